From an optimization exercise on the open Yosys and OpenROAD flow, aimed at small area, a short achievable clock period and few clock cycles per item; shortcuts taken in it are not production practice.
In this exercise RTL edits were held to simulation tests only and were not proved equivalent to the original.
Order is by start time. A run may have started before the one above it ended, and the first run may already hold edits.
The series may have gaps, and a smaller design here may also do less where the tests do not look.

--- flow/design.v ---
module bme280_comp (
    input  wire         clk,
    input  wire         rst,         
    input  wire         cal_load,    
    input  wire [207:0] cal1,        
    input  wire [55:0]  cal2,        
    input  wire         start,       
    input  wire [63:0]  raw,         
    output wire         ready,
    output reg          done,
    output reg          err,
    output reg  [31:0]  temp,
    output reg  [31:0]  t_fine,
    output reg  [31:0]  press,
    output reg  [31:0]  hum
);
    localparam [4:0] S_IDLE = 5'd0,
                     S_T0   = 5'd1,  S_T1 = 5'd2,  S_T2 = 5'd3,
                     S_P0   = 5'd4,  S_P1 = 5'd5,  S_P2 = 5'd6,  S_P3 = 5'd7,
                     S_P4   = 5'd8,  S_P5 = 5'd9,  S_P6 = 5'd10,
                     S_DIV  = 5'd11, S_DIVF = 5'd12,
                     S_P7   = 5'd13, S_P8 = 5'd14, S_P9 = 5'd15,
                     S_H0   = 5'd16, S_H1 = 5'd17, S_H2 = 5'd18, S_H3 = 5'd19,
                     S_H4   = 5'd20, S_H5 = 5'd21, S_H6 = 5'd22, S_H7 = 5'd23;
    reg [4:0] state;
    assign ready = (state == S_IDLE);
    reg        calv;
    reg [15:0] T1, T2, T3;
    reg [15:0] P1, P2, P3, P4, P5, P6, P7, P8, P9;
    reg [7:0]  H1, H3, H6;
    reg [15:0] H2;
    reg [11:0] H4, H5;    
    function [7:0] cb1;
        input integer i;
        cb1 = cal1[8*i +: 8];
    endfunction
    function [7:0] cb2;
        input integer i;
        cb2 = cal2[8*i +: 8];
    endfunction
    reg [19:0] raw_p, raw_t;
    reg [15:0] raw_h;
    reg [63:0] r_a, r_b, r_c;
    reg [63:0] v1, v2, p;
    reg [63:0] mul_a, mul_b;
    wire [63:0] prod = mul_a * mul_b;        
    reg [64:0] rem;
    reg [63:0] quo, dvsr;
    reg        qneg;
    reg [6:0]  cnt;
    wire [64:0] rem_sh  = {rem[63:0], quo[63]};
    wire [64:0] rem_sub = rem_sh - {1'b0, dvsr};
    wire        rem_ge  = ~rem_sub[64];
    function [63:0] sx16; input [15:0] v; sx16 = {{48{v[15]}}, v}; endfunction
    function [63:0] sx32; input [31:0] v; sx32 = {{32{v[31]}}, v}; endfunction
    function [63:0] sx8;  input [7:0]  v; sx8  = {{56{v[7]}},  v}; endfunction
    wire [31:0] t_d1 = {15'd0, raw_t[19:3]} - {15'd0, T1, 1'b0};
    wire [31:0] t_d2 = {16'd0, raw_t[19:4]} - {16'd0, T1};
    wire [31:0] t_v2 = $signed(prod[31:0]) >>> 14;
    wire [31:0] t_fine_n = r_a[31:0] + t_v2;
    wire [31:0] t_x5 = t_fine_n * 32'd5 + 32'd128;
    wire [63:0] px   = sx32(t_fine) - 64'd128000;
    wire [63:0] pp13 = $signed(p) >>> 13;
    wire [63:0] p_raw = 64'd1048576 - {44'd0, raw_p};
    wire [63:0] p_num_in = (p_raw << 31) - v2;
    wire [63:0] p_w2  = $signed(prod) >>> 19;
    wire [63:0] p_sum = p + r_a + p_w2;
    wire [63:0] p_sum8 = $signed(p_sum) >>> 8;
    wire [63:0] p_fin = p_sum8 + (sx16(P7) << 4);
    wire [31:0] hx   = t_fine - 32'd76800;
    wire [31:0] m_s7  = $signed(prod[31:0]) >>> 7;
    wire [31:0] m_s10 = $signed(prod[31:0]) >>> 10;
    wire [31:0] m_s11 = $signed(prod[31:0]) >>> 11;
    wire [31:0] m_s12 = $signed(prod[31:0]) >>> 12;
    wire [31:0] m_b   = prod[31:0] + 32'd8192;
    wire [31:0] m_bs  = $signed(m_b) >>> 14;
    wire [31:0] h_as  = $signed(h_a) >>> 15;
    wire [31:0] t_s8  = $signed(t_x5) >>> 8;
    wire [63:0] m_s8  = $signed(prod) >>> 8;
    wire [63:0] m_s25 = $signed(prod) >>> 25;
    wire [63:0] m_s33 = $signed(prod) >>> 33;
    wire [31:0] h_a  = (({raw_h, 14'd0} - {H4, 20'd0}) - prod[31:0]) + 32'd16384;
    wire [31:0] h_s  = $signed(r_a[31:0]) >>> 15;
    wire [31:0] h_c4 = $signed(prod[31:0]) >>> 4;
    wire [31:0] h_v  = r_a[31:0] - h_c4;
    wire [31:0] h_vc = $signed(h_v) < 0 ? 32'd0 :
                       ($signed(h_v) > 32'sd419430400 ? 32'd419430400 : h_v);
    always @(*) begin
        mul_a = 64'd0;
        mul_b = 64'd0;
        case (state)
            S_T0: begin mul_a = sx32(t_d1);  mul_b = sx16(T2); end
            S_T1: begin mul_a = sx32(t_d2);  mul_b = sx32(t_d2); end
            S_T2: begin mul_a = sx32(r_b[31:0]); mul_b = sx16(T3); end
            S_P0: begin mul_a = px;          mul_b = px; end
            S_P1: begin mul_a = r_a;         mul_b = sx16(P6); end
            S_P2: begin mul_a = px;          mul_b = sx16(P5); end
            S_P3: begin mul_a = r_a;         mul_b = sx16(P3); end
            S_P4: begin mul_a = px;          mul_b = sx16(P2); end
            S_P5: begin mul_a = (64'd1 << 47) + v1; mul_b = {48'd0, P1}; end
            S_P6: begin mul_a = p_num_in;    mul_b = 64'd3125; end
            S_P7: begin mul_a = sx16(P9);    mul_b = pp13; end
            S_P8: begin mul_a = r_a;         mul_b = pp13; end
            S_P9: begin mul_a = sx16(P8);    mul_b = p; end
            S_H0: begin mul_a = {52'd0, H5}; mul_b = sx32(hx); end
            S_H1: begin mul_a = sx32(hx);    mul_b = sx8(H6); end
            S_H2: begin mul_a = sx32(hx);    mul_b = {56'd0, H3}; end
            S_H3: begin mul_a = sx32(r_b[31:0]); mul_b = sx32(r_c[31:0]); end
            S_H4: begin mul_a = sx32(r_b[31:0]); mul_b = sx16(H2); end
            S_H5: begin mul_a = sx32(r_a[31:0]); mul_b = sx32(r_b[31:0]); end
            S_H6: begin mul_a = sx32(h_s);   mul_b = sx32(h_s); end
            S_H7: begin mul_a = sx32(r_b[31:0]); mul_b = {56'd0, H1}; end
            default: ;
        endcase
    end
    always @(posedge clk) begin
        if (rst) begin
            state <= S_IDLE;
            calv  <= 1'b0;
            done  <= 1'b0;
            err   <= 1'b0;
        end else begin
            done <= 1'b0;
            case (state)
                S_IDLE: begin
                    if (cal_load) begin
                        T1 <= {cb1(1), cb1(0)};
                        T2 <= {cb1(3), cb1(2)};
                        T3 <= {cb1(5), cb1(4)};
                        P1 <= {cb1(7), cb1(6)};
                        P2 <= {cb1(9), cb1(8)};
                        P3 <= {cb1(11), cb1(10)};
                        P4 <= {cb1(13), cb1(12)};
                        P5 <= {cb1(15), cb1(14)};
                        P6 <= {cb1(17), cb1(16)};
                        P7 <= {cb1(19), cb1(18)};
                        P8 <= {cb1(21), cb1(20)};
                        P9 <= {cb1(23), cb1(22)};
                        H1 <= cb1(25);
                        H2 <= {cb2(1), cb2(0)};
                        H3 <= cb2(2);
                        H4 <= {cb2(3), cal2[35:32]};
                        H5 <= {cb2(5), cal2[39:36]};
                        H6 <= cb2(6);
                        calv <= 1'b1;
                    end
                    if (start) begin
                        if (cal_load || calv) begin
                            raw_p <= {raw[7:0],   raw[15:8],  raw[23:20]};
                            raw_t <= {raw[31:24], raw[39:32], raw[47:44]};
                            raw_h <= {raw[55:48], raw[63:56]};
                            state <= S_T0;
                        end else begin
                            done <= 1'b1;        
                            err  <= 1'b1;
                        end
                    end
                end
                S_T0: begin
                    r_a   <= sx32(m_s11);       
                    state <= S_T1;
                end
                S_T1: begin
                    r_b   <= sx32(m_s12);       
                    state <= S_T2;
                end
                S_T2: begin
                    t_fine <= t_fine_n;
                    temp   <= t_s8;
                    state  <= S_P0;
                end
                S_P0: begin
                    r_a   <= prod;                                   
                    state <= S_P1;
                end
                S_P1: begin
                    v2    <= prod;                                   
                    state <= S_P2;
                end
                S_P2: begin
                    v2    <= v2 + (prod << 17) + (sx16(P4) << 35);
                    state <= S_P3;
                end
                S_P3: begin
                    v1    <= m_s8;                    
                    state <= S_P4;
                end
                S_P4: begin
                    v1    <= v1 + (prod << 12);
                    state <= S_P5;
                end
                S_P5: begin
                    v1    <= m_s33;                   
                    state <= S_P6;
                end
                S_P6: begin
                    if (v1 == 64'd0) begin
                        press <= 32'd0;                              
                        state <= S_H0;
                    end else begin
                        rem   <= 65'd0;
                        quo   <= prod[63] ? -prod : prod;
                        dvsr  <= v1[63] ? -v1 : v1;
                        qneg  <= prod[63] ^ v1[63];
                        cnt   <= 7'd64;
                        state <= S_DIV;
                    end
                end
                S_DIV: begin
                    if (rem_ge) begin
                        rem <= rem_sub;
                        quo <= {quo[62:0], 1'b1};
                    end else begin
                        rem <= rem_sh;
                        quo <= {quo[62:0], 1'b0};
                    end
                    cnt <= cnt - 7'd1;
                    if (cnt == 7'd1)
                        state <= S_DIVF;
                end
                S_DIVF: begin
                    p     <= qneg ? -quo : quo;
                    state <= S_P7;
                end
                S_P7: begin
                    r_a   <= prod;                                   
                    state <= S_P8;
                end
                S_P8: begin
                    r_a   <= m_s25;                   
                    state <= S_P9;
                end
                S_P9: begin
                    press <= p_fin[31:0];
                    state <= S_H0;
                end
                S_H0: begin
                    r_a   <= sx32(h_as);              
                    state <= S_H1;
                end
                S_H1: begin
                    r_b   <= sx32(m_s10);       
                    state <= S_H2;
                end
                S_H2: begin
                    r_c   <= sx32(m_s11 + 32'd32768);    
                    state <= S_H3;
                end
                S_H3: begin
                    r_b   <= sx32(m_s10 + 32'd2097152);  
                    state <= S_H4;
                end
                S_H4: begin
                    r_b   <= sx32(m_bs);       
                    state <= S_H5;
                end
                S_H5: begin
                    r_a   <= sx32(prod[31:0]);                       
                    state <= S_H6;
                end
                S_H6: begin
                    r_b   <= sx32(m_s7);        
                    state <= S_H7;
                end
                S_H7: begin
                    hum   <= h_vc >> 12;
                    err   <= 1'b0;
                    done  <= 1'b1;
                    state <= S_IDLE;
                end
                default: state <= S_IDLE;
            endcase
        end
    end
endmodule
--- flow/run.sh ---
#!/bin/bash
# synth_recipe.tcl (not shown) runs the flow's synth.tcl, then flattens the netlist and writes it again
# the make line also repeats each setting of config.mk as NAME=value (left out here)
make -C /OpenROAD-flow-scripts/flow DESIGN_CONFIG=/design/flow/config.mk WORK_HOME=/design/flow/orfs CLKGATE_MAP_FILE= SYNTH_SCRIPT=/design/flow/synth_recipe.tcl finish
--- flow/config.mk ---
export PLATFORM = sky130hd
export DESIGN_NAME = bme280_comp
export DESIGN_NICKNAME = bme280_comp
export VERILOG_FILES = /design/flow/design.v
export SDC_FILE = /design/flow/constraint.sdc
export NUM_CORES = 4
export LEC_CHECK = 0
export CAP_MARGIN = 20
export CORE_MARGIN = 2
export CORE_UTILIZATION = 30
export PLACE_DENSITY = 0.5
export SLEW_MARGIN = 20
--- flow/constraint.sdc ---
create_clock -name core_clock -period 18.0 [get_ports {clk}]
set_input_delay 3.6000 -clock core_clock [delete_from_list [all_inputs] [get_ports {clk}]]
set_output_delay 3.6000 -clock core_clock [all_outputs]
set_load 0.01 [all_outputs]
==> results.sh, run 1 <==
export IMPL_worstSetupEndpointType="register"
export IMPL_status="no timing/DRC/antenna violations"
export IMPL_finalSetupTns_ns=0
export IMPL_clk_pin_slew_ns=0.07
export IMPL_min_to="calv$_SDFFE_PP0P_"
export IMPL_ctsLongestPathBuffers=3
export IMPL_slew_viol_final=0
export IMPL_setup_viol=0
export IMPL_die_x_um=655.9
export IMPL_grt_max_degree=78
export IMPL_synth_area_sq_um=127500
export IMPL_r2r_cells=55
export IMPL_hpwlAfterDp_um=506600
export IMPL_antenna_found_initial=56
export IMPL_drt_initial_drc_count=12440
export IMPL_wl_met1_um=243800
export IMPL_grt_pass1_wl_um=856300
export IMPL_synth_edf_count=920
export IMPL_worstPathArrival_ns=17.87
export IMPL_cts_sinks=928
export IMPL_dieArea_sq_um=430200
export IMPL_dr_max_layer_used="met5"
export IMPL_r2r_start="t_fine[17]$_DFFE_PP_"
export IMPL_slowest_stage="or3_1"
export IMPL_io_pins=463
export IMPL_timing_final_crit_share_pct=96.67
export IMPL_worstPathMaxFanout=13
export IMPL_ys_seq_area_share_pct=21.80
export IMPL_remaining_drc_errors=0
export IMPL_ant_nets=0
export IMPL_overflow=0
export IMPL_htree_levels=3
export IMPL_worst_pin_slew_ns=1.258
export IMPL_vias_per_cell=5.409
export IMPL_vias=109100
export IMPL_portBuffers=431
export IMPL_wl_met2_um=270400
export IMPL_hp_class="register to register"
export IMPL_cts_buffers=101
export IMPL_insertion_delay_ns=0.79
export IMPL_cts_tree="done"
export IMPL_worst_setup_path_start_kind="register"
export IMPL_hold_depth=1
export IMPL_fin_skew_ns=0.05973
export IMPL_root_buffer="clkbuf_16"
export IMPL_maxCapViolCount=0
export IMPL_area_delta_synth_final_pct=15.11
export IMPL_hp_start="calv$_SDFFE_PP0P_"
export IMPL_ys_async_sr_fraction_pct=0
export IMPL_syn_inst=13730
export IMPL_coreArea_sq_um=423400
export IMPL_syn_avg_cell_area_sq_um=9.285
export IMPL_start_util_pct=30.11
export IMPL_drive_above_1_share_pct=8.151
export IMPL_synth_distinct_cells=99
export IMPL_dieHeight_um=655.9
export IMPL_final_hold_viol_count=0
export IMPL_grt_pass1_vias=107700
export IMPL_cpMostUsedCell="fa_1"
export IMPL_fmax_mhz=57.47
export IMPL_layout_min_cycle_time_ns=17.40
export IMPL_criticalPathCategory="register to register"
export IMPL_routed_wl_um=619500
export IMPL_yosys_top_cells_area="fa_1, edfxtp_1, ha_1"
export IMPL_route_met3_wl_um=55640
export IMPL_synth_top_area_cell="fa_1"
export IMPL_wl_per_cell_um=30.72
export IMPL_required_ns=18.47
export IMPL_relSlewSlack_pct=16.11
export IMPL_yosys_warnings=1
export IMPL_nNetsFinal=17460
export IMPL_firstDrtPassIters=7
export IMPL_synth_main_ff_cell="edfxtp_1"
export IMPL_grt_usage_pct=28.25
export IMPL_r2r_end="press[31]$_SDFFCE_PP0P_"
export IMPL_ys_ff_latch=928
export IMPL_grt_setup_unrepaired="no"
export IMPL_fillers=44240
export IMPL_hold_buffers=0
export IMPL_rrSetupSlack_ns=0.60
export IMPL_core_rowCount=239
export IMPL_gp_congestion=1.011
export IMPL_yosys_area_top_type_share_pct=30.09
export IMPL_cpPeakStageDelay_ns=0.79
cells by family (layout without fill, tap and decap cells):
| family | Yosys count | count (layout) | share of synthesized area, % |
|---|---|---|---|
| muxes | 32 | 32 | 0.2581 |
| and+or+nand+nor | 4124 | 4124 | 14.15 |
| buffers and inverters | 3018 | 3750 | 8.967 |
| other | 1 | 44 | 0.002941 |
| DFF | 928 | 928 | 21.80 |
| adders and majority gates | 2737 | 2737 | 38.14 |
| xor gates and xnor gates | 731 | 731 | 5.224 |
| AOI/OAI and AO/OA | 2159 | 2159 | 11.46 |
state kept, by name (all words and copies together), names as in the netlist, 17 cells and up:
register  cells
dvsr         64
p            64
quo          64
r_a          64
rem          64
v1           64
v2           64
press        32
t_fine       32
r_b          25
temp         24
r_c          22
hum          20
raw_p        20
raw_t        17
critical path, delay by kind of cell, from the launching register on:
| kind | cells | cell delay, ns |
|---|---|---|
| adders and majority gates | 14 | 6.71 |
| AOI/OAI and AO/OA | 19 | 4.18 |
| and+or+nand+nor | 10 | 3.92 |
| DFF | 1 | 0.39 |
| buffers and inverters | 8 | 0.81 |
| xor gates and xnor gates | 4 | 1.05 |
layer usage:
layer | global-route usage, % | vias to the layer above
li1 | - | 46040
met3 | 5.426 | 1266
met2 | 43.38 | 5767
met1 | 36.42 | 55990
met4 | 18.26 | 28
met5 | 0 | -
how the worst max path moves through the flow:
stage / startpoint / end / slack (ns) / cells past startpoint
finish: t_fine[17]$_DFFE_PP_ / press[31]$_SDFFCE_PP0P_ / 0.60 / 55
floorplan: T1[1]$_DFFE_PP_ / press[31]$_SDFFCE_PP0P_ / 1.06 / 66
CTS: t_fine[17]$_DFFE_PP_ / press[31]$_SDFFCE_PP0P_ / 0.29 / 54
detailed placement: t_fine[17]$_DFFE_PP_ / press[31]$_SDFFCE_PP0P_ / 0.40 / 54
global placement: t_fine[17]$_DFFE_PP_ / press[31]$_SDFFCE_PP0P_ / 0.48 / 52
global route: t_fine[17]$_DFFE_PP_ / press[31]$_SDFFCE_PP0P_ / 0.05 / 55
metrics by stage:
stage / area [sq um] / hold slack (ns) / util [%] / instances / setup WS [ns]
finish: 146700 / 0.4899 / 34.66 / 20170 / 0.5995
global route: 146700 / 0.5034 / 34.64 / 20140 / 0.05203
CTS: 146300 / 0.4868 / 34.55 / 20120 / 0.2855
detailed placement: 142900 / 0.4714 / 33.76 / 19930 / 0.3961
global placement: 142900 / 0.4649 / 33.75 / 19930 / 0.4833
floorplan: 127500 / 0.4444 / - / 13740 / 1.064
layout by cell type (no fill, tap or decap), drive strengths merged, types with 61 or more instances in the layout:
master and instances:
nand2b 111, o31ai 68, o21bai 61, clkdlybuf4s50 430, and2 112, nand2 1648, xnor2 519, nand3 140
ha 821, o21ai 412, a21oi 509, buf 788, a21o 209, nor2b 75, or3 75, a22oi 139
edfxtp 920, nor3 188, clkbuf 116, o21a 88, a211oi 62, fa 1916, and3 74, o221ai 61
nor2 1395, inv 2343, nand4 71, xor2 194
repair_timing:
item	4_1_cts	5_1_grt
setup endpoints to repair	0	12
gates resized for setup	0	31
setup buffers	0	19
area by class of cell:
cell class / instances / area, sq um / share of cell area (%)
antenna: 29 / 72.57 / 0.04945
inverter: 2343 / 8798 / 5.996
clock buffer: 116 / 2625 / 1.789
tap: 5663 / 7086 / 4.829
sequential: 928 / 27790 / 18.94
clock inverter: 72 / 724.4 / 0.4937
timing repair buffer: 1219 / 10410 / 7.097
multi-input combinational: 9798 / 89230 / 60.81
synth_stat cells (all sizes together) (58+ instances only):
master  instances
o21a           88
edfxtp        920
ha            821
nand2b        111
a211oi         62
buf            98
and2          112
nor2b          75
o221ai         61
a21o          209
clkbuf        577
xnor2         519
nand4          71
o21bai         61
nand2        1648
a21oi         509
o21ai         412
nor3          188
and3           74
inv          2333
a22oi         139
o31ai          68
nand3         140
or3            75
fa           1916
xor2          194
or4            58
nor2         1395
Testbench counts, summed over its fixed seeds: cycles 44,544, samples 512.
Power of run 1 is not shown: default switching activity piles up to over one toggle a cycle in this logic, so the estimate is an artifact.
==> run 2, diff against run 1 <==
==> flow/design.v (replaced) <==
module bme280_comp (
    input  wire         clk,
    input  wire         rst,         
    input  wire         cal_load,    
    input  wire [207:0] cal1,        
    input  wire [55:0]  cal2,        
    input  wire         start,       
    input  wire [63:0]  raw,         
    output wire         ready,
    output reg          done,
    output reg          err,
    output wire [31:0]  temp,
    output wire [31:0]  t_fine,
    output wire [31:0]  press,
    output wire [31:0]  hum
);
    localparam [4:0] S_IDLE = 5'd0,
                     S_P12  = 5'd1,
                     S_T1   = 5'd2,  S_T2 = 5'd3,  S_T3 = 5'd4,  S_T4 = 5'd5,
                     S_Y1   = 5'd6,  S_W  = 5'd7,  S_DA = 5'd8,  S_DB = 5'd9,
                     S_Y2   = 5'd10, S_M  = 5'd11, S_N  = 5'd12, S_FIX = 5'd13,
                     S_H2   = 5'd14, S_H3 = 5'd15, S_H4 = 5'd16, S_H5 = 5'd17,
                     S_H6   = 5'd18, S_H7 = 5'd19, S_H8 = 5'd20, S_H9 = 5'd21,
                     S_H10  = 5'd22, S_WT = 5'd23,
                     S_PP   = 5'd24, S_PT = 5'd25, S_PS = 5'd26,
                     S_PW   = 5'd27, S_PW1 = 5'd28, S_PW2 = 5'd29;
    reg [4:0] state;
    assign ready = (state == S_IDLE);
    reg        calv, pend;
    reg [15:0] T1, T2, T3;
    reg [15:0] P1, P3, P4, P5, P6, P7, P8, P9;
    reg [31:0] P12;       
    reg [7:0]  H1, H3, H6;
    reg [15:0] H2;
    reg [11:0] H4, H5;
    wire [15:0] T1_in = cal_load ? cal1[15:0]    : T1;
    wire [15:0] P4_in = cal_load ? cal1[111:96]  : P4;
    wire [11:0] H4_in = cal_load ? {cal2[31:24], cal2[35:32]} : H4;
    reg [17:0] DD;        
    reg [21:0] K;         
    reg [19:0] RH;        
    wire [19:0] rawp = {raw[7:0],   raw[15:8],  raw[23:20]};
    wire [19:0] rawt = {raw[31:24], raw[39:32], raw[47:44]};
    wire [15:0] rawh = {raw[55:48], raw[63:56]};
    wire [16:0] d_in  = {1'b0, rawt[19:4]} - {1'b0, T1_in};
    wire [21:0] k_in  = 22'd1048576 - {2'd0, rawp} - {{2{P4_in[15]}}, P4_in, 4'd0};
    wire [19:0] rh_in = {4'd0, rawh} + 20'd1 - {2'd0, H4_in, 6'd0};
    reg [63:0] R, S1, S2, Q;
    reg [22:0] X, HX;
    reg [30:0] D;
    reg [30:0] REM;
    reg [16:0] AH;
    reg [21:0] B1;
    reg [31:0] V;
    reg [4:0]  cnt;
    reg        divbusy, qneg, dz;
    reg  [63:0] mA, mC;
    reg  [23:0] mB;
    reg         mNeg;
    reg  [27:0] nar;      
    function [63:0] sx28; input [27:0] v; sx28 = {{36{v[27]}}, v}; endfunction
    wire [22:0] s1c = {{2{S1[31]}}, S1[31:11]} - 23'd128000;    
    wire [63:0] S1c = {{41{s1c[22]}}, s1c};
    always @(*) begin
        nar  = 28'd0;
        mA   = 64'd0;
        mB   = 24'd0;
        mC   = 64'd0;
        mNeg = 1'b0;
        case (state)
            S_P12: begin nar = {{12{P12[15]}}, P12[15:0]}; mA = sx28(nar); mB = {8'd0, P1}; end
            S_T1:  begin nar = {{12{T2[15]}}, T2}; mA = sx28(nar); mB = {{6{DD[17]}}, DD}; end
            S_T2:  begin nar = {{11{DD[17]}}, DD[17:1]}; mA = sx28(nar); mB = {{7{DD[17]}}, DD[17:1]}; end
            S_T3:  begin nar = {{12{T3[15]}}, T3}; mA = sx28(nar); mB = {{4{R[31]}}, R[31:12]}; end
            S_T4:  begin nar = 28'd1; mA = sx28(nar); mB = {{6{R[31]}}, R[31:14]}; mC = S1c; end
            S_Y1:  begin nar = {{12{P3[15]}}, P3}; mA = sx28(nar); mB = {X[22], X}; end
            S_W:   begin mA = S2; mB = {X[22], X}; end
            S_DA:  begin mA = {{8{R[63]}}, R[63:8]}; mB = {8'd0, P1}; mC = {1'b0, P1, 47'd0}; end
            S_DB:  begin mA = {{20{P12[31]}}, P12, 12'd0}; mB = {X[22], X}; mC = R; end
            S_Y2:  begin nar = {{12{P6[15]}}, P6}; mA = sx28(nar); mB = {X[22], X};
                         mC = {{31{P5[15]}}, P5, 17'd0}; end
            S_M:   begin mA = S2; mB = {X[22], X}; mNeg = 1'b1; mC = {{11{K[21]}}, K, 31'd0}; end
            S_N:   begin mA = R; mB = 24'd3125; mNeg = R[63]; end
            S_FIX: begin mA = R; mB = 24'd1; mNeg = 1'b1; end
            S_H2:  begin nar = {16'd0, H5}; mA = sx28(nar); mB = {HX[22], HX}; mNeg = 1'b1;
                         mC = {{30{RH[19]}}, RH, 14'd0}; end
            S_H3:  begin nar = {{20{H6[7]}}, H6}; mA = sx28(nar); mB = {HX[22], HX}; end
            S_H4:  begin nar = {20'd0, H3}; mA = sx28(nar); mB = {HX[22], HX}; end
            S_H5:  begin nar = {{6{B1[21]}}, B1}; mA = sx28(nar); mB = {{3{R[31]}}, R[31:11]};
                         mC = {{27{B1[21]}}, B1, 15'd0}; end
            S_H6:  begin nar = {{12{H2[15]}}, H2}; mA = sx28(nar); mB = {{2{R[31]}}, R[31:10]};
                         mC = {{27{H2[15]}}, H2, 21'd8192}; end
            S_H7:  begin nar = {{11{AH[16]}}, AH}; mA = sx28(nar); mB = {{6{R[31]}}, R[31:14]}; end
            S_H8:  begin nar = {{11{R[31]}}, R[31:15]}; mA = sx28(nar); mB = {{7{R[31]}}, R[31:15]}; end
            S_H9:  begin nar = {{3{R[31]}}, R[31:7]}; mA = sx28(nar); mB = {16'd0, H1}; end
            S_H10: begin nar = R[31:4]; mA = sx28(nar); mB = 24'd1; mNeg = 1'b1;
                         mC = {{32{V[31]}}, V}; end
            S_PP:  begin mA = Q; mB = 24'd1; mNeg = qneg; end
            S_PT:  begin mA = {{13{Q[63]}}, Q[63:13]}; mB = {{8{P9[15]}}, P9}; end
            S_PS:  begin mA = Q; mB = {4'd0, P8[15] ? 4'b0111 : 4'b1000, P8}; mC = {{17{P7[15]}}, P7, 31'd0}; end
            S_PW:  begin mA = S2;
                         if (pw_fit) mB = Q[36:13];
                         else        mB = {1'b0, Q[35:13]};
                   end
            S_PW1: begin mA = {S2[40:0], 23'd0}; mB = {1'b0, Q[58:36]}; mC = R; end
            S_PW2: begin mA = {S2[17:0], 46'd0}; mB = {{19{Q[63]}}, Q[63:59]}; mC = R; end
            default: ;
        endcase
    end
    wire pw_fit = (Q[63:36] == {28{Q[36]}});
    wire [63:0] pp [0:11];
    wire [11:0] bneg;
    wire [24:0] mBx = {mB, 1'b0};
    genvar j;
    generate
        for (j = 0; j < 12; j = j + 1) begin : g_booth
            wire b2 = mBx[2*j+2];
            wire b1 = mBx[2*j+1];
            wire b0 = mBx[2*j];
            wire one = b1 ^ b0;
            wire two = (b2 & ~b1 & ~b0) | (~b2 & b1 & b0);
            wire ng  = (b2 ^ mNeg) & (one | two);
            wire [64:0] mag = ({65{one}} & {1'b0, mA}) | ({65{two}} & {mA, 1'b0});
            wire [63:0] sel = mag[63:0] ^ {64{ng}};
            assign bneg[j] = ng;
            if (j == 0) begin : g0
                assign pp[j] = sel;
            end else begin : gn
                assign pp[j] = (sel << (2*j)) | ({63'd0, bneg[j-1]} << (2*j-2));
            end
        end
    endgenerate
    wire [63:0] corr = {41'd0, bneg[11], 22'd0};
    function [127:0] csa;
        input [63:0] a, b, c;
        begin
            csa[63:0]   = a ^ b ^ c;
            csa[127:64] = ((a & b) | (a & c) | (b & c)) << 1;
        end
    endfunction
    wire [127:0] l1a = csa(pp[0], pp[1], pp[2]);
    wire [127:0] l1b = csa(pp[3], pp[4], pp[5]);
    wire [127:0] l1c = csa(pp[6], pp[7], pp[8]);
    wire [127:0] l1d = csa(pp[9], pp[10], pp[11]);
    wire [127:0] l2a = csa(l1a[63:0], l1a[127:64], l1b[63:0]);
    wire [127:0] l2b = csa(l1b[127:64], l1c[63:0], l1c[127:64]);
    wire [127:0] l2c = csa(l1d[63:0], l1d[127:64], mC);
    wire [127:0] l3a = csa(l2a[63:0], l2a[127:64], l2b[63:0]);
    wire [127:0] l3b = csa(l2b[127:64], l2c[63:0], l2c[127:64]);
    wire [127:0] l4a = csa(l3a[63:0], l3a[127:64], l3b[63:0]);
    wire [127:0] l5a = csa(l4a[63:0], l4a[127:64], l3b[127:64]);
    wire [127:0] l6a = csa(l5a[63:0], l5a[127:64], corr);
    wire [63:0]  mac = l6a[63:0] + l6a[127:64];
    wire [32:0] dsub = D[30] ? {{2{1'b1}}, D} : {2'b11, ~D};    
    wire        dcin = ~D[30];
    reg  [30:0] rr;
    reg  [63:0] qq;
    reg  [32:0] tt;
    integer k;
    always @(*) begin
        rr = REM;
        qq = Q;
        for (k = 0; k < 4; k = k + 1) begin
            tt = {1'b0, rr, qq[63]} + dsub + {32'd0, dcin};
            if (!tt[32]) rr = tt[30:0];
            else         rr = {rr[29:0], qq[63]};
            qq = {qq[62:0], ~tt[32]};
        end
    end
    wire dbig = D[30] ? ~(D[29] & D[28]) : (D[29] | D[28]);    
    wire dzero = (D == 31'd0);
    wire [24:0] tf_o = {{2{X[22]}}, X} + 25'd128000;
    assign t_fine = {{7{tf_o[24]}}, tf_o};
    wire [26:0] t5 = {{4{X[22]}}, X} + {{2{X[22]}}, X, 2'b00} + 27'd640128;
    assign temp = {{13{t5[26]}}, t5[26:8]};
    wire [39:0] psum = S1[58:19] + {R[63], R[63:25]};
    assign press = dz ? 32'd0 : psum[39:8];
    assign hum = V[31] ? 32'd0 :
                 ($signed(V) > 32'sd419430400) ? 32'd102400 : {15'd0, V[28:12]};
    wire acc = start && (cal_load || calv);
    always @(posedge clk) begin
        if (state == S_IDLE) begin
            DD <= {d_in, rawt[3]};
            K  <= k_in;
            RH <= rh_in;
            if (cal_load) begin
                T1 <= cal1[15:0];
                T2 <= cal1[31:16];
                T3 <= cal1[47:32];
                P1 <= cal1[63:48];
                P12 <= {16'd0, cal1[79:64]};
                P3 <= cal1[95:80];
                P4 <= cal1[111:96];
                P5 <= cal1[127:112];
                P6 <= cal1[143:128];
                P7 <= cal1[159:144];
                P8 <= cal1[175:160];
                P9 <= cal1[191:176];
                H1 <= cal1[207:200];
                H2 <= cal2[15:0];
                H3 <= cal2[23:16];
                H4 <= {cal2[31:24], cal2[35:32]};
                H5 <= {cal2[47:40], cal2[39:36]};
                H6 <= cal2[55:48];
            end
        end
        R <= mac;
        case (state)
            S_P12: P12 <= mac[31:0];
            S_T1:  S1 <= mac;
            S_T4:  X  <= mac[22:0];
            S_Y1:  begin S2 <= mac; HX <= X + 23'd51200; end
            S_DB:  D  <= mac[63:33];
            S_Y2:  S2 <= mac;
            S_H2:  AH <= mac[31:15];
            S_H3:  B1 <= mac[31:10];
            S_H7:  V  <= mac[31:0];
            S_H10: V  <= mac[31:0];
            S_PT:  S2 <= mac;
            S_PS:  S1 <= mac;
            default: ;
        endcase
        if (state == S_N || state == S_FIX) begin
            if (dbig) begin
                Q   <= {mac[35:0], 28'd0};
                REM <= {3'd0, mac[63:36]};
                cnt <= 5'd9;
            end else begin
                Q   <= mac;
                REM <= 31'd0;
                cnt <= 5'd16;
            end
            if (state == S_N)
                qneg <= D[30] ^ R[63] ^ mac[63];
            else
                qneg <= D[30] ^ ((qneg ^ D[30]) | mac[63]);
        end else if (divbusy) begin
            Q   <= qq;
            REM <= rr;
            cnt <= cnt - 5'd1;
        end else if (state == S_PP) begin
            Q <= mac;
        end
        if (rst) begin
            state   <= S_IDLE;
            calv    <= 1'b0;
            pend    <= 1'b0;
            done    <= 1'b0;
            err     <= 1'b0;
            divbusy <= 1'b0;
        end else begin
            done <= 1'b0;
            case (state)
                S_IDLE: begin
                    if (cal_load) begin
                        calv <= 1'b1;
                        pend <= 1'b1;
                    end
                    if (start) begin
                        if (cal_load || calv) begin
                            state <= (cal_load || pend) ? S_P12 : S_T1;
                        end else begin
                            done <= 1'b1;        
                            err  <= 1'b1;
                        end
                    end
                end
                S_P12: begin pend <= 1'b0; state <= S_T1; end
                S_N: begin
                    dz <= dzero;
                    if (mac[63] && !dzero) state <= S_FIX;
                    else begin
                        state   <= S_H2;
                        divbusy <= !dzero;
                    end
                end
                S_FIX: begin
                    state   <= S_H2;
                    divbusy <= 1'b1;
                end
                S_H10: state <= (divbusy && cnt != 5'd1) ? S_WT : S_PP;
                S_WT:  if (cnt == 5'd1 || !divbusy) state <= S_PP;
                S_PW: begin
                    if (pw_fit) begin
                        state <= S_IDLE;
                        err   <= 1'b0;
                        done  <= 1'b1;
                    end else
                        state <= S_PW1;
                end
                S_PW1: state <= S_PW2;
                S_PW2: begin
                    state <= S_IDLE;
                    err   <= 1'b0;
                    done  <= 1'b1;
                end
                default: state <= state + 5'd1;
            endcase
            if (divbusy && state != S_N && state != S_FIX) begin
                if (cnt == 5'd1) divbusy <= 1'b0;
            end
        end
    end
endmodule
==> results.sh, run 2 <==
export IMPL_syn_inst=8014
export IMPL_area_delta_synth_final_pct=16.10
export IMPL_reg_largest_list="Q x64, R x64, S2 x64"
export IMPL_synth_comb_area_leader="adder cells"
export IMPL_layout_commonest_cell="inv_1"
export IMPL_worstSetupEndpointType="register"
export IMPL_grt_setup_unrepaired="no"
export IMPL_status="no timing/DRC/antenna violations"
export IMPL_ctsLongestPathBuffers=3
export IMPL_final_hold_viol_count=0
export IMPL_hp_class="register to register"
export IMPL_overflow=0
export IMPL_yosys_top_cells_count="inv_1, edfxtp_1, xnor2_1"
export IMPL_layout_common_cells="inv_1, edfxtp_1, xnor2_1"
export IMPL_dieHeight_um=511.7
export IMPL_finalSetupTns_ns=0
export IMPL_cpPeakStageDelay_ns=0.86
export IMPL_ys_seq_area_share_pct=28.82
export IMPL_firstDrtPassIters=13
export IMPL_vias=69220
export IMPL_synth_top_area_cell="edfxtp_1"
export IMPL_grt_usage_pct=28.29
export IMPL_vias_per_cell=5.918
export IMPL_timing_final_crit_share_pct=93.22
export IMPL_yosys_top_cells_area="edfxtp_1, fa_1, xnor2_1"
export IMPL_cts_resized=0
export IMPL_synth_simple_gate_area_share_pct=9.019
export IMPL_required_ns=18.49
export IMPL_slowest_stage="nor4_1"
export IMPL_worst_path_buf_inv=5
export IMPL_ant_nets=0
export IMPL_cts_sinks=767
export IMPL_start_util_pct=30.13
export IMPL_drive_above_1_share_pct=8.969
export IMPL_cts_tree="done"
export IMPL_layout_min_cycle_time_ns=16.78
export IMPL_drt_initial_drc_count=9487
export IMPL_fmax_mhz=59.59
export IMPL_die_x_um=511.7
export IMPL_grt_pass1_wl_um=532000
export IMPL_synth_main_ff_cell="edfxtp_1"
export IMPL_worst_pin_slew_ns=1.255
export IMPL_worst_setup_path_start_kind="register"
export IMPL_maxCapViolCount=0
export IMPL_hpwlAfterDp_um=285800
export IMPL_synth_most_common_cell="inv_1"
export IMPL_nNetsFinal=9561
export IMPL_antenna_found_initial=52
export IMPL_ys_ff_latch=767
export IMPL_hold_buffers=0
export IMPL_crit_cells=54
export IMPL_core_rowCount=186
export IMPL_grt_max_degree=104
export IMPL_syn_avg_cell_area_sq_um=9.650
export IMPL_htree_levels=3
export IMPL_yosys_area_top_type_share_pct=26.91
export IMPL_insertion_delay_ns=0.77
export IMPL_cts_setup_buffers=0
export IMPL_synth_edf_count=693
export IMPL_clk_pin_slew_ns=0.06
export IMPL_coreArea_sq_um=256700
export IMPL_criticalPathCategory="register to register"
export IMPL_routed_wl_um=382200
export IMPL_synth_xor_area_share_pct=10.66
export IMPL_wl_per_cell_um=32.68
export IMPL_layout_setup_ws_ns=1.220
export IMPL_whs_ns=0.4884
export IMPL_worstPathArrival_ns=17.27
export IMPL_cts_buffers=89
export IMPL_dieArea_sq_um=261900
export IMPL_r2r_cells=54
export IMPL_fin_skew_ns=0.06956
export IMPL_relSlewSlack_pct=16.26
export IMPL_grt_pass1_vias=68270
export IMPL_final_core_util_pct=34.98
export IMPL_portBuffers=428
export IMPL_worstPathMaxFanout=26
export IMPL_gp_congestion=0.9860
export IMPL_muxShareOfSynthArea_pct=2.257
export IMPL_dp_slack_ns=1.331
export IMPL_slew_viol_final=0
export IMPL_cpMostUsedCell="a21oi_1"
export IMPL_synth_distinct_cells=103
export IMPL_remaining_drc_errors=0
export IMPL_synth_compound_area_share_pct=20.00
export IMPL_synthAdderAreaFrac_pct=21.99
export IMPL_synth_area_sq_um=77340
export IMPL_ys_async_sr_fraction_pct=0
export IMPL_root_buffer="clkbuf_16"
export IMPL_hold_depth=2
export IMPL_crit_family="compound AO/OA/AOI/OAI gates"
export IMPL_setup_viol=0
export IMPL_io_pins=463
export IMPL_yosys_warnings=1
## run 2: logic make-up after synthesis
group | Yosys count
AOI/OAI and AO/OA | 2256
and+or+nand+nor | 1447
buffers and inverters | 1421
adders and majority gates | 1020
xor gates and xnor gates | 936
DFF | 767
muxes | 166
other | 1
## run 2: final timing paths
check | start | endpoint | slack (ns)
setup reg to reg | D[30]$_DFFE_PN_ | REM[1]$_DFFE_PP_ | 1.22
setup / recovery | D[30]$_DFFE_PN_ | REM[1]$_DFFE_PP_ | 1.22
hold reg to reg | calv$_SDFFE_PP0P_ | calv$_SDFFE_PP0P_ | 0.49
hold / removal | calv$_SDFFE_PP0P_ | calv$_SDFFE_PP0P_ | 0.49
## run 2: tightest hold or removal path, stage by stage, from the launching register on
cell and delay [ns]:
dfxtp_1 0.34, nor2_1 0.05, nor2_1 0.07
## run 2: stage by stage
| step | area (sq um) | instances |
|---|---|---|
| after floorplan | 77390 | 8028 |
| after CTS | 89710 | 11670 |
| after global placement | 86600 | 11500 |
| after global routing | 89720 | 11670 |
| after detailed placement | 86640 | 11500 |
| final | 89790 | 11700 |
## run 2: final cells by class
type | count | area [sq um]
fill | 25940 | 166900
multi-input combinational | 5840 | 50650
sequential | 767 | 22300
timing repair buffer | 706 | 6444
tap | 3384 | 4234
inverter | 806 | 3025
clock buffer | 120 | 2487
clock inverter | 45 | 579.3
antenna | 28 | 70.07
## run 2: layer usage
metal,up-vias,GRT usage (%),share of wire (%)
met5,-,0,0.060
met4,36,17.07,6.9
met3,1013,6.732,10
met2,4607,43.57,44
met1,34380,35.87,39
li1,29180,-,-
Testbench counts for the RTL of run 2, summed over its fixed seeds: cycles 12,832, samples 512.
Power of run 2 is left out for the same reason.
==> run 3, diff against run 2 <==
==> flow/design.v (replaced) <==
module bme280_comp (
    input  wire         clk,
    input  wire         rst,         
    input  wire         cal_load,    
    input  wire [207:0] cal1,        
    input  wire [55:0]  cal2,        
    input  wire         start,       
    input  wire [63:0]  raw,         
    output wire         ready,
    output reg          done,
    output reg          err,
    output wire [31:0]  temp,
    output wire [31:0]  t_fine,
    output wire [31:0]  press,
    output wire [31:0]  hum
);
    localparam I_IDLE = 0,  I_P12 = 1,  I_T1 = 2,   I_T2 = 3,   I_T3 = 4,   I_T4 = 5,
               I_Y1   = 6,  I_W   = 7,  I_DA = 8,   I_DB = 9,   I_Y2 = 10,  I_M  = 11,
               I_N    = 12, I_FIX = 13, I_H2 = 14,  I_H3 = 15,  I_H4 = 16,  I_H5 = 17,
               I_H6   = 18, I_H7  = 19, I_H8 = 20,  I_H9 = 21,  I_H10 = 22, I_WT = 23,
               I_PT   = 24, I_PS  = 25, I_PW = 26,  I_PW1 = 27, I_PW2 = 28;
    localparam NS = 29;
    reg [NS-1:0] st;
    reg [NS-1:0] ns;
    assign ready = st[I_IDLE];
    reg        calv, pend;
    reg [15:0] T1, T2, T3;
    reg [15:0] P1, P3, P4, P5, P6, P7, P8, P9;
    reg [31:0] P12;       
    reg [7:0]  H1, H3, H6;
    reg [15:0] H2;
    reg [11:0] H4, H5;
    wire [15:0] T1_in = cal_load ? cal1[15:0]    : T1;
    wire [15:0] T2_in = (st[I_IDLE] & cal_load) ? cal1[31:16] : T2;
    wire [15:0] P1_in = cal_load ? cal1[63:48]   : P1;
    wire [15:0] P4_in = cal_load ? cal1[111:96]  : P4;
    wire [11:0] H4_in = cal_load ? {cal2[31:24], cal2[35:32]} : H4;
    reg [17:0] DD;        
    reg [21:0] K;         
    reg [19:0] RH;        
    wire [19:0] rawp = {raw[7:0],   raw[15:8],  raw[23:20]};
    wire [19:0] rawt = {raw[31:24], raw[39:32], raw[47:44]};
    wire [15:0] rawh = {raw[55:48], raw[63:56]};
    wire [16:0] d_in  = {1'b0, rawt[19:4]} - {1'b0, T1_in};
    wire [21:0] k_in  = 22'd1048576 - {2'd0, rawp} - {{2{P4_in[15]}}, P4_in, 4'd0};
    wire [19:0] rh_in = {4'd0, rawh} + 20'd1 - {2'd0, H4_in, 6'd0};
    reg [63:0] R, S1, S2, Q;
    reg [23:0] BR;        
    reg [22:0] X;
    reg [30:0] D;
    reg [30:0] DM;        
    reg [31:0] D3;        
    reg [30:0] REM;
    reg [31:0] V;
    reg [4:0]  cnt;
    reg        divbusy, qneg, dz;
    wire [63:0] PA = qneg ? {13'h1fff, ~Q[63:13]} : {{13{Q[63]}}, Q[63:13]};
    wire        zq = qneg & (Q[12:0] == 13'd0);
    wire pw_fit = (PA[63:23] == {41{PA[23]}});
    function [63:0] sx28; input [27:0] v; sx28 = {{36{v[27]}}, v}; endfunction
    wire [22:0] s1c = {{2{S1[31]}}, S1[31:11]} - 23'd128000;    
    reg  [27:0] nar;
    reg  [63:0] mA, mC;
    reg         mNeg;
    wire        useNar = st[I_P12] | st[I_T1] | st[I_T2] | st[I_T3] | st[I_T4] | st[I_Y1] |
                         st[I_Y2] | st[I_H2] | st[I_H3] | st[I_H4] | st[I_H5] | st[I_H6] |
                         st[I_H7] | st[I_H8] | st[I_H9] | st[I_H10];
    always @(*) begin
        nar = 28'd0;
        if (st[I_P12]) nar = nar | {{12{P12[15]}}, P12[15:0]};
        if (st[I_T1])  nar = nar | {{10{DD[17]}}, DD};
        if (st[I_T2])  nar = nar | {{11{DD[17]}}, DD[17:1]};
        if (st[I_T3])  nar = nar | {{8{R[31]}}, R[31:12]};
        if (st[I_T4] | st[I_H7]) nar = nar | {{10{R[31]}}, R[31:14]};
        if (st[I_Y1])  nar = nar | {{5{X[22]}}, X};
        if (st[I_Y2])  nar = nar | {{12{P6[15]}}, P6};
        if (st[I_H2])  nar = nar | {16'd0, H5};
        if (st[I_H3])  nar = nar | {{20{H6[7]}}, H6};
        if (st[I_H4])  nar = nar | {20'd0, H3};
        if (st[I_H5])  nar = nar | {{7{R[31]}}, R[31:11]};
        if (st[I_H6])  nar = nar | {{6{R[31]}}, R[31:10]};
        if (st[I_H8])  nar = nar | {{11{R[31]}}, R[31:15]};
        if (st[I_H9])  nar = nar | {{3{R[31]}}, R[31:7]};
        if (st[I_H10]) nar = nar | R[31:4];
        mA = 64'd0;
        if (useNar) mA = mA | sx28(nar);
        if (st[I_W] | st[I_M] | st[I_PW]) mA = mA | S2;
        if (st[I_DA])  mA = mA | {{8{R[63]}}, R[63:8]};
        if (st[I_DB])  mA = mA | {{20{P12[31]}}, P12, 12'd0};
        if (st[I_N])   mA = mA | R;
        if (st[I_PT])  mA = mA | PA;
        if (st[I_PS])  mA = mA | Q;
        if (st[I_PW1]) mA = mA | {S2[40:0], 23'd0};
        if (st[I_PW2]) mA = mA | {S2[17:0], 46'd0};
        mC = 64'd0;
        if (st[I_T4])  mC = mC | {{41{s1c[22]}}, s1c};
        if (st[I_DA])  mC = mC | {1'b0, P1, 47'd0};
        if (st[I_DB] | st[I_PW1] | st[I_PW2]) mC = mC | R;
        if (st[I_Y2])  mC = mC | {{31{P5[15]}}, P5, 17'd0};
        if (st[I_M])   mC = mC | {{11{K[21]}}, K, 31'd0};
        if (st[I_FIX]) mC = mC | ~R;
        if (st[I_H2])  mC = mC | {{30{RH[19]}}, RH, 14'd0};
        if (st[I_H5])  mC = mC | {{27{S2[63]}}, S2[63:42], 15'd0};
        if (st[I_H6])  mC = mC | {{27{H2[15]}}, H2, 21'd8192};
        if (st[I_H10]) mC = mC | {{32{V[31]}}, V};
        if (st[I_PT] & zq) mC = mC | {{48{P9[15]}}, P9};
        if (st[I_PS])  mC = mC | {{17{P7[15]}}, P7, 31'd0};
        if (st[I_PW] & zq) mC = mC | S2;
        mNeg = st[I_M] | st[I_H2] | st[I_H10] | (st[I_N] & R[63]) | (st[I_PS] & qneg);
    end
    wire [63:0] pp [0:11];
    wire [11:0] bneg;
    wire [24:0] mBx = {BR, 1'b0};
    genvar j;
    generate
        for (j = 0; j < 12; j = j + 1) begin : g_booth
            wire b2 = mBx[2*j+2];
            wire b1 = mBx[2*j+1];
            wire b0 = mBx[2*j];
            wire one = b1 ^ b0;
            wire two = (b2 & ~b1 & ~b0) | (~b2 & b1 & b0);
            wire ng  = (b2 ^ mNeg) & (one | two);
            wire [64:0] mag = ({65{one}} & {1'b0, mA}) | ({65{two}} & {mA, 1'b0});
            wire [63:0] sel = mag[63:0] ^ {64{ng}};
            assign bneg[j] = ng;
            if (j == 0) begin : g0
                assign pp[j] = sel;
            end else begin : gn
                assign pp[j] = (sel << (2*j)) | ({63'd0, bneg[j-1]} << (2*j-2));
            end
        end
    endgenerate
    wire [63:0] corr = {41'd0, bneg[11], 21'd0, st[I_FIX]};
    function [127:0] csa;
        input [63:0] a, b, c;
        begin
            csa[63:0]   = a ^ b ^ c;
            csa[127:64] = ((a & b) | (a & c) | (b & c)) << 1;
        end
    endfunction
    wire [127:0] l1a = csa(pp[0], pp[1], pp[2]);
    wire [127:0] l1b = csa(pp[3], pp[4], pp[5]);
    wire [127:0] l1c = csa(pp[6], pp[7], pp[8]);
    wire [127:0] l1d = csa(pp[9], pp[10], pp[11]);
    wire [127:0] l2a = csa(l1a[63:0], l1a[127:64], l1b[63:0]);
    wire [127:0] l2b = csa(l1b[127:64], l1c[63:0], l1c[127:64]);
    wire [127:0] l2c = csa(l1d[63:0], l1d[127:64], mC);
    wire [127:0] l3a = csa(l2a[63:0], l2a[127:64], l2b[63:0]);
    wire [127:0] l3b = csa(l2b[127:64], l2c[63:0], l2c[127:64]);
    wire [127:0] l4a = csa(l3a[63:0], l3a[127:64], l3b[63:0]);
    wire [127:0] l5a = csa(l4a[63:0], l4a[127:64], l3b[127:64]);
    wire [127:0] l6a = csa(l5a[63:0], l5a[127:64], corr);
    wire [63:0]  mac = l6a[63:0] + l6a[127:64];
    reg [23:0] bn;
    always @(*) begin
        bn = 24'd0;
        if (ns[I_P12]) bn = bn | {8'd0, P1_in};
        if (ns[I_T1])  bn = bn | {{8{T2_in[15]}}, T2_in};
        if (ns[I_T2])  bn = bn | {{7{DD[17]}}, DD[17:1]};
        if (ns[I_T3])  bn = bn | {{8{T3[15]}}, T3};
        if (ns[I_T4] | ns[I_H10]) bn = bn | 24'd1;
        if (ns[I_Y1])  bn = bn | {{8{P3[15]}}, P3};
        if (ns[I_W] | ns[I_DB] | ns[I_Y2] | ns[I_M]) bn = bn | {X[22], X};
        if (ns[I_DA])  bn = bn | {8'd0, P1};
        if (ns[I_N])   bn = bn | 24'd3125;
        if (ns[I_H2] | ns[I_H3] | ns[I_H4]) bn = bn | {S1[22], S1[22:0]};
        if (ns[I_H5])  bn = bn | {{2{S2[63]}}, S2[63:42]};
        if (ns[I_H6])  bn = bn | {{8{H2[15]}}, H2};
        if (ns[I_H7])  bn = bn | {{7{S2[16]}}, S2[16:0]};
        if (ns[I_H8])  bn = bn | {{7{mac[31]}}, mac[31:15]};
        if (ns[I_H9])  bn = bn | {16'd0, H1};
        if (ns[I_PT])  bn = bn | {{8{P9[15]}}, P9};
        if (ns[I_PS])  bn = bn | {4'd0, P8[15] ? 4'b0111 : 4'b1000, P8};
        if (ns[I_PW])  bn = bn | (pw_fit ? PA[23:0] : {1'b0, PA[22:0]});
        if (ns[I_PW1]) bn = bn | {1'b0, PA[45:23]};
        if (ns[I_PW2]) bn = bn | {{6{PA[63]}}, PA[63:46]};
    end
    reg  [30:0] rr;
    reg  [63:0] qq;
    reg  [32:0] r4, t1, t2, t3;
    integer k;
    always @(*) begin
        rr = REM;
        qq = Q;
        for (k = 0; k < 2; k = k + 1) begin
            r4 = {1'b0, rr[29:0], qq[63:62]};
            t1 = r4 - {2'b0, DM};
            t2 = r4 - {1'b0, DM, 1'b0};
            t3 = r4 - {1'b0, D3};
            if (!t3[32]) begin
                rr = t3[30:0]; qq = {qq[61:0], 2'd3};
            end else if (!t2[32]) begin
                rr = t2[30:0]; qq = {qq[61:0], 2'd2};
            end else if (!t1[32]) begin
                rr = t1[30:0]; qq = {qq[61:0], 2'd1};
            end else begin
                rr = r4[30:0]; qq = {qq[61:0], 2'd0};
            end
        end
    end
    wire dbig  = (DM[30:28] != 3'd0);    
    wire dzero = (DM == 31'd0);
    wire divlast = divbusy & (cnt == 5'd1);
    wire [24:0] tf_o = {{2{X[22]}}, X} + 25'd128000;
    assign t_fine = {{7{tf_o[24]}}, tf_o};
    wire [26:0] t5 = {{4{X[22]}}, X} + {{2{X[22]}}, X, 2'b00} + 27'd640128;
    assign temp = {{13{t5[26]}}, t5[26:8]};
    wire [39:0] psum = S1[58:19] + {R[63], R[63:25]};
    assign press = dz ? 32'd0 : psum[39:8];
    assign hum = V[31] ? 32'd0 :
                 ($signed(V) > 32'sd419430400) ? 32'd102400 : {15'd0, V[28:12]};
    wire acc = start & (cal_load | calv);
    always @(*) begin
        ns = {NS{1'b0}};
        if (st[I_IDLE]) begin
            if (acc) begin
                if (cal_load | pend) ns[I_P12] = 1'b1;
                else                 ns[I_T1]  = 1'b1;
            end else ns[I_IDLE] = 1'b1;
        end
        if (st[I_P12]) ns[I_T1] = 1'b1;
        if (st[I_T1])  ns[I_T2] = 1'b1;
        if (st[I_T2])  ns[I_T3] = 1'b1;
        if (st[I_T3])  ns[I_T4] = 1'b1;
        if (st[I_T4])  ns[I_Y1] = 1'b1;
        if (st[I_Y1])  ns[I_W]  = 1'b1;
        if (st[I_W])   ns[I_DA] = 1'b1;
        if (st[I_DA])  ns[I_DB] = 1'b1;
        if (st[I_DB])  ns[I_Y2] = 1'b1;
        if (st[I_Y2])  ns[I_M]  = 1'b1;
        if (st[I_M])   ns[I_N]  = 1'b1;
        if (st[I_N]) begin
            if (mac[63] & ~dzero) ns[I_FIX] = 1'b1;
            else                  ns[I_H2]  = 1'b1;
        end
        if (st[I_FIX]) ns[I_H2] = 1'b1;
        if (st[I_H2])  ns[I_H3] = 1'b1;
        if (st[I_H3])  ns[I_H4] = 1'b1;
        if (st[I_H4])  ns[I_H5] = 1'b1;
        if (st[I_H5])  ns[I_H6] = 1'b1;
        if (st[I_H6])  ns[I_H7] = 1'b1;
        if (st[I_H7])  ns[I_H8] = 1'b1;
        if (st[I_H8])  ns[I_H9] = 1'b1;
        if (st[I_H9])  ns[I_H10] = 1'b1;
        if (st[I_H10] | st[I_WT]) begin
            if (divbusy & ~divlast) ns[I_WT] = 1'b1;
            else                    ns[I_PT] = 1'b1;
        end
        if (st[I_PT])  ns[I_PS] = 1'b1;
        if (st[I_PS])  ns[I_PW] = 1'b1;
        if (st[I_PW]) begin
            if (pw_fit) ns[I_IDLE] = 1'b1;
            else        ns[I_PW1]  = 1'b1;
        end
        if (st[I_PW1]) ns[I_PW2] = 1'b1;
        if (st[I_PW2]) ns[I_IDLE] = 1'b1;
    end
    always @(posedge clk) begin
        if (st[I_IDLE]) begin
            DD <= {d_in, rawt[3]};
            K  <= k_in;
            RH <= rh_in;
            if (cal_load) begin
                T1 <= cal1[15:0];
                T2 <= cal1[31:16];
                T3 <= cal1[47:32];
                P1 <= cal1[63:48];
                P12 <= {16'd0, cal1[79:64]};
                P3 <= cal1[95:80];
                P4 <= cal1[111:96];
                P5 <= cal1[127:112];
                P6 <= cal1[143:128];
                P7 <= cal1[159:144];
                P8 <= cal1[175:160];
                P9 <= cal1[191:176];
                H1 <= cal1[207:200];
                H2 <= cal2[15:0];
                H3 <= cal2[23:16];
                H4 <= {cal2[31:24], cal2[35:32]};
                H5 <= {cal2[47:40], cal2[39:36]};
                H6 <= cal2[55:48];
            end
        end
        R  <= mac;
        BR <= bn;
        if (st[I_P12]) P12 <= mac[31:0];
        if (st[I_T1])  S1 <= mac;
        if (st[I_T4])  X  <= mac[22:0];
        if (st[I_Y1])  begin S2 <= mac; S1[22:0] <= X + 23'd51200; end
        if (st[I_DB])  D  <= mac[63:33];
        if (st[I_Y2])  begin S2 <= mac; DM <= (D ^ {31{D[30]}}) + {30'd0, D[30]}; end
        if (st[I_M])   D3 <= {1'b0, DM} + {DM, 1'b0};
        if (st[I_H2])  S2[16:0] <= mac[31:15];
        if (st[I_H3])  S2[63:42] <= mac[31:10];
        if (st[I_H7] | st[I_H10]) V <= mac[31:0];
        if (st[I_PT])  S2 <= mac;
        if (st[I_PS])  S1 <= mac;
        if (st[I_N] | st[I_FIX]) begin
            if (dbig) begin
                Q   <= {mac[35:0], 28'd0};
                REM <= {3'd0, mac[63:36]};
                cnt <= 5'd9;
            end else begin
                Q   <= mac;
                REM <= 31'd0;
                cnt <= 5'd16;
            end
            if (st[I_N])
                qneg <= D[30] ^ R[63] ^ mac[63];
            else
                qneg <= D[30] ^ ((qneg ^ D[30]) | mac[63]);
        end else if (divbusy) begin
            Q   <= qq;
            REM <= rr;
            cnt <= cnt - 5'd1;
        end
        if (rst) begin
            st      <= {{(NS-1){1'b0}}, 1'b1};
            calv    <= 1'b0;
            pend    <= 1'b0;
            done    <= 1'b0;
            err     <= 1'b0;
            divbusy <= 1'b0;
        end else begin
            st   <= ns;
            done <= 1'b0;
            if (st[I_IDLE]) begin
                if (cal_load) begin
                    calv <= 1'b1;
                    pend <= 1'b1;
                end
                if (start & ~cal_load & ~calv) begin
                    done <= 1'b1;        
                    err  <= 1'b1;
                end
            end
            if (st[I_P12]) pend <= 1'b0;
            if (st[I_N]) begin
                dz      <= dzero;
                divbusy <= ~dzero & ~mac[63];
            end
            if (st[I_FIX]) divbusy <= 1'b1;
            if (divlast) divbusy <= 1'b0;
            if ((st[I_PW] & pw_fit) | st[I_PW2]) begin
                err  <= 1'b0;
                done <= 1'b1;
            end
        end
    end
endmodule
==> results.sh, run 3 <==
export IMPL_yosys_area_top_type_share_pct=24.78
export IMPL_r2r_cells=29
export IMPL_drt_initial_drc_count=10530
export IMPL_yosys_warnings=1
export IMPL_grt_max_degree=95
export IMPL_synth_most_common_cell="inv_1"
export IMPL_synth_edf_count=704
export IMPL_syn_inst=8962
export IMPL_portBuffers=428
export IMPL_hpwlAfterDp_um=343400
export IMPL_dp_slack_ns=6.273
export IMPL_start_util_pct=30.20
export IMPL_ys_ff_latch=826
export IMPL_slew_viol_final=0
export IMPL_rrSetupSlack_ns=5.95
export IMPL_cts_resized=0
export IMPL_dieHeight_um=537.3
export IMPL_reg_largest_list="Q x64, R x64, S2 x64"
export IMPL_yosys_top_cells_count="inv_1, edfxtp_1, xnor2_1"
export IMPL_r2r_end="BR[21]$_DFF_P_"
export IMPL_criticalPathCategory="register to register"
export IMPL_layout_commonest_cell="inv_1"
export IMPL_hold_buffers=0
export IMPL_r2r_start="st[5]$_SDFF_PP0_"
export IMPL_coreArea_sq_um=282500
export IMPL_cts_tree="done"
export IMPL_remaining_drc_errors=0
export IMPL_dp_cells=12820
export IMPL_synth_area_sq_um=85320
export IMPL_grt_setup_unrepaired="no"
export IMPL_die_x_um=537.3
export IMPL_wl_per_cell_um=34.56
export IMPL_dr_max_layer_used="met5"
export IMPL_finalSetupTns_ns=0
export IMPL_wl_met1_um=180400
export IMPL_synth_distinct_cells=88
export IMPL_wl_met2_um=192800
export IMPL_ant_nets=0
export IMPL_ys_async_sr_fraction_pct=0
export IMPL_cpPeakStageDelay_ns=0.99
export IMPL_fmax_mhz=83.01
export IMPL_routed_wl_um=450800
export IMPL_slowest_stage="a211oi_1"
export IMPL_worst_pin_slew_ns=1.330
export IMPL_yosys_top_cells_area="edfxtp_1, fa_1, ha_1"
export IMPL_dieArea_sq_um=288700
export IMPL_required_ns=18.56
export IMPL_crit_start="st[5]$_SDFF_PP0_"
export IMPL_antenna_found_initial=51
export IMPL_vias=77800
export IMPL_insertion_delay_ns=0.83
export IMPL_layout_min_cycle_time_ns=12.05
export IMPL_cts_setup_buffers=0
export IMPL_gp_congestion=1.051
export IMPL_root_buffer="clkbuf_16"
export IMPL_hp_class="register to register"
export IMPL_route_met3_wl_um=42190
export IMPL_fin_cells=13050
export IMPL_worstSetupEndpointType="register"
export IMPL_grt_pass1_vias=74860
export IMPL_worstPathArrival_ns=12.61
export IMPL_nNetsFinal=10650
export IMPL_whs_ns=0.4995
export IMPL_maxCapViolCount=0
export IMPL_syn_avg_cell_area_sq_um=9.520
export IMPL_worstPathMaxFanout=34
export IMPL_ctsLongestPathBuffers=3
export IMPL_relSlewSlack_pct=10.78
export IMPL_clk_pin_slew_ns=0.07
export IMPL_synth_top_area_cell="edfxtp_1"
export IMPL_cts_buffers=99
export IMPL_final_hold_viol_count=0
export IMPL_ys_seq_area_share_pct=27.64
export IMPL_synth_main_ff_cell="edfxtp_1"
export IMPL_cts_sinks=826
export IMPL_io_pins=463
export IMPL_vias_per_cell=5.964
export IMPL_endpoint="BR[21]$_DFF_P_"
export IMPL_firstDrtPassIters=10
export IMPL_drive_above_1_share_pct=7.726
export IMPL_area_delta_synth_final_pct=15.88
export IMPL_grt_pass1_wl_um=618600
export IMPL_htree_levels=3
export IMPL_layout_common_cells="inv_1, edfxtp_1, xnor2_1"
export IMPL_overflow=0
export IMPL_worst_setup_path_start_kind="register"
export IMPL_status="no timing/DRC/antenna violations"
export IMPL_setup_viol=0
export IMPL_fin_skew_ns=0.1196
export IMPL_layout_setup_ws_ns=5.954
export IMPL_core_rowCount=195
export IMPL_timing_final_crit_share_pct=66.92
export IMPL_grt_usage_pct=30.56
==> run 3: cells by family (layout without fill, tap and decap cells) <==
family	Yosys count	after routing	share of synthesized area, %
buf+inv	1426	1718	6.523
flops	826	826	27.64
simple gates	1709	1709	9.335
compound gates	2585	2585	21.25
fa+ha+maj	1137	1137	21.67
other cells	1	49	0.004395
xor+xnor	1082	1082	11.21
mux	196	196	2.364
==> run 3: how the worst min path moves through the flow <==
| stage | start | end | slack (ns) | cells after the start |
|---|---|---|---|---|
| 2_1_floorplan | divbusy$_SDFFE_PP0N_ | divbusy$_SDFFE_PP0N_ | 0.44 | 1 |
| 3_3_place_gp | divbusy$_SDFFE_PP0N_ | divbusy$_SDFFE_PP0N_ | 0.47 | 1 |
| 3_5_place_dp | divbusy$_SDFFE_PP0N_ | divbusy$_SDFFE_PP0N_ | 0.48 | 1 |
| 4_1_cts | divbusy$_SDFFE_PP0N_ | divbusy$_SDFFE_PP0N_ | 0.49 | 1 |
| 5_1_grt | st[24]$_SDFF_PP0_ | st[25]$_SDFF_PP0_ | 0.52 | 1 |
| 6_report | divbusy$_SDFFE_PP0N_ | divbusy$_SDFFE_PP0N_ | 0.50 | 1 |
==> run 3: cell type report <==
| cell class | count | area [sq um] |
|---|---|---|
| fill | 28650 | 183700 |
| sequential | 826 | 23620 |
| tap | 3743 | 4683 |
| multi-input combinational | 6724 | 57190 |
| clock inverter | 57 | 907.1 |
| inverter | 776 | 2920 |
| timing repair buffer | 756 | 6744 |
| antenna | 34 | 85.08 |
| clock buffer | 129 | 2711 |
==> run 3: layer usage <==
metal,track usage [%],up-vias
met5,0.08224,-
met4,20.51,20
met3,6.947,1109
met2,45.44,4903
met1,39.51,38850
li1,-,32920
==> run 3: worst max-delay path: cells and delay by family, from the launching register on <==
kind / cells / cell delay [ns]
AO/OA/AOI/OAI: 14 / 6.10
adder cells (fa/ha/maj): 6 / 2.71
AND/OR/NAND/NOR: 3 / 1.28
buffers and inverters: 6 / 1.03
flip-flops: 1 / 0.58
==> run 3: metrics by stage <==
stage | instance area (sq um) | utilization (%)
2_1_floorplan | 85370 | -
3_3_place_gp | 95040 | 33.64
3_5_place_dp | 95100 | 33.66
4_1_cts | 98720 | 34.94
5_1_grt | 98790 | 34.96
6_report | 98860 | 34.99
Testbench counts for the RTL of run 3, summed over its fixed seeds: cycles 12,320, samples 512.
Power of run 3 is left out for the same reason.
==> run 4, diff against run 3 <==
--- a/flow/design.v
+++ b/flow/design.v
@@ -48,5 +48,6 @@
     reg [23:0] BR;        
+    reg        t3s;       
     reg [22:0] X;
-    reg [30:0] D;
-    reg [30:0] DM;        
+    reg [30:0] D;         
+    reg        dneg;
     reg [31:0] D3;        
@@ -61,2 +62,3 @@
     wire [22:0] s1c = {{2{S1[31]}}, S1[31:11]} - 23'd128000;    
+    wire        tfast = t3s & (R[31:28] == {4{R[31]}});
     reg  [27:0] nar;
@@ -72,3 +74,3 @@
         if (st[I_T2])  nar = nar | {{11{DD[17]}}, DD[17:1]};
-        if (st[I_T3])  nar = nar | {{8{R[31]}}, R[31:12]};
+        if (st[I_T3])  nar = nar | {{8{R[31]}}, R[31:12]};       
         if (st[I_T4] | st[I_H7]) nar = nar | {{10{R[31]}}, R[31:14]};
@@ -96,2 +98,3 @@
         if (st[I_T4])  mC = mC | {{41{s1c[22]}}, s1c};
+        if (st[I_T3] & tfast) mC = mC | {{27{s1c[22]}}, s1c, 14'd0};
         if (st[I_DA])  mC = mC | {1'b0, P1, 47'd0};
@@ -186,4 +189,4 @@
             r4 = {1'b0, rr[29:0], qq[63:62]};
-            t1 = r4 - {2'b0, DM};
-            t2 = r4 - {1'b0, DM, 1'b0};
+            t1 = r4 - {2'b0, D};
+            t2 = r4 - {1'b0, D, 1'b0};
             t3 = r4 - {1'b0, D3};
@@ -200,4 +203,4 @@
     end
-    wire dbig  = (DM[30:28] != 3'd0);    
-    wire dzero = (DM == 31'd0);
+    wire dbig  = (D[30:28] != 3'd0);    
+    wire dzero = (D == 31'd0);
     wire divlast = divbusy & (cnt == 5'd1);
@@ -223,3 +226,6 @@
         if (st[I_T2])  ns[I_T3] = 1'b1;
-        if (st[I_T3])  ns[I_T4] = 1'b1;
+        if (st[I_T3]) begin
+            if (tfast) ns[I_Y1] = 1'b1;
+            else       ns[I_T4] = 1'b1;
+        end
         if (st[I_T4])  ns[I_Y1] = 1'b1;
@@ -281,2 +287,3 @@
                 H6 <= cal2[55:48];
+                t3s <= (cal1[47] == cal1[46]);
             end
@@ -288,6 +295,7 @@
         if (st[I_T4])  X  <= mac[22:0];
+        if (st[I_T3])  X  <= mac[36:14];
         if (st[I_Y1])  begin S2 <= mac; S1[22:0] <= X + 23'd51200; end
         if (st[I_DB])  D  <= mac[63:33];
-        if (st[I_Y2])  begin S2 <= mac; DM <= (D ^ {31{D[30]}}) + {30'd0, D[30]}; end
-        if (st[I_M])   D3 <= {1'b0, DM} + {DM, 1'b0};
+        if (st[I_Y2])  begin S2 <= mac; D <= (D ^ {31{D[30]}}) + {30'd0, D[30]}; dneg <= D[30]; end
+        if (st[I_M])   D3 <= {1'b0, D} + {D, 1'b0};
         if (st[I_H2])  S2[16:0] <= mac[31:15];
@@ -308,5 +316,5 @@
             if (st[I_N])
-                qneg <= D[30] ^ R[63] ^ mac[63];
+                qneg <= dneg ^ R[63] ^ mac[63];
             else
-                qneg <= D[30] ^ ((qneg ^ D[30]) | mac[63]);
+                qneg <= dneg ^ ((qneg ^ dneg) | mac[63]);
         end else if (divbusy) begin
--- a/flow/config.mk
+++ b/flow/config.mk
@@ -9,4 +9,4 @@
 export CORE_MARGIN = 2
-export CORE_UTILIZATION = 30
-export PLACE_DENSITY = 0.5
+export CORE_UTILIZATION = 50
+export PLACE_DENSITY = 0.65
 export SLEW_MARGIN = 20
==> results.sh, run 4 <==
export IMPL_ys_seq_area_share_pct=26.72
export IMPL_hold_buffers=0
export IMPL_maxCapViolCount=0
export IMPL_yosys_warnings=1
export IMPL_wl_per_cell_um=36.50
export IMPL_muxShareOfSynthArea_pct=2.361
export IMPL_grt_max_degree=71
export IMPL_fin_skew_ns=0.05942
export IMPL_synth_comb_area_leader="adder cells"
export IMPL_synth_most_common_cell="inv_1"
export IMPL_slowest_stage="xor2_1"
export IMPL_die_x_um=416.3
export IMPL_cpPeakStageDelay_ns=1.04
export IMPL_insertion_delay_ns=0.77
export IMPL_worst_pin_slew_ns=1.342
export IMPL_nNetsFinal=10780
export IMPL_routed_wl_um=424900
export IMPL_reg_largest_list="Q x64, R x64, S2 x64"
export IMPL_required_ns=18.50
export IMPL_worstPathMaxFanout=46
export IMPL_synth_xor_area_share_pct=11.31
export IMPL_dieHeight_um=416.3
export IMPL_hp_class="register to register"
export IMPL_grt_usage_pct=47.51
export IMPL_syn_inst=9152
export IMPL_grt_pass1_vias=76730
export IMPL_timing_final_crit_share_pct=73.26
export IMPL_final_hold_viol_count=0
export IMPL_synth_top_area_cell="edfxtp_1"
export IMPL_yosys_top_cells_area="edfxtp_1, fa_1, ha_1"
export IMPL_finalSetupTns_ns=0
export IMPL_criticalPathCategory="register to register"
export IMPL_antenna_found_initial=30
export IMPL_yosys_area_top_type_share_pct=23.84
export IMPL_synth_main_ff_cell="edfxtp_1"
export IMPL_setup_viol=0
export IMPL_portBuffers=428
export IMPL_vias=81190
export IMPL_drive_above_1_share_pct=7.058
export IMPL_hpwlAfterDp_um=318500
export IMPL_drt_initial_drc_count=14140
export IMPL_synth_edf_count=675
export IMPL_relSlewSlack_pct=10.12
export IMPL_worst_setup_path_start_kind="register"
export IMPL_cpMostUsedCell="fa_1"
export IMPL_coreArea_sq_um=169100
export IMPL_ctsLongestPathBuffers=3
export IMPL_overflow=0
export IMPL_core_rowCount=151
export IMPL_placed_cell_area_sq_um=92390
export IMPL_start_util_pct=50.27
export IMPL_synthAdderAreaFrac_pct=21.77
export IMPL_io_pins=463
export IMPL_syn_avg_cell_area_sq_um=9.289
export IMPL_clk_pin_slew_ns=0.07
export IMPL_fillers=14960
export IMPL_grt_setup_unrepaired="no"
export IMPL_worstSetupEndpointType="register"
export IMPL_vias_per_cell=6.974
export IMPL_worstPathArrival_ns=13.69
export IMPL_dieArea_sq_um=173300
export IMPL_area_delta_synth_final_pct=12.53
export IMPL_gp_congestion=1.095
export IMPL_slew_viol_final=0
export IMPL_status="no timing/DRC/antenna violations"
export IMPL_remaining_drc_errors=0
export IMPL_cts_tree="done"
export IMPL_cts_sinks=797
export IMPL_firstDrtPassIters=11
export IMPL_synth_area_sq_um=85010
export IMPL_layout_commonest_cell="inv_1"
export IMPL_ant_nets=0
export IMPL_synth_distinct_cells=97
export IMPL_cts_setup_buffers=0
export IMPL_final_area_sq_um=95660
export IMPL_dp_slack_ns=5.420
export IMPL_synth_simple_gate_area_share_pct=9.992
export IMPL_synth_compound_area_share_pct=21.24
export IMPL_fmax_mhz=75.83
export IMPL_cts_resized=0
export IMPL_cts_buffers=91
export IMPL_layout_min_cycle_time_ns=13.19
export IMPL_ys_async_sr_fraction_pct=0
export IMPL_htree_levels=3
export IMPL_yosys_top_cells_count="inv_1, xnor2_1, edfxtp_1"
export IMPL_root_buffer="clkbuf_16"
export IMPL_layout_setup_ws_ns=4.813
export IMPL_grt_pass1_wl_um=584600
export IMPL_ys_ff_latch=797
export IMPL_layout_common_cells="inv_1, xnor2_1, edfxtp_1"
-- run 4: changes by cell type in the layout (fill, tap and decap cells not counted), sizes merged, moves of 29 or more --
| cell | before | now |
|---|---|---|
| a21o | 159 | 118 |
| a21oi | 395 | 461 |
| a22oi | 578 | 449 |
| buf | 329 | 297 |
| edfxtp | 704 | 675 |
| nand2 | 574 | 668 |
| nand3 | 138 | 178 |
| nor2 | 435 | 470 |
| o21ai | 297 | 397 |
| o22ai | 290 | 365 |
| xnor2 | 672 | 725 |
| xor2 | 404 | 362 |
-- run 4: routing by layer --
layer / track usage, % / vias up / share of wire [%]
li1: - / 33370 / -
met1: 59.72 / 39760 / 37
met2: 69.08 / 6470 / 42
met3: 16.19 / 1571 / 13
met4: 31.53 / 24 / 8.2
met5: 1.028 / - / 0.090
-- run 4: final cells by class --
type	instances	area (sq um)	share of cell area, %
tap	2218	2775	2.901
clock inverter	56	748.2	0.7822
sequential	797	22740	23.77
clock buffer	114	2404	2.513
timing repair buffer	724	6520	6.816
antenna	32	80.08	0.08371
inverter	777	2924	3.057
multi-input combinational	6925	57470	60.08
-- run 4: cell families after synthesis --
logic type	after synthesis
adder cells (fa/ha/maj)	1139
buffers and inverters	1444
AO/OA/AOI/OAI	2638
AND/OR/NAND/NOR	1849
XOR/XNOR	1091
flip-flops	797
other	1
multiplexers	193
-- run 4: final timing paths --
kind | start | endpoint | slack, ns | depth (start not counted)
max | st[14]$_SDFF_PP0_ | Q[54]$_DFFE_PP_ | 4.81 | 31
min | err$_SDFFE_PP0P_ | err$_SDFFE_PP0P_ | 0.48 | 1
max reg2reg | st[14]$_SDFF_PP0_ | Q[54]$_DFFE_PP_ | 4.81 | 31
min reg2reg | err$_SDFFE_PP0P_ | err$_SDFFE_PP0P_ | 0.48 | 1
-- run 4: critical path, delay by kind of cell, from the launching register on --
family | cells | cell delay (ns)
buf+inv | 6 | 2.32
xor+xnor | 2 | 1.26
fa+ha+maj | 7 | 3.55
flops | 1 | 0.54
compound gates | 10 | 2.65
simple gates | 6 | 2.49
-- run 4: stage by stage --
stage               instances  hold slack (ns)  utilization (%)
floorplan                9166           0.4324                -
global placement        11440           0.4567            54.61
detailed placement      11440           0.4576            54.64
CTS                     11610           0.4720            56.50
global route            11620           0.5025            56.53
finish                  11640           0.4781            56.57
Testbench counts for the RTL of run 4, summed over its fixed seeds: cycles 11,808, samples 512.
Power of run 4 is left out for the same reason.
==> run 5, diff against run 4 <==
--- a/flow/design.v
+++ b/flow/design.v
@@ -18,3 +18,3 @@
                I_Y1   = 6,  I_W   = 7,  I_DA = 8,   I_DB = 9,   I_Y2 = 10,  I_M  = 11,
-               I_N    = 12, I_FIX = 13, I_H2 = 14,  I_H3 = 15,  I_H4 = 16,  I_H5 = 17,
+               I_N    = 12, I_H2  = 13, I_FIX = 14, I_H3 = 15,  I_H4 = 16,  I_H5 = 17,
                I_H6   = 18, I_H7  = 19, I_H8 = 20,  I_H9 = 21,  I_H10 = 22, I_WT = 23,
@@ -24,2 +24,3 @@
     reg [NS-1:0] ns;
+    reg [NS-1:0] nx;      
     assign ready = st[I_IDLE];
@@ -56,5 +57,6 @@
     reg [4:0]  cnt;
-    reg        divbusy, qneg, dz;
-    wire [63:0] PA = qneg ? {13'h1fff, ~Q[63:13]} : {{13{Q[63]}}, Q[63:13]};
-    wire        zq = qneg & (Q[12:0] == 13'd0);
+    reg        divbusy, dfirst, qneg, dz, needfix;
+    reg        sNar, sR14, sAS2, sAQ, sCR, sPW, mneg_r;
+    reg         zq, painv;
+    wire [63:0] PA = {{13{painv | (Q[63] & ~qneg)}}, Q[63:13] ^ {51{painv}}};
     wire pw_fit = (PA[63:23] == {41{PA[23]}});
@@ -66,5 +68,2 @@
     reg         mNeg;
-    wire        useNar = st[I_P12] | st[I_T1] | st[I_T2] | st[I_T3] | st[I_T4] | st[I_Y1] |
-                         st[I_Y2] | st[I_H2] | st[I_H3] | st[I_H4] | st[I_H5] | st[I_H6] |
-                         st[I_H7] | st[I_H8] | st[I_H9] | st[I_H10];
     always @(*) begin
@@ -75,3 +74,3 @@
         if (st[I_T3])  nar = nar | {{8{R[31]}}, R[31:12]};       
-        if (st[I_T4] | st[I_H7]) nar = nar | {{10{R[31]}}, R[31:14]};
+        if (sR14)      nar = nar | {{10{R[31]}}, R[31:14]};
         if (st[I_Y1])  nar = nar | {{5{X[22]}}, X};
@@ -87,4 +86,4 @@
         mA = 64'd0;
-        if (useNar) mA = mA | sx28(nar);
-        if (st[I_W] | st[I_M] | st[I_PW]) mA = mA | S2;
+        if (sNar) mA = mA | sx28(nar);
+        if (sAS2) mA = mA | S2;
         if (st[I_DA])  mA = mA | {{8{R[63]}}, R[63:8]};
@@ -93,3 +92,3 @@
         if (st[I_PT])  mA = mA | PA;
-        if (st[I_PS])  mA = mA | Q;
+        if (sAQ) mA = mA | Q;
         if (st[I_PW1]) mA = mA | {S2[40:0], 23'd0};
@@ -97,9 +96,7 @@
         mC = 64'd0;
-        if (st[I_T4])  mC = mC | {{41{s1c[22]}}, s1c};
-        if (st[I_T3] & tfast) mC = mC | {{27{s1c[22]}}, s1c, 14'd0};
+        if ((st[I_T3] & tfast) | st[I_T4]) mC = mC | {{27{s1c[22]}}, s1c, 14'd0};
         if (st[I_DA])  mC = mC | {1'b0, P1, 47'd0};
-        if (st[I_DB] | st[I_PW1] | st[I_PW2]) mC = mC | R;
+        if (sCR)       mC = mC | R;
         if (st[I_Y2])  mC = mC | {{31{P5[15]}}, P5, 17'd0};
         if (st[I_M])   mC = mC | {{11{K[21]}}, K, 31'd0};
-        if (st[I_FIX]) mC = mC | ~R;
         if (st[I_H2])  mC = mC | {{30{RH[19]}}, RH, 14'd0};
@@ -108,6 +105,4 @@
         if (st[I_H10]) mC = mC | {{32{V[31]}}, V};
-        if (st[I_PT] & zq) mC = mC | {{48{P9[15]}}, P9};
         if (st[I_PS])  mC = mC | {{17{P7[15]}}, P7, 31'd0};
-        if (st[I_PW] & zq) mC = mC | S2;
-        mNeg = st[I_M] | st[I_H2] | st[I_H10] | (st[I_N] & R[63]) | (st[I_PS] & qneg);
+        mNeg = mneg_r | (sPW & zq);
     end
@@ -135,3 +130,3 @@
     endgenerate
-    wire [63:0] corr = {41'd0, bneg[11], 21'd0, st[I_FIX]};
+    wire [63:0] corr = {41'd0, bneg[11], 22'd0};
     function [127:0] csa;
@@ -159,22 +154,22 @@
         bn = 24'd0;
-        if (ns[I_P12]) bn = bn | {8'd0, P1_in};
-        if (ns[I_T1])  bn = bn | {{8{T2_in[15]}}, T2_in};
-        if (ns[I_T2])  bn = bn | {{7{DD[17]}}, DD[17:1]};
-        if (ns[I_T3])  bn = bn | {{8{T3[15]}}, T3};
-        if (ns[I_T4] | ns[I_H10]) bn = bn | 24'd1;
-        if (ns[I_Y1])  bn = bn | {{8{P3[15]}}, P3};
-        if (ns[I_W] | ns[I_DB] | ns[I_Y2] | ns[I_M]) bn = bn | {X[22], X};
-        if (ns[I_DA])  bn = bn | {8'd0, P1};
-        if (ns[I_N])   bn = bn | 24'd3125;
-        if (ns[I_H2] | ns[I_H3] | ns[I_H4]) bn = bn | {S1[22], S1[22:0]};
-        if (ns[I_H5])  bn = bn | {{2{S2[63]}}, S2[63:42]};
-        if (ns[I_H6])  bn = bn | {{8{H2[15]}}, H2};
-        if (ns[I_H7])  bn = bn | {{7{S2[16]}}, S2[16:0]};
-        if (ns[I_H8])  bn = bn | {{7{mac[31]}}, mac[31:15]};
-        if (ns[I_H9])  bn = bn | {16'd0, H1};
-        if (ns[I_PT])  bn = bn | {{8{P9[15]}}, P9};
-        if (ns[I_PS])  bn = bn | {4'd0, P8[15] ? 4'b0111 : 4'b1000, P8};
-        if (ns[I_PW])  bn = bn | (pw_fit ? PA[23:0] : {1'b0, PA[22:0]});
-        if (ns[I_PW1]) bn = bn | {1'b0, PA[45:23]};
-        if (ns[I_PW2]) bn = bn | {{6{PA[63]}}, PA[63:46]};
+        if (nx[I_P12]) bn = bn | {8'd0, P1_in};
+        if (nx[I_T1])  bn = bn | {{8{T2_in[15]}}, T2_in};
+        if (nx[I_T2])  bn = bn | {{7{DD[17]}}, DD[17:1]};
+        if (nx[I_T3])  bn = bn | {{8{T3[15]}}, T3};
+        if (nx[I_H10] | nx[I_FIX]) bn = bn | 24'd1;
+        if (nx[I_T4])  bn = bn | 24'd16384;
+        if (nx[I_Y1])  bn = bn | {{8{P3[15]}}, P3};
+        if (nx[I_W] | nx[I_DB] | nx[I_Y2] | nx[I_M]) bn = bn | {X[22], X};
+        if (nx[I_DA])  bn = bn | {8'd0, P1};
+        if (nx[I_N])   bn = bn | 24'd3125;
+        if (nx[I_H2] | nx[I_H3] | nx[I_H4]) bn = bn | {S1[22], S1[22:0]};
+        if (nx[I_H5])  bn = bn | {{2{S2[63]}}, S2[63:42]};
+        if (nx[I_H6])  bn = bn | {{8{H2[15]}}, H2};
+        if (nx[I_H7])  bn = bn | {{7{S2[16]}}, S2[16:0]};
+        if (nx[I_H9])  bn = bn | {16'd0, H1};
+        if (nx[I_PT])  bn = bn | {{8{P9[15]}}, P9};
+        if (nx[I_PS])  bn = bn | {4'd0, P8[15] ? 4'b0111 : 4'b1000, P8};
+        if (nx[I_PW])  bn = bn | (pw_fit ? PA[23:0] : {1'b0, PA[22:0]});
+        if (nx[I_PW1]) bn = bn | {1'b0, PA[45:23]};
+        if (nx[I_PW2]) bn = bn | {{6{PA[63]}}, PA[63:46]};
     end
@@ -185,4 +180,9 @@
     always @(*) begin
-        rr = REM;
-        qq = Q;
+        if (dfirst & dbig) begin
+            rr = {3'd0, Q[63:36]};
+            qq = {Q[35:0], 28'd0};
+        end else begin
+            rr = REM;
+            qq = Q;
+        end
         for (k = 0; k < 2; k = k + 1) begin
@@ -237,8 +237,8 @@
         if (st[I_M])   ns[I_N]  = 1'b1;
-        if (st[I_N]) begin
-            if (mac[63] & ~dzero) ns[I_FIX] = 1'b1;
-            else                  ns[I_H2]  = 1'b1;
+        if (st[I_N])   ns[I_H2] = 1'b1;
+        if (st[I_H2]) begin
+            if (needfix) ns[I_FIX] = 1'b1;
+            else         ns[I_H3]  = 1'b1;
         end
-        if (st[I_FIX]) ns[I_H2] = 1'b1;
-        if (st[I_H2])  ns[I_H3] = 1'b1;
+        if (st[I_FIX]) ns[I_H3] = 1'b1;
         if (st[I_H3])  ns[I_H4] = 1'b1;
@@ -262,2 +262,8 @@
         if (st[I_PW2]) ns[I_IDLE] = 1'b1;
+        nx = ns;
+        if (st[I_IDLE]) begin
+            nx[I_IDLE] = 1'b0;
+            nx[I_P12]  = cal_load | pend;
+            nx[I_T1]   = ~(cal_load | pend);
+        end
     end
@@ -291,7 +297,15 @@
         R  <= mac;
-        BR <= bn;
+        BR <= nx[I_H8] ? {{7{mac[31]}}, mac[31:15]} : bn;    
+        sNar <= nx[I_P12] | nx[I_T1] | nx[I_T2] | nx[I_T3] | nx[I_T4] | nx[I_Y1] |
+                nx[I_Y2] | nx[I_H2] | nx[I_H3] | nx[I_H4] | nx[I_H5] | nx[I_H6] |
+                nx[I_H7] | nx[I_H8] | nx[I_H9] | nx[I_H10];
+        sR14 <= nx[I_T4] | nx[I_H7];
+        sAS2 <= nx[I_W] | nx[I_M] | nx[I_PW];
+        sAQ  <= nx[I_PS] | nx[I_FIX];
+        sCR  <= nx[I_DB] | nx[I_PW1] | nx[I_PW2];
+        sPW  <= nx[I_PT] | nx[I_PW] | nx[I_PW1] | nx[I_PW2];
+        mneg_r <= nx[I_M] | nx[I_H2] | nx[I_H10] | nx[I_FIX] | (nx[I_PS] & qneg);
         if (st[I_P12]) P12 <= mac[31:0];
         if (st[I_T1])  S1 <= mac;
-        if (st[I_T4])  X  <= mac[22:0];
-        if (st[I_T3])  X  <= mac[36:14];
+        if (st[I_T3] | st[I_T4]) X <= mac[36:14];
         if (st[I_Y1])  begin S2 <= mac; S1[22:0] <= X + 23'd51200; end
@@ -306,15 +320,7 @@
         if (st[I_N] | st[I_FIX]) begin
-            if (dbig) begin
-                Q   <= {mac[35:0], 28'd0};
-                REM <= {3'd0, mac[63:36]};
-                cnt <= 5'd9;
-            end else begin
-                Q   <= mac;
-                REM <= 31'd0;
-                cnt <= 5'd16;
-            end
+            Q   <= mac;
+            REM <= 31'd0;
+            cnt <= dbig ? 5'd9 : 5'd16;
             if (st[I_N])
-                qneg <= dneg ^ R[63] ^ mac[63];
-            else
-                qneg <= dneg ^ ((qneg ^ dneg) | mac[63]);
+                qneg <= dneg ^ mac[63];
         end else if (divbusy) begin
@@ -323,2 +329,4 @@
             cnt <= cnt - 5'd1;
+            zq    <= qneg & (qq[12:0] == 13'd0);
+            painv <= qneg & (qq[12:0] != 13'd0);
         end
@@ -348,2 +356,3 @@
                 divbusy <= ~dzero & ~mac[63];
+                needfix <= ~dzero & mac[63];
             end
@@ -351,2 +360,3 @@
             if (divlast) divbusy <= 1'b0;
+            dfirst <= st[I_N] | st[I_FIX];
             if ((st[I_PW] & pw_fit) | st[I_PW2]) begin
--- a/flow/config.mk
+++ b/flow/config.mk
@@ -9,4 +9,4 @@
 export CORE_MARGIN = 2
-export CORE_UTILIZATION = 50
-export PLACE_DENSITY = 0.65
+export CORE_UTILIZATION = 30
+export PLACE_DENSITY = 0.5
 export SLEW_MARGIN = 20
==> results.sh, run 5 <==
export IMPL_synth_edf_count=649
export IMPL_synth_area_sq_um=84020
export IMPL_multi_input_area_sq_um=56590
export IMPL_routed_wl_um=408700
export IMPL_yosys_top_cells_area="edfxtp_1, fa_1, ha_1"
export IMPL_criticalPathCategory="register to register"
export IMPL_syn_avg_cell_area_sq_um=9.570
export IMPL_drt_initial_drc_count=10510
export IMPL_fin_skew_ns=0.06488
export IMPL_fin_cells=12760
export IMPL_setup_viol=0
export IMPL_crit_start="D[28]$_DFFE_PP_"
export IMPL_overflow=0
export IMPL_vias=75440
export IMPL_layout_commonest_cell="a22oi_1"
export IMPL_dieHeight_um=533.2
export IMPL_worstPathMaxFanout=35
export IMPL_area_delta_synth_final_pct=14.81
export IMPL_core_rowCount=194
export IMPL_final_hold_viol_count=0
export IMPL_worstSetupEndpointType="register"
export IMPL_slowest_stage="a21oi_1"
export IMPL_cts_tree="done"
export IMPL_gp_congestion=1.034
export IMPL_ctsLongestPathBuffers=3
export IMPL_cts_buffers=93
export IMPL_grt_max_degree=98
export IMPL_cts_sinks=808
export IMPL_coreArea_sq_um=278900
export IMPL_worst_path_buf_inv=4
export IMPL_ys_ff_latch=808
export IMPL_reg_largest_list="Q x64, R x64, S2 x64"
export IMPL_layout_min_cycle_time_ns=11.70
export IMPL_hold_buffers=0
export IMPL_ys_async_sr_fraction_pct=0
export IMPL_final_core_util_pct=34.59
export IMPL_r2r_start="D[28]$_DFFE_PP_"
export IMPL_finalSetupTns_ns=0
export IMPL_dieArea_sq_um=284300
export IMPL_die_x_um=533.2
export IMPL_slew_viol_final=0
export IMPL_cts_resized=0
export IMPL_nNetsFinal=10380
export IMPL_remaining_drc_errors=0
export IMPL_worst_setup_path_start_kind="register"
export IMPL_timing_final_crit_share_pct=65.00
export IMPL_required_ns=18.63
export IMPL_status="no timing/DRC/antenna violations"
export IMPL_vias_per_cell=5.913
export IMPL_wl_per_cell_um=32.03
export IMPL_dp_cells=12540
export IMPL_root_buffer="clkbuf_16"
export IMPL_syn_inst=8779
export IMPL_cts_setup_buffers=0
export IMPL_yosys_warnings=1
export IMPL_seq_area_sq_um=22700
export IMPL_yosys_area_top_type_share_pct=23.20
export IMPL_hpwlAfterDp_um=312300
export IMPL_worst_pin_slew_ns=1.338
export IMPL_crit_family="compound AO/OA/AOI/OAI gates"
export IMPL_worstPathArrival_ns=12.33
export IMPL_cpPeakStageDelay_ns=0.83
export IMPL_io_pins=463
export IMPL_drive_above_1_share_pct=7.569
export IMPL_grt_usage_pct=27.82
export IMPL_fillers=28300
export IMPL_relSlewSlack_pct=10.49
export IMPL_hp_class="register to register"
export IMPL_firstDrtPassIters=12
export IMPL_ys_seq_area_share_pct=26.98
export IMPL_ant_nets=0
export IMPL_insertion_delay_ns=0.77
export IMPL_maxCapViolCount=0
export IMPL_synth_top_area_cell="edfxtp_1"
export IMPL_hp_start="REM[1]$_SDFFE_PN0P_"
export IMPL_cpMostUsedCell="a21oi_1"
export IMPL_htree_levels=3
export IMPL_synth_distinct_cells=100
export IMPL_clk_pin_slew_ns=0.06
export IMPL_antenna_found_initial=60
export IMPL_synth_most_common_cell="a22oi_1"
export IMPL_layout_common_cells="a22oi_1, inv_1, xnor2_1"
export IMPL_fmax_mhz=85.48
export IMPL_synth_main_ff_cell="edfxtp_1"
export IMPL_grt_pass1_vias=73190
export IMPL_portBuffers=428
export IMPL_grt_pass1_wl_um=570400
export IMPL_yosys_top_cells_count="a22oi_1, inv_1, xnor2_1"
export IMPL_grt_setup_unrepaired="no"
export IMPL_start_util_pct=30.12
[run 5: logic make-up after synthesis]
group	after synthesis	share of synthesized area [%]
compound gates	2548	21.36
xor+xnor	1085	11.38
fa+ha+maj	1138	22.01
buf+inv	1428	6.658
flops	808	26.98
mux	239	2.992
other cells	1	0.004463
simple gates	1532	8.614
[run 5: area by class of cell]
class	count	area share [%]
multi-input combinational	6557	58.66
sequential	808	23.53
timing repair buffer	692	6.542
tap	3724	4.830
inverter	764	2.982
clock buffer	118	2.551
clock inverter	58	0.8029
antenna	36	0.09339
[run 5: per-layer routing]
layer  wire [um]  track usage [%]
met1      163200            36.21
met2      176400            41.71
met3       44380            7.713
met4       24450            14.92
met5         263                0
[run 5: tightest hold or removal path, stage by stage, from the launching register on]
cell	delay (ns)
dfxtp_1	0.33
a21oi_1	0.06
o21ai_0	0.06
[run 5: metrics by stage]
stage | worst slack, ns | instance area (sq um) | hold slack, ns
final | 6.301 | 96460 | 0.4777
after global routing | 5.540 | 96380 | 0.4966
after CTS | 6.416 | 96280 | 0.4739
after detailed placement | 6.441 | 93050 | 0.4600
after global placement | 6.590 | 93000 | 0.4517
after floorplan | 7.523 | 84070 | 0.4330
[run 5: final timing paths]
path,end,slack (ns),cells after the start
setup / recovery,REM[5]$_SDFFE_PN0P_,6.30,33
hold / removal,REM[1]$_SDFFE_PN0P_,0.48,2
setup reg to reg,REM[5]$_SDFFE_PN0P_,6.30,33
hold reg to reg,REM[1]$_SDFFE_PN0P_,0.48,2
Testbench counts for the RTL of run 5, summed over its fixed seeds: cycles 11,808, samples 512.
Power of run 5 is left out for the same reason.
==> run 6, diff against run 5 <==
--- a/flow/config.mk
+++ b/flow/config.mk
@@ -7,2 +7,3 @@
 export LEC_CHECK = 0
+export ABC_AREA = 1
 export CAP_MARGIN = 20
==> results.sh, run 6 <==
export IMPL_status="no timing/DRC/antenna violations"
export IMPL_ys_async_sr_fraction_pct=0
export IMPL_min_to="REM[18]$_SDFFE_PN0P_"
export IMPL_grt_max_degree=122
export IMPL_grt_usage_pct=32.00
export IMPL_routed_wl_um=493500
export IMPL_coreArea_sq_um=291300
export IMPL_r2r_start="st[6]$_SDFF_PP0_"
export IMPL_synth_area_sq_um=87970
export IMPL_cts_buffers=108
export IMPL_io_pins=463
export IMPL_grt_pass1_vias=82290
export IMPL_overflow=0
export IMPL_fmax_mhz=84.68
export IMPL_syn_avg_cell_area_sq_um=8.044
export IMPL_worstPathArrival_ns=12.40
export IMPL_firstDrtPassIters=9
export IMPL_maxCapViolCount=0
export IMPL_synthAdderAreaFrac_pct=20.96
export IMPL_multi_input_area_sq_um=57610
export IMPL_hp_class="register to register"
export IMPL_fin_skew_ns=0.1549
export IMPL_synth_main_ff_cell="edfxtp_1"
export IMPL_timing_final_crit_share_pct=65.60
export IMPL_layout_commonest_cell="nand2_1"
export IMPL_rrSetupSlack_ns=6.19
export IMPL_syn_inst=10940
export IMPL_seq_area_sq_um=22680
export IMPL_synth_simple_gate_area_share_pct=15.64
export IMPL_criticalPathCategory="register to register"
export IMPL_remaining_drc_errors=0
export IMPL_cts_resized=0
export IMPL_yosys_top_cells_area="edfxtp_1, fa_1, nand2_1"
export IMPL_wl_per_cell_um=32.46
export IMPL_yosys_warnings=1
export IMPL_synth_comb_area_leader="adder cells"
export IMPL_r2r_cells=38
export IMPL_worstSetupEndpointType="register"
export IMPL_worstPathMaxFanout=37
export IMPL_ctsLongestPathBuffers=4
export IMPL_htree_levels=3
export IMPL_portBuffers=428
export IMPL_hold_depth=2
export IMPL_hold_buffers=0
export IMPL_final_hold_viol_count=0
export IMPL_start_util_pct=30.20
export IMPL_required_ns=18.60
export IMPL_root_buffer="clkbuf_16"
export IMPL_grt_pass1_wl_um=671500
export IMPL_core_rowCount=198
export IMPL_synth_xor_area_share_pct=10.10
export IMPL_nNetsFinal=12640
export IMPL_vias=85180
export IMPL_hpwlAfterDp_um=391200
export IMPL_muxShareOfSynthArea_pct=0.01138
export IMPL_ant_nets=0
export IMPL_cts_sinks=808
export IMPL_cpPeakStageDelay_ns=0.57
export IMPL_synth_most_common_cell="nand2_1"
export IMPL_grt_setup_unrepaired="no"
export IMPL_finalSetupTns_ns=0
export IMPL_fillers=30750
export IMPL_relSlewSlack_pct=14.64
export IMPL_yosys_top_cells_count="nand2_1, inv_1, xor2_1"
export IMPL_cpMostUsedCell="a21oi_1"
export IMPL_slew_viol_final=0
export IMPL_yosys_area_top_type_share_pct=22.15
export IMPL_hp_start="REM[18]$_SDFFE_PN0P_"
export IMPL_ys_seq_area_share_pct=25.77
export IMPL_dieHeight_um=545.5
export IMPL_slowest_stage="fa_1"
export IMPL_synth_distinct_cells=87
export IMPL_synth_compound_area_share_pct=18.10
export IMPL_synth_edf_count=649
export IMPL_antenna_found_initial=72
export IMPL_area_delta_synth_final_pct=14.68
export IMPL_die_x_um=545.5
export IMPL_layout_min_cycle_time_ns=11.81
export IMPL_ys_ff_latch=808
export IMPL_cts_tree="done"
export IMPL_layout_common_cells="nand2_1, inv_1, xor2_1"
export IMPL_worst_pin_slew_ns=1.267
export IMPL_reg_largest_list="Q x64, R x64, S2 x64"
export IMPL_synth_top_area_cell="edfxtp_1"
export IMPL_vias_per_cell=5.604
export IMPL_clk_pin_slew_ns=0.06
export IMPL_setup_viol=0
export IMPL_drt_initial_drc_count=10380
export IMPL_cts_setup_buffers=0
export IMPL_dieArea_sq_um=297600
export IMPL_worst_setup_path_start_kind="register"
export IMPL_r2r_end="D[30]$_DFFE_PP_"
export IMPL_gp_congestion=1.055
export IMPL_drive_above_1_share_pct=6.165
export IMPL_insertion_delay_ns=0.92
[run 6: cell count changes in the layout (fill, tap and decap cells not counted), sizes merged, moves of 141 or more]
cell and change:
mux2i -141, o22ai +189, a21oi +204, xnor2 -570, a22oi -868, nand2 +1696, o21ai +562, inv +714
a22o +180, xor2 +503, nor2 +207
[run 6: through the flow]
stage / hold WS (ns) / std cells / setup slack, ns / utilization [%] / area [sq um]
2_1_floorplan: 0.4183 / 10950 / 7.896 / - / 88020
3_3_place_gp: 0.4355 / 14960 / 6.727 / 33.28 / 96960
3_5_place_dp: 0.4359 / 14960 / 6.703 / 33.29 / 96990
4_1_cts: 0.4499 / 15160 / 6.580 / 34.58 / 100700
5_1_grt: 0.4627 / 15160 / 6.014 / 34.60 / 100800
6_report: 0.4504 / 15200 / 6.191 / 34.63 / 100900
[run 6: layer usage]
metal,vias up,track usage (%),wire [um]
met1,42130,42.16,205500
met2,4856,48.19,211600
li1,37160,-,-
met5,-,0.08013,218
met3,1006,7.011,44420
met4,28,18.31,31760
[run 6: worst max path at each step]
| stage | from | to | slack (ns) |
|---|---|---|---|
| floorplan | cal_load | BR[5]$_DFF_P_ | 7.90 |
| global placement | st[6]$_SDFF_PP0_ | D[30]$_DFFE_PP_ | 6.73 |
| detailed placement | st[6]$_SDFF_PP0_ | D[30]$_DFFE_PP_ | 6.70 |
| CTS | st[6]$_SDFF_PP0_ | D[30]$_DFFE_PP_ | 6.58 |
| global route | st[6]$_SDFF_PP0_ | D[30]$_DFFE_PP_ | 6.01 |
| finish | st[6]$_SDFF_PP0_ | D[30]$_DFFE_PP_ | 6.19 |
[run 6: cells by family (layout without fill, tap and decap cells)]
group | count (synthesis) | count (layout)
compound gates | 2571 | 2571
xor+xnor | 1014 | 1014
fa+ha+maj | 1132 | 1132
buf+inv | 2072 | 2379
flops | 808 | 808
mux | 1 | 1
other cells | 1 | 57
simple gates | 3338 | 3338
[run 6: worst max-delay path: cells and delay by family (launching register included)]
kind	cells	cell delay (ns)
AOI/OAI and AO/OA	15	4.40
xor gates and xnor gates	1	0.18
adders and majority gates	7	3.32
buffers and inverters	6	1.15
DFF	1	0.30
and+or+nand+nor	9	1.95
[run 6: layout make-up]
| type | instances | share of cell area, % |
|---|---|---|
| sequential | 808 | 22.48 |
| timing repair buffer | 687 | 6.180 |
| multi-input combinational | 8071 | 57.10 |
| tap | 3900 | 4.837 |
| clock buffer | 138 | 2.922 |
| clock inverter | 59 | 0.7962 |
| antenna | 42 | 0.1042 |
| inverter | 1495 | 5.573 |
Power of run 6 is left out for the same reason.
==> run 7, diff against run 6 <==
--- a/flow/design.v
+++ b/flow/design.v
@@ -57,3 +57,3 @@
     reg [4:0]  cnt;
-    reg        divbusy, dfirst, qneg, dz, needfix;
+    reg        divbusy, dsh, qneg, dz, needfix;
     reg        sNar, sR14, sAS2, sAQ, sCR, sPW, mneg_r;
@@ -180,3 +180,3 @@
     always @(*) begin
-        if (dfirst & dbig) begin
+        if (dsh) begin
             rr = {3'd0, Q[63:36]};
@@ -360,3 +360,3 @@
             if (divlast) divbusy <= 1'b0;
-            dfirst <= st[I_N] | st[I_FIX];
+            dsh <= (st[I_N] | st[I_FIX]) & dbig;    
             if ((st[I_PW] & pw_fit) | st[I_PW2]) begin
--- a/flow/config.mk
+++ b/flow/config.mk
@@ -7,3 +7,2 @@
 export LEC_CHECK = 0
-export ABC_AREA = 1
 export CAP_MARGIN = 20
==> results.sh, run 7 <==
export IMPL_area_delta_synth_final_pct=14.71
export IMPL_cpMostUsedCell="fa_1"
export IMPL_slew_viol_final=0
export IMPL_coreArea_sq_um=278900
export IMPL_ys_ff_latch=808
export IMPL_hpwlAfterDp_um=316900
export IMPL_worst_setup_path_start_kind="register"
export IMPL_final_hold_viol_count=0
export IMPL_ys_seq_area_share_pct=27.00
export IMPL_grt_pass1_vias=72780
export IMPL_cts_buffers=89
export IMPL_core_rowCount=194
export IMPL_cts_resized=0
export IMPL_gp_congestion=1.029
export IMPL_timing_final_crit_share_pct=67.62
export IMPL_maxCapViolCount=0
export IMPL_wl_per_cell_um=32.31
export IMPL_fmax_mhz=82.16
export IMPL_drive_above_1_share_pct=7.415
export IMPL_synth_edf_count=649
export IMPL_layout_setup_ws_ns=5.828
export IMPL_nNetsFinal=10430
export IMPL_overflow=0
export IMPL_portBuffers=428
export IMPL_layout_min_cycle_time_ns=12.17
export IMPL_vias_per_cell=5.908
export IMPL_clk_pin_slew_ns=0.07
export IMPL_fin_skew_ns=0.04356
export IMPL_worstSetupEndpointType="register"
export IMPL_yosys_area_top_type_share_pct=23.21
export IMPL_relSlewSlack_pct=18.60
export IMPL_yosys_top_cells_area="edfxtp_1, fa_1, ha_1"
export IMPL_synth_main_ff_cell="edfxtp_1"
export IMPL_layout_commonest_cell="a22oi_1"
export IMPL_routed_wl_um=413000
export IMPL_htree_levels=3
export IMPL_grt_max_degree=123
export IMPL_synth_top_area_cell="edfxtp_1"
export IMPL_whs_ns=0.4506
export IMPL_ctsLongestPathBuffers=3
export IMPL_setup_viol=0
export IMPL_worst_pin_slew_ns=1.218
export IMPL_die_x_um=533.1
export IMPL_insertion_delay_ns=0.74
export IMPL_grt_pass1_wl_um=573500
export IMPL_crit_start="st[1]$_SDFF_PP0_"
export IMPL_synth_distinct_cells=94
export IMPL_vias=75500
export IMPL_r2r_cells=31
export IMPL_synth_area_sq_um=83970
export IMPL_worstPathArrival_ns=12.63
export IMPL_status="no timing/DRC/antenna violations"
export IMPL_grt_usage_pct=28.04
export IMPL_criticalPathCategory="register to register"
export IMPL_remaining_drc_errors=0
export IMPL_yosys_warnings=1
export IMPL_cts_setup_buffers=0
export IMPL_r2r_end="D[29]$_DFFE_PP_"
export IMPL_endpoint="D[29]$_DFFE_PP_"
export IMPL_dieHeight_um=533.1
export IMPL_rrSetupSlack_ns=5.83
export IMPL_slowest_stage="a2111oi_1"
export IMPL_required_ns=18.46
export IMPL_root_buffer="clkbuf_16"
export IMPL_start_util_pct=30.11
export IMPL_synth_most_common_cell="a22oi_1"
export IMPL_syn_avg_cell_area_sq_um=9.528
export IMPL_ys_async_sr_fraction_pct=0
export IMPL_reg_largest_list="Q x64, R x64, S2 x64"
export IMPL_hold_buffers=0
export IMPL_drt_initial_drc_count=11250
export IMPL_syn_inst=8813
export IMPL_yosys_top_cells_count="a22oi_1, inv_1, xnor2_1"
export IMPL_cts_sinks=808
export IMPL_io_pins=463
export IMPL_cpPeakStageDelay_ns=0.92
export IMPL_hp_class="register to register"
export IMPL_firstDrtPassIters=10
export IMPL_worstPathMaxFanout=37
export IMPL_dp_slack_ns=6.173
export IMPL_finalSetupTns_ns=0
export IMPL_r2r_start="st[1]$_SDFF_PP0_"
export IMPL_antenna_found_initial=49
export IMPL_ant_nets=0
export IMPL_dieArea_sq_um=284200
export IMPL_grt_setup_unrepaired="no"
export IMPL_layout_common_cells="a22oi_1, inv_1, xnor2_1"
export IMPL_cts_tree="done"
[run 7: metrics by stage]
stage          util (%)  instance area [sq um]  instances
4_1_cts           34.51                  96250      12760
6_report          34.54                  96330      12780
3_3_place_gp      33.38                  93090      12590
5_1_grt           34.52                  96280      12760
2_1_floorplan         -                  84020       8827
3_5_place_dp      33.40                  93160      12590
[run 7: metal layers]
metal,vias up,GRT usage [%],wire (um)
li1,31980,-,-
met5,-,0.3165,306
met2,4668,42.63,179700
met4,30,13.82,22810
met3,888,6.572,43450
met1,37940,37.19,166700
[run 7: worst max-delay path, delay by kind of cell (launching register included)]
family,cells,cell delay [ns]
mux,3,0.90
simple gates,8,2.38
compound gates,9,4.05
xor+xnor,1,0.34
fa+ha+maj,7,3.18
flops,1,0.31
buf+inv,3,0.63
[run 7: logic make-up after synthesis]
logic type	count (synthesis)	share of synthesized area [%]
flops	808	27.00
simple gates	1609	9.217
fa+ha+maj	1136	22.00
buf+inv	1449	6.738
mux	231	2.891
compound gates	2483	20.68
xor+xnor	1096	11.47
other cells	1	0.004466
[run 7: final cells by class]
type	count	area (sq um)
clock buffers	109	2407
diodes	19	47.55
multi-input cells	6570	56510
fillers	28270	182600
clock inverters	56	679.4
flip-flops and latches	808	22700
repair buffers	700	6339
well taps	3724	4659
inverters	793	2985
[run 7: how the worst min path moves through the flow]
stage | end | startpoint | slack (ns) | cells after the start
finish | REM[29]$_SDFFE_PN0P_ | REM[29]$_SDFFE_PN0P_ | 0.45 | 2
global route | REM[2]$_SDFFE_PN0P_ | REM[2]$_SDFFE_PN0P_ | 0.50 | 2
CTS | REM[29]$_SDFFE_PN0P_ | REM[29]$_SDFFE_PN0P_ | 0.46 | 2
detailed placement | REM[29]$_SDFFE_PN0P_ | REM[29]$_SDFFE_PN0P_ | 0.44 | 2
global placement | REM[29]$_SDFFE_PN0P_ | REM[29]$_SDFFE_PN0P_ | 0.44 | 2
floorplan | REM[29]$_SDFFE_PN0P_ | REM[29]$_SDFFE_PN0P_ | 0.42 | 2
Testbench counts for the RTL of run 7, summed over its fixed seeds: cycles 11,808, samples 512.
Power of run 7 is left out for the same reason.
==> run 8, diff against run 7 <==
--- a/flow/design.v
+++ b/flow/design.v
@@ -93,4 +93,2 @@
         if (sAQ) mA = mA | Q;
-        if (st[I_PW1]) mA = mA | {S2[40:0], 23'd0};
-        if (st[I_PW2]) mA = mA | {S2[17:0], 46'd0};
         mC = 64'd0;
@@ -99,2 +97,3 @@
         if (sCR)       mC = mC | R;
+        if (st[I_PW1] | st[I_PW2]) mC = mC | {R[40:0], 23'd0};    
         if (st[I_Y2])  mC = mC | {{31{P5[15]}}, P5, 17'd0};
@@ -171,5 +170,5 @@
         if (nx[I_PS])  bn = bn | {4'd0, P8[15] ? 4'b0111 : 4'b1000, P8};
-        if (nx[I_PW])  bn = bn | (pw_fit ? PA[23:0] : {1'b0, PA[22:0]});
+        if (nx[I_PW])  bn = bn | (pw_fit ? PA[23:0] : {{6{PA[63]}}, PA[63:46]});
         if (nx[I_PW1]) bn = bn | {1'b0, PA[45:23]};
-        if (nx[I_PW2]) bn = bn | {{6{PA[63]}}, PA[63:46]};
+        if (nx[I_PW2]) bn = bn | {1'b0, PA[22:0]};
     end
@@ -302,5 +301,5 @@
         sR14 <= nx[I_T4] | nx[I_H7];
-        sAS2 <= nx[I_W] | nx[I_M] | nx[I_PW];
+        sAS2 <= nx[I_W] | nx[I_M] | nx[I_PW] | nx[I_PW1] | nx[I_PW2];
         sAQ  <= nx[I_PS] | nx[I_FIX];
-        sCR  <= nx[I_DB] | nx[I_PW1] | nx[I_PW2];
+        sCR  <= nx[I_DB];
         sPW  <= nx[I_PT] | nx[I_PW] | nx[I_PW1] | nx[I_PW2];
==> results.sh, run 8 <==
export IMPL_required_ns=18.47
export IMPL_worstPathMaxFanout=46
export IMPL_antenna_found_initial=45
export IMPL_ys_ff_latch=808
export IMPL_final_hold_viol_count=0
export IMPL_worst_pin_slew_ns=1.339
export IMPL_coreArea_sq_um=276500
export IMPL_grt_usage_pct=27.94
export IMPL_relSlewSlack_pct=10.70
export IMPL_r2r_start="painv$_DFFE_PP_"
export IMPL_criticalPathCategory="register to register"
export IMPL_ant_nets=0
export IMPL_worst_setup_path_start_kind="register"
export IMPL_nNetsFinal=10330
export IMPL_yosys_top_cells_count="inv_1, xnor2_1, edfxtp_1"
export IMPL_synth_distinct_cells=101
export IMPL_syn_inst=8715
export IMPL_synthAdderAreaFrac_pct=22.09
export IMPL_wl_per_cell_um=32.32
export IMPL_synth_simple_gate_area_share_pct=8.857
export IMPL_synth_top_area_cell="edfxtp_1"
export IMPL_fin_skew_ns=0.06309
export IMPL_hold_buffers=0
export IMPL_drive_above_1_share_pct=7.557
export IMPL_drt_initial_drc_count=10900
export IMPL_hp_start="REM[19]$_SDFFE_PN0P_"
export IMPL_synth_main_ff_cell="edfxtp_1"
export IMPL_portBuffers=428
export IMPL_htree_levels=3
export IMPL_synth_compound_area_share_pct=20.58
export IMPL_slew_viol_final=0
export IMPL_ctsLongestPathBuffers=3
export IMPL_io_pins=463
export IMPL_crit_family="compound AO/OA/AOI/OAI gates"
export IMPL_synth_area_sq_um=83460
export IMPL_grt_pass1_wl_um=570200
export IMPL_layout_commonest_cell="inv_1"
export IMPL_setup_viol=0
export IMPL_synth_most_common_cell="inv_1"
export IMPL_crit_start="painv$_DFFE_PP_"
export IMPL_insertion_delay_ns=0.79
export IMPL_multi_input_area_sq_um=56260
export IMPL_ys_seq_area_share_pct=27.17
export IMPL_cts_sinks=808
export IMPL_slowest_stage="edfxtp_1"
export IMPL_timing_final_crit_share_pct=63.54
export IMPL_cts_setup_buffers=0
export IMPL_maxCapViolCount=0
export IMPL_fillers=28080
export IMPL_reg_largest_list="Q x64, R x64, S2 x64"
export IMPL_yosys_area_top_type_share_pct=23.35
export IMPL_yosys_top_cells_area="edfxtp_1, fa_1, ha_1"
export IMPL_grt_pass1_vias=72590
export IMPL_fmax_mhz=87.44
export IMPL_layout_common_cells="inv_1, xnor2_1, edfxtp_1"
export IMPL_overflow=0
export IMPL_cts_resized=0
export IMPL_layout_min_cycle_time_ns=11.44
export IMPL_seq_area_sq_um=22700
export IMPL_hp_class="register to register"
export IMPL_cpMostUsedCell="fa_1"
export IMPL_worstSetupEndpointType="register"
export IMPL_vias_per_cell=5.949
export IMPL_worstPathArrival_ns=11.90
export IMPL_clk_pin_slew_ns=0.07
export IMPL_cts_buffers=91
export IMPL_dieHeight_um=531.4
export IMPL_cpPeakStageDelay_ns=0.96
export IMPL_finalSetupTns_ns=0
export IMPL_remaining_drc_errors=0
export IMPL_grt_setup_unrepaired="no"
export IMPL_synth_comb_area_leader="adder cells"
export IMPL_die_x_um=531.4
export IMPL_grt_max_degree=118
export IMPL_syn_avg_cell_area_sq_um=9.576
export IMPL_yosys_warnings=1
export IMPL_area_delta_synth_final_pct=14.91
export IMPL_firstDrtPassIters=13
export IMPL_synth_edf_count=649
export IMPL_routed_wl_um=409700
export IMPL_worst_path_buf_inv=3
export IMPL_cts_tree="done"
export IMPL_core_rowCount=193
export IMPL_gp_congestion=1.036
export IMPL_dieArea_sq_um=282400
export IMPL_synth_xor_area_share_pct=11.68
export IMPL_start_util_pct=30.18
export IMPL_ys_async_sr_fraction_pct=0
export IMPL_hpwlAfterDp_um=314200
export IMPL_root_buffer="clkbuf_16"
export IMPL_muxShareOfSynthArea_pct=3.162
export IMPL_vias=75410
export IMPL_status="no timing/DRC/antenna violations"
run 8: logic make-up after synthesis:
| kind of cell | Yosys count |
|---|---|
| other | 1 |
| buffers and inverters | 1384 |
| AOI/OAI and AO/OA | 2484 |
| xor gates and xnor gates | 1111 |
| DFF | 808 |
| muxes | 253 |
| adders and majority gates | 1132 |
| and+or+nand+nor | 1542 |
run 8: routing by layer:
metal	track usage, %	wire length [um]	vias to the layer above
li1	-	-	31810
met1	36.59	162700	37780
met2	42.59	179400	4873
met3	7.364	45670	920
met4	13.29	21680	30
met5	0.2868	304	-
run 8: worst register-to-register path, delay by kind of cell, from the launching register on:
kind,cells,cell delay (ns)
AOI/OAI and AO/OA,13,3.69
adders and majority gates,7,3.15
xor gates and xnor gates,3,1.46
buffers and inverters,3,1.28
DFF,1,0.96
and+or+nand+nor,2,0.52
muxes,1,0.11
run 8: path summary, 6_finish.rpt:
| check | slack [ns] | to | cells past startpoint |
|---|---|---|---|
| worst max register to register | 6.56 | S2[60]$_DFFE_PP_ | 29 |
| worst min register to register | 0.45 | REM[19]$_SDFFE_PN0P_ | 1 |
| worst max-delay path | 6.56 | S2[60]$_DFFE_PP_ | 29 |
| worst min-delay path | 0.45 | REM[19]$_SDFFE_PN0P_ | 1 |
run 8: stage by stage:
step	worst slack, ns	hold WS [ns]	cell area (sq um)	std cells	util [%]
floorplan	8.942	0.3493	83510	8729	-
detailed placement	6.947	0.4392	92570	12470	33.48
global placement	6.977	0.4343	92550	12470	33.47
CTS	6.867	0.4550	95770	12650	34.64
finish	6.563	0.4525	95900	12680	34.68
global route	6.345	0.4779	95840	12650	34.66
run 8: area by class of cell:
cell class,count,area share [%]
Inverter,732,2.873
Multi-Input combinational cell,6537,58.66
Antenna cell,25,0.06523
Tap cell,3705,4.834
Clock buffer,109,2.543
Sequential cell,808,23.67
Timing Repair Buffer,696,6.549
Clock inverter,63,0.7985
Testbench counts for the RTL of run 8, summed over its fixed seeds: cycles 11,808, samples 512.
Power of run 8 is left out for the same reason.
==> run 9, diff against run 8 <==
--- a/flow/config.mk
+++ b/flow/config.mk
@@ -9,4 +9,4 @@
 export CORE_MARGIN = 2
-export CORE_UTILIZATION = 30
-export PLACE_DENSITY = 0.5
+export CORE_UTILIZATION = 40
+export PLACE_DENSITY = 0.6
 export SLEW_MARGIN = 20
==> results.sh, run 9 <==
export IMPL_status="no timing/DRC/antenna violations"
export IMPL_worst_path_buf_inv=4
export IMPL_htree_levels=3
export IMPL_synth_edf_count=649
export IMPL_nNetsFinal=10320
export IMPL_drive_above_1_share_pct=7.180
export IMPL_wl_per_cell_um=33.16
export IMPL_portBuffers=428
export IMPL_synth_most_common_cell="inv_1"
export IMPL_ant_nets=0
export IMPL_insertion_delay_ns=0.71
export IMPL_dieArea_sq_um=212300
export IMPL_reg_largest_list="Q x64, R x64, S2 x64"
export IMPL_remaining_drc_errors=0
export IMPL_grt_max_degree=119
export IMPL_yosys_area_top_type_share_pct=23.35
export IMPL_cts_tree="done"
export IMPL_routed_wl_um=389500
export IMPL_area_delta_synth_final_pct=13.05
export IMPL_timing_final_crit_share_pct=62.83
export IMPL_cpPeakStageDelay_ns=0.83
export IMPL_synth_distinct_cells=101
export IMPL_criticalPathCategory="register to register"
export IMPL_antenna_found_initial=31
export IMPL_finalSetupTns_ns=0
export IMPL_start_util_pct=40.26
export IMPL_drt_initial_drc_count=11790
export IMPL_vias=75730
export IMPL_ys_ff_latch=808
export IMPL_slowest_stage="nor2_2"
export IMPL_final_hold_viol_count=0
export IMPL_relSlewSlack_pct=14.28
export IMPL_synth_top_area_cell="edfxtp_1"
export IMPL_firstDrtPassIters=10
export IMPL_fmax_mhz=88.42
export IMPL_synth_comb_area_leader="adder cells"
export IMPL_required_ns=18.43
export IMPL_io_pins=463
export IMPL_vias_per_cell=6.447
export IMPL_syn_inst=8715
export IMPL_yosys_top_cells_count="inv_1, xnor2_1, edfxtp_1"
export IMPL_ys_seq_area_share_pct=27.17
export IMPL_grt_pass1_vias=72870
export IMPL_hpwlAfterDp_um=296200
export IMPL_ys_async_sr_fraction_pct=0
export IMPL_synth_compound_area_share_pct=20.58
export IMPL_cts_resized=0
export IMPL_worst_pin_slew_ns=1.286
export IMPL_coreArea_sq_um=207300
export IMPL_die_x_um=460.8
export IMPL_clk_pin_slew_ns=0.06
export IMPL_synthAdderAreaFrac_pct=22.09
export IMPL_synth_main_ff_cell="edfxtp_1"
export IMPL_core_rowCount=167
export IMPL_worstPathMaxFanout=32
export IMPL_overflow=0
export IMPL_fin_skew_ns=0.02487
export IMPL_grt_usage_pct=35.70
export IMPL_syn_avg_cell_area_sq_um=9.576
export IMPL_grt_setup_unrepaired="no"
export IMPL_yosys_warnings=1
export IMPL_grt_pass1_wl_um=545100
export IMPL_final_core_util_pct=45.52
export IMPL_slew_viol_final=0
export IMPL_maxCapViolCount=0
export IMPL_cts_setup_buffers=0
export IMPL_setup_viol=0
export IMPL_cts_sinks=808
export IMPL_ctsLongestPathBuffers=3
export IMPL_worstSetupEndpointType="register"
export IMPL_layout_commonest_cell="inv_1"
export IMPL_synth_xor_area_share_pct=11.68
export IMPL_worstPathArrival_ns=11.74
export IMPL_hold_buffers=0
export IMPL_synth_simple_gate_area_share_pct=8.857
export IMPL_yosys_top_cells_area="edfxtp_1, fa_1, ha_1"
export IMPL_root_buffer="clkbuf_16"
export IMPL_layout_min_cycle_time_ns=11.31
export IMPL_gp_congestion=1.058
export IMPL_dieHeight_um=460.8
export IMPL_crit_family="compound AO/OA/AOI/OAI gates"
export IMPL_muxShareOfSynthArea_pct=3.162
export IMPL_hp_class="register to register"
export IMPL_worst_setup_path_start_kind="register"
export IMPL_cts_buffers=87
export IMPL_layout_common_cells="inv_1, xnor2_1, edfxtp_1"
export IMPL_synth_area_sq_um=83460
## run 9: worst paths after layout
path	depth (start not counted)	start	end	slack, ns
min reg2reg	2	REM[1]$_SDFFE_PN0P_	REM[1]$_SDFFE_PN0P_	0.46
max reg2reg	30	dsh$_DFFE_PN_	painv$_DFFE_PP_	6.69
min	2	REM[1]$_SDFFE_PN0P_	REM[1]$_SDFFE_PN0P_	0.46
max	30	dsh$_DFFE_PN_	painv$_DFFE_PP_	6.69
## run 9: layout make-up
type / count / area, sq um
diodes: 30 / 75.07
clock buffers: 121 / 2479
clock inverters: 42 / 411.6
fillers: 19830 / 112900
inverters: 732 / 2755
multi-input cells: 6537 / 56200
flip-flops and latches: 808 / 22700
well taps: 2788 / 3488
repair buffers: 688 / 6237
## run 9: logic make-up (layout without fill, tap and decap cells)
group	Yosys count	in the layout
and+or+nand+nor	1542	1542
xor gates and xnor gates	1111	1111
buffers and inverters	1384	1583
muxes	253	253
AOI/OAI and AO/OA	2484	2484
adders and majority gates	1132	1132
other	1	45
DFF	808	808
## run 9: metrics by stage
stage	worst slack [ns]	area [sq um]	instances	hold WS, ns
final	6.690	94350	11750	0.4569
after global routing	6.079	94270	11720	0.4926
after CTS	6.900	94210	11710	0.4599
after detailed placement	6.964	91320	11550	0.4458
after global placement	7.193	91240	11540	0.4343
after floorplan	8.942	83510	8729	0.3493
## run 9: metal layers
metal | vias to the layer above | part of all wire [%] | global-route usage, %
li1 | 31780 | - | -
met4 | 32 | 5.9 | 17.56
met3 | 1009 | 13 | 12.37
met2 | 5391 | 42 | 52.74
met1 | 37520 | 39 | 46.22
met5 | - | 0.073 | 0.2985
## run 9: worst register-to-register path, delay by kind of cell (launching register included)
family | cells | cell delay (ns)
AND/OR/NAND/NOR | 7 | 1.84
adder cells (fa/ha/maj) | 2 | 0.61
buffers and inverters | 4 | 1.24
AO/OA/AOI/OAI | 15 | 5.57
multiplexers | 2 | 0.97
flip-flops | 1 | 0.79
Power of run 9 is left out for the same reason.

## re-timing with driven ports
No port has a modelled driver above. Below, the same layouts with a new extraction and two added sets of constraints. Step 1 sets driving cells, clkbuf_16 on the clock port and buf_2 on the other inputs (assumed; they add their load-dependent delay and slew). Step 2 adds t to the input delays and takes it off the output delays; t is the mean of the earliest and latest rising clock arrival at the registers after step 1. Input paths then give back, and output paths get back, about the clock's delay inside the block. Three values: no drivers, after step 1, after step 2; two values: the first two.
| run | t (ns) | slack for setup (ns) | worst setup path at the end | pins driven straight from the clock port |
|---|---|---|---|---|
| run 1 | 0.831 | 0.599 / 0.599 / 0.599 | register to register | 1 |
| run 2 | 0.828 | 1.220 / 1.220 / 1.220 | register to register | 1 |
| run 3 | 0.875 | 5.954 / 5.954 / 5.954 | register to register | 1 |
| run 4 | 0.835 | 4.813 / 4.813 / 4.813 | register to register | 1 |
| run 5 | 0.823 | 6.301 / 6.301 / 6.301 | register to register | 1 |
| run 6 | 0.956 | 6.191 / 6.191 / 6.191 | register to register | 1 |
| run 7 | 0.807 | 5.828 / 5.828 / 5.828 | register to register | 1 |
| run 8 | 0.834 | 6.563 / 6.563 / 6.563 | register to register | 1 |
| run 9 | 0.780 | 6.690 / 6.690 / 6.690 | register to register | 1 |
After both steps setup and hold are still met in every run listed.
